This is an optimization exercise on Yosys and OpenROAD, whose aim is small area, not a production implementation. Where RTL was checked, it was by simulation tests only, not by an equivalence proof against the original. Runs are listed by start time; runs that overlapped did not see each other's results, and the first one shown may already differ from the original design. Not every run is shown, and edits may drop behaviour that the tests do not exercise. No functional check of the RTL was part of runs 1 to 3 and 7. Power figures rest on the tool's default switching activity, not on a simulated workload.

==> design.v <==
module trit_tx (
    input  wire        clk,
    input  wire        rst,           
    input  wire        tick,          
    input  wire        cmd_valid,
    output wire        cmd_ready,
    input  wire [2:0]  cmd_op,
    input  wire [4:0]  cmd_ntrits,    
    input  wire [23:0] cmd_trits,     
    input  wire [15:0] cmd_period,
    input  wire [7:0]  cmd_replog,
    input  wire [31:0] cmd_a,         
    input  wire [31:0] cmd_b,         
    input  wire [2:0]  cmd_pin,
    output reg         rsp_valid,
    output reg  [2:0]  rsp_status,
    output reg  [31:0] rsp_word,
    output reg         rsp_same,
    output reg  [7:0]  pin_out
);
    localparam [2:0] OP_PACK        = 3'd0;
    localparam [2:0] OP_UNPACK      = 3'd1;
    localparam [2:0] OP_SAME_CODE   = 3'd2;
    localparam [2:0] OP_SEND_PACKED = 3'd3;
    localparam [2:0] OP_SEND_TRITS  = 3'd4;
    localparam [2:0] OP_SEND_PAIR   = 3'd5;
    localparam [2:0] S_OK              = 3'd0;
    localparam [2:0] S_E_OP_RESERVED   = 3'd1;
    localparam [2:0] S_E_TRIT_COUNT    = 3'd2;
    localparam [2:0] S_E_PERIOD_RANGE  = 3'd3;
    localparam [2:0] S_E_REPEAT_RANGE  = 3'd4;
    localparam [2:0] S_E_PAYLOAD_RANGE = 3'd5;
    localparam [2:0] S_E_RESERVED_CODE = 3'd6;
    localparam [1:0] PH_IDLE  = 2'd0;
    localparam [1:0] PH_WRITE = 2'd1;
    localparam [1:0] PH_WAIT  = 2'd2;
    localparam [1:0] PH_FINAL = 2'd3;
    localparam [1:0] C_FLOAT = 2'b10;
    localparam [1:0] C_HIGH  = 2'b11;
    function has_reserved_code(input [19:0] pl);
        integer i;
        begin
            has_reserved_code = 1'b0;
            for (i = 0; i < 10; i = i + 1)
                if (pl[2*i +: 2] == 2'b01)
                    has_reserved_code = 1'b1;
        end
    endfunction
    wire count_ok   = (cmd_ntrits == 5'd12);
    wire period_ok  = (cmd_period <= 16'd511);
    wire replog_ok  = (cmd_replog <= 8'd7);
    wire pa_ok      = (cmd_a <= 32'h000F_FFFF);
    wire pb_ok      = (cmd_b <= 32'h000F_FFFF);
    wire a_code_ok  = !has_reserved_code(cmd_a[19:0]);
    wire b_code_ok  = !has_reserved_code(cmd_b[19:0]);
    reg [2:0] cmd_status;
    always @(*) begin
        cmd_status = S_OK;
        case (cmd_op)
            OP_PACK, OP_SEND_TRITS: begin
                if (!count_ok)       cmd_status = S_E_TRIT_COUNT;
                else if (!period_ok) cmd_status = S_E_PERIOD_RANGE;
                else if (!replog_ok) cmd_status = S_E_REPEAT_RANGE;
            end
            OP_UNPACK, OP_SAME_CODE: cmd_status = S_OK;
            OP_SEND_PACKED: begin
                if (!a_code_ok)      cmd_status = S_E_RESERVED_CODE;
            end
            OP_SEND_PAIR: begin
                if (!period_ok)      cmd_status = S_E_PERIOD_RANGE;
                else if (!replog_ok) cmd_status = S_E_REPEAT_RANGE;
                else if (!pa_ok)     cmd_status = S_E_PAYLOAD_RANGE;
                else if (!pb_ok)     cmd_status = S_E_PAYLOAD_RANGE;
                else if (!a_code_ok) cmd_status = S_E_RESERVED_CODE;
                else if (!b_code_ok) cmd_status = S_E_RESERVED_CODE;
            end
            default:                 cmd_status = S_E_OP_RESERVED;
        endcase
    end
    wire is_send = (cmd_op == OP_SEND_PACKED) || (cmd_op == OP_SEND_TRITS) ||
                   (cmd_op == OP_SEND_PAIR);
    wire [31:0] pack_word = {cmd_period[8:0], cmd_replog[2:0], cmd_trits[19:0]};
    wire        same_code = (cmd_a[19:0] == cmd_b[19:0]);
    reg [1:0]  phase;
    reg        tel;           
    reg [6:0]  rep;           
    reg [3:0]  elem;          
    reg [2:0]  seg;           
    reg [13:0] wait_cnt;      
    reg [2:0]  lat_pin;
    reg [8:0]  lat_period;
    reg [2:0]  lat_replog;
    reg        lat_pair;      
    reg [23:0] lat_body0;
    reg [23:0] lat_body1;
    assign cmd_ready = (phase == PH_IDLE);
    wire accept = cmd_valid && cmd_ready;
    wire [23:0] cur_body = tel ? lat_body1 : lat_body0;
    wire [1:0]  cur_code = cur_body[(24 - 2 * elem) +: 2];
    reg        seg_level;
    reg [4:0]  seg_k;
    reg [2:0]  seg_count;
    always @(*) begin
        seg_count = 3'd2;
        if (elem == 4'd0) begin
            seg_level = (seg == 3'd0);
            seg_k     = (seg == 3'd0) ? 5'd1 : 5'd31;
        end else begin
            case (cur_code)
                C_HIGH: begin
                    seg_level = (seg == 3'd0);
                    seg_k     = (seg == 3'd0) ? 5'd5 : 5'd1;
                end
                C_FLOAT: begin
                    seg_level = (seg == 3'd0);
                    seg_k     = (seg == 3'd0) ? 5'd2 : 5'd4;
                end
                default: begin   
                    seg_level = (seg == 3'd0);
                    seg_k     = (seg == 3'd0) ? 5'd1 : 5'd5;
                end
            endcase
        end
    end
    wire [13:0] seg_ticks   = seg_k * lat_period;
    wire [7:0]  rep_total   = 8'd1 << lat_replog;
    wire        last_seg    = ({1'b0, seg} + 4'd1 >= {1'b0, seg_count});
    wire        last_elem   = (elem == 4'd12);
    wire        last_rep    = ({1'b0, rep} + 8'd1 >= rep_total);
    wire        last_tel    = (tel || !lat_pair);
    always @(posedge clk) begin
        if (rst) begin
            phase     <= PH_IDLE;
            rsp_valid <= 1'b0;
            pin_out   <= 8'd0;
        end else begin
            rsp_valid <= 1'b0;
            case (phase)
                PH_IDLE: begin
                    if (accept) begin
                        if (!is_send || cmd_status != S_OK) begin
                            rsp_valid  <= 1'b1;
                            rsp_status <= cmd_status;
                            rsp_word   <= 32'd0;
                            rsp_same   <= 1'b0;
                            if (cmd_status == S_OK) begin
                                if (cmd_op == OP_PACK)      rsp_word <= pack_word;
                                if (cmd_op == OP_UNPACK)    rsp_word <= cmd_a;
                                if (cmd_op == OP_SAME_CODE) rsp_same <= same_code;
                            end
                        end else begin
                            lat_pin <= cmd_pin;
                            case (cmd_op)
                                OP_SEND_TRITS: begin
                                    lat_period <= cmd_period[8:0];
                                    lat_replog <= cmd_replog[2:0];
                                    lat_pair   <= 1'b0;
                                    lat_body0  <= cmd_trits;
                                end
                                OP_SEND_PACKED: begin
                                    lat_period <= cmd_a[31:23];
                                    lat_replog <= cmd_a[22:20];
                                    lat_pair   <= 1'b0;
                                    lat_body0  <= {4'd0, cmd_a[19:0]};
                                end
                                default: begin   
                                    lat_period <= cmd_period[8:0];
                                    lat_replog <= cmd_replog[2:0];
                                    lat_pair   <= 1'b1;
                                    lat_body0  <= {4'd0, cmd_a[19:0]};
                                    lat_body1  <= {4'd0, cmd_b[19:0]};
                                end
                            endcase
                            tel   <= 1'b0;
                            rep   <= 7'd0;
                            elem  <= 4'd0;
                            seg   <= 3'd0;
                            phase <= PH_WRITE;
                        end
                    end
                end
                PH_WRITE: begin
                    pin_out[lat_pin] <= seg_level;
                    wait_cnt         <= seg_ticks;
                    phase            <= PH_WAIT;
                end
                PH_WAIT: begin
                    if (wait_cnt == 14'd0) begin
                        phase <= PH_WRITE;
                        if (!last_seg) begin
                            seg <= seg + 3'd1;
                        end else if (!last_elem) begin
                            seg  <= 3'd0;
                            elem <= elem + 4'd1;
                        end else if (!last_rep) begin
                            seg  <= 3'd0;
                            elem <= 4'd0;
                            rep  <= rep + 7'd1;
                        end else if (!last_tel) begin
                            seg  <= 3'd0;
                            elem <= 4'd0;
                            rep  <= 7'd0;
                            tel  <= 1'b1;
                        end else begin
                            phase <= PH_FINAL;
                        end
                    end else if (tick) begin
                        wait_cnt <= wait_cnt - 14'd1;
                    end
                end
                default: begin   
                    pin_out[lat_pin] <= 1'b0;
                    rsp_valid        <= 1'b1;
                    rsp_status       <= S_OK;
                    rsp_word         <= 32'd0;
                    rsp_same         <= 1'b0;
                    phase            <= PH_IDLE;
                end
            endcase
        end
    end
endmodule
==> run.sh <==
#!/bin/bash
# synth_recipe.tcl (not shown) runs the flow's synth.tcl, then flattens the netlist and writes it again
# the make line also repeats each setting of config.mk as NAME=value (left out here)
make -C /OpenROAD-flow-scripts/flow DESIGN_CONFIG=/design/flow/config.mk WORK_HOME=/design/flow/orfs CLKGATE_MAP_FILE= SYNTH_SCRIPT=/design/flow/synth_recipe.tcl finish
==> config.mk <==
export PLATFORM = sky130hd
export DESIGN_NAME = trit_tx
export DESIGN_NICKNAME = trit_tx
export VERILOG_FILES = /design/flow/design.v
export SDC_FILE = /design/flow/constraint.sdc
export NUM_CORES = 4
export LEC_CHECK = 0
export CAP_MARGIN = 20
export CORE_MARGIN = 2
export CORE_UTILIZATION = 40
export SLEW_MARGIN = 20
==> constraint.sdc <==
create_clock -name core_clock -period 10.0 [get_ports {clk}]
set_input_delay 2.0000 -clock core_clock [delete_from_list [all_inputs] [get_ports {clk}]]
set_output_delay 2.0000 -clock core_clock [all_outputs]
set_load 0.01 [all_outputs]
==> results of run 1 <==
[registers in the layout (all words and copies together) (netlist names)]
signal      cells
elem            4
lat_body0      24
lat_body1      20
lat_pair        1
lat_period      9
lat_pin         3
lat_replog      3
phase           2
pin_out         8
rep             7
rsp_same        1
rsp_status      3
rsp_valid       1
rsp_word       32
seg             3
tel             1
wait_cnt       14
[worst reg2reg max path: cells and delay by family, from the launching register on]
family          cells  cell delay (ns)
xor+xnor            2             0.52
flops               1             0.69
simple gates        5             0.47
fa+ha+maj           5             2.37
compound gates      6             1.31
mux                 1             0.34
buf+inv             4             0.32
[layout make-up]
cell class | count | area (sq um) | share of cell area (%)
timing repair buffer | 178 | 1770 | 15.4
multi-input combinational | 565 | 4490 | 39.3
tap | 280 | 350 | 3.06
clock buffer | 18 | 429 | 3.75
clock inverter | 13 | 191 | 1.67
sequential | 136 | 3970 | 34.7
inverter | 62 | 233 | 2.04
[through the flow]
stage          hold slack, ns  utilization [%]  cell area (sq um)  worst slack [ns]  total power, mW
2_1_floorplan           0.532                -               8770              3.27             1.14
3_3_place_gp            0.494             49.8              10800              3.89             1.41
3_5_place_dp            0.503             49.8              10800              3.71             1.41
4_1_cts                 0.517             52.7              11400              3.71             2.09
5_1_grt                 0.545             52.7              11400              3.23             2.19
6_report                0.509             52.7              11400              3.71             2.08
[power breakdown]
part           internal (mW)  total, mW  switching, mW
Combinational          0.299      0.621          0.322
Clock                  0.419      0.672          0.253
Sequential             0.738      0.782         0.0443
Total                   1.46       2.08          0.619
[synthesized netlist by cell type (all sizes together), types with 3 or more instances]
cell,count
or3,3
xor2,27
or2,6
mux2,29
mux4,11
nor4,20
fa,20
clkbuf,24
dfxtp,11
o22ai,4
and2,12
a41oi,3
inv,62
edfxtp,125
nand4,3
nand3,12
o2111ai,3
or4,3
buf,4
nor2b,18
a31oi,7
nand3b,8
nand2,56
nor2,76
a211oi,5
nor3,22
and3,10
o21ai,22
ha,46
a21o,4
nor4b,4
nand2b,15
xnor2,21
o21a,5
a22oi,39
mux2i,6
a21oi,17
nor3b,3
[kinds of logic (layout without fill, tap and decap cells)]
family	Yosys count	in the layout	share of synthesized area (%)
other cells	1	2	0.0428
mux	46	46	7.62
buf+inv	90	271	3.98
compound gates	125	125	10.1
fa+ha+maj	66	66	11.1
simple gates	278	278	16.9
xor+xnor	48	48	4.88
flops	136	136	45.3
[layer usage]
layer | part of all wire, % | up-vias | track usage, %
li1 | - | 3235 | -
met1 | 47 | 3105 | 26.5
met2 | 46 | 172 | 31.5
met3 | 4.8 | 26 | 4.16
met4 | 2.0 | 0 | 5.16
met5 | 0 | - | 0
[worst max path at each step]
stage | endpoint | cells after the start | startpoint
after global routing | wait_cnt[11]$_DFFE_PP_ | 23 | elem[0]$_SDFFCE_PP0P_
after CTS | wait_cnt[13]$_DFFE_PP_ | 23 | elem[0]$_SDFFCE_PP0P_
after floorplan | lat_body0[0]$_DFFE_PP_ | 7 | cmd_period[11]
after global placement | wait_cnt[12]$_DFFE_PP_ | 22 | elem[0]$_SDFFCE_PP0P_
final | wait_cnt[13]$_DFFE_PP_ | 23 | elem[0]$_SDFFCE_PP0P_
after detailed placement | wait_cnt[13]$_DFFE_PP_ | 23 | elem[0]$_SDFFCE_PP0P_
==> impl_metrics.csv, run 1 <==
group,metric,value,unit
power_and_ir_drop,pwr_density_cell,181,nW/um^2
finish,areaGrowthSynthToFinish,30.5,%
worst_setup_path,arrival,6.45,ns
global_route,grt_max_degree,38,
clock_network,cts_root_buf,"clkbuf_16",
finish,antenna_cells,0,
worst_setup_path,slowest_stage,"edfxtp_1",
drt,route.detailed.wl_per_inst,17.8,um
yosys,synth_edf_count,125,
global_route,grt_pass1_wl,35.2,mm
drt,finalWirelength,22.3,mm
timing,fmax,0.159,GHz
yosys,yosys.area.top_type,"edfxtp_1",
worst_setup_path,r2r-start,"elem[0]$_SDFFCE_PP0P_",
clock_network,cts_buffers,17,
hold_path,hp-start,"pin_out[3]$_SDFFE_PP0P_",
worst_setup_path,critPathBufInv,4,
clock_network,htreeDepth,4,
placed_design,port_buffers,172,
finish,final_nets,1153,
status,status,"no timing/DRC/antenna violations",
worst_setup_path,cp_cell_sequence,"inv_1, ha_1, mux4_2, nand2_1, o311ai_0, a31oi_1, nor2_2, xnor2_2, nand2_1, fa_1, inv_1, fa_1, inv_1, fa_1, inv_1, ha_1, nand2_1, o21ai_0, o311ai_0, a31oi_1, xnor2_1, nor2_1, a21oi_1",
timing,finalMaxSlewViolations,0,
yosys,ys_ff_latch,136,
worst_setup_path,critPathKind,"register to register",
finish,fillers,1924,
yosys,syn_inst,790,
yosys,synth_seq_area_share,45.3,%
timing,slew_headroom,36.8,%
yosys,synthesis.area_per_instance,11.1,sq um
run,cap_violations,0,
drt,drc,0,
clock_network,cts_hold_buf,0,
timing,worst_slew_pin_slew,0.946,ns
clock_network,cts_setup_buffers,0,
worst_setup_path,cp-start-kind,"register",
placed_design,dp_cells,1221,
finish,layout_common_cells,"clkdlybuf4s50_1 (172), edfxtp_1 (125), nor2_1 (74), inv_1 (62), nand2_1 (56)",
drt,drtPass1Iterations,5,
placed_design,gp_congestion,0.819,
clock_network,cts_max_path_buffers,2,
die,die-area,23100,sq um
drt,antenna_left,0,
die,fp.dieH,152,um
hold_path,worstHoldEndpoint,"pin_out[3]$_SDFFE_PP0P_",
global_route,grt_pass1_vias,6552,
clock_network,clock_sinks,136,
clock_network,clk_latency,0.43,ns
drt,drtIter0Drc,322,
clock_network,cts-resized-gates,0,
hold_path,min_path_cells,2,
finish,final_cells,1252,
timing,finalSetupViolations,0,
hold_path,hp-class,"register to register",
timing,hold_viol,0,
die,ios,173,
global_route,track_usage,19.4,%
yosys,synthTopCellsByArea,"edfxtp_1 (43%), ha_1 (6.6%), fa_1 (4.6%)",
drt,vias,6538,
yosys,ys_warn_count,1,
yosys,syn_area,8770,sq um
timing,period_share,62.9,%
drt,viasPerCell,5.22,
die,chipWidth,152,um
global_route,antenna_found_initial,0,
timing,rsz0062_at_grt,"no",
timing,fin_tns_setup,0,ns
power_and_ir_drop,max-vdd-ir-drop,0.129,mV
worst_setup_path,crit_fanout,15,
yosys,ys_types,72,
worst_setup_path,r2r_setup_slack,3.71,ns
timing,skew,0.0142,ns
worst_setup_path,critPathMostFrequentCell,"inv_1",
worst_setup_path,critPathMaxStageDelay,0.69,ns
die,start_util,40.4,%
placed_design,dp_hpwl,17.2,mm
clock_network,clk_pin_slew,0.06,ns
die,core,21700,sq um
worst_setup_path,cp.required,10.16,ns
clock_network,cts_tree,"built",
die,rows,54,
timing,fin_crit,6.29,ns
global_route,grt_overflow_total,0,
yosys,ys.flop_type,"edfxtp_1",
finish,drive_above_1_share,10.1,%
power_and_ir_drop,static-leakage-power,4.31,nW
yosys,synth_top_area_share,42.8,%
yosys,ys_async_sr_fraction,0,%
worst_setup_path,reg2reg_depth,23,
worst_setup_path,endpoint_kind,"register",
worst_setup_path,crit_family,"adder cells",
finish,mostFrequentLayoutCell,"clkdlybuf4s50_1",
worst_setup_path,timing.rr.end,"wait_cnt[13]$_DFFE_PP_",
==> inputs of run 2 (changes only) <==
==> design.v (replaced) <==
module trit_tx (
    input  wire        clk,
    input  wire        rst,           
    input  wire        tick,          
    input  wire        cmd_valid,
    output wire        cmd_ready,
    input  wire [2:0]  cmd_op,
    input  wire [4:0]  cmd_ntrits,    
    input  wire [23:0] cmd_trits,     
    input  wire [15:0] cmd_period,
    input  wire [7:0]  cmd_replog,
    input  wire [31:0] cmd_a,         
    input  wire [31:0] cmd_b,         
    input  wire [2:0]  cmd_pin,
    output reg         rsp_valid,
    output reg  [2:0]  rsp_status,
    output reg  [31:0] rsp_word,
    output reg         rsp_same,
    output reg  [7:0]  pin_out
);
    localparam [2:0] S_OK              = 3'd0;
    localparam [2:0] S_E_OP_RESERVED   = 3'd1;
    localparam [2:0] S_E_TRIT_COUNT    = 3'd2;
    localparam [2:0] S_E_PERIOD_RANGE  = 3'd3;
    localparam [2:0] S_E_REPEAT_RANGE  = 3'd4;
    localparam [2:0] S_E_PAYLOAD_RANGE = 3'd5;
    localparam [2:0] S_E_RESERVED_CODE = 3'd6;
    localparam [1:0] PH_IDLE  = 2'd0;
    localparam [1:0] PH_WRITE = 2'd1;
    localparam [1:0] PH_WAIT  = 2'd2;
    localparam [1:0] PH_FINAL = 2'd3;
    function has_reserved_code(input [19:0] pl);
        integer i;
        begin
            has_reserved_code = 1'b0;
            for (i = 0; i < 10; i = i + 1)
                if (pl[2*i +: 2] == 2'b01)
                    has_reserved_code = 1'b1;
        end
    endfunction
    wire count_ok   = (cmd_ntrits == 5'd12);
    wire period_ok  = (cmd_period[15:9] == 7'd0);
    wire replog_ok  = (cmd_replog[7:3] == 5'd0);
    wire pa_ok      = (cmd_a[31:20] == 12'd0);
    wire pb_ok      = (cmd_b[31:20] == 12'd0);
    wire a_code_ok  = !has_reserved_code(cmd_a[19:0]);
    wire b_code_ok  = !has_reserved_code(cmd_b[19:0]);
    reg [2:0] cmd_status;
    always @(*) begin
        cmd_status = S_OK;
        case (cmd_op)
            3'd0, 3'd4: begin
                if (!count_ok)       cmd_status = S_E_TRIT_COUNT;
                else if (!period_ok) cmd_status = S_E_PERIOD_RANGE;
                else if (!replog_ok) cmd_status = S_E_REPEAT_RANGE;
            end
            3'd1, 3'd2: cmd_status = S_OK;
            3'd3: begin
                if (!a_code_ok)      cmd_status = S_E_RESERVED_CODE;
            end
            3'd5: begin
                if (!period_ok)      cmd_status = S_E_PERIOD_RANGE;
                else if (!replog_ok) cmd_status = S_E_REPEAT_RANGE;
                else if (!pa_ok)     cmd_status = S_E_PAYLOAD_RANGE;
                else if (!pb_ok)     cmd_status = S_E_PAYLOAD_RANGE;
                else if (!a_code_ok) cmd_status = S_E_RESERVED_CODE;
                else if (!b_code_ok) cmd_status = S_E_RESERVED_CODE;
            end
            default:                 cmd_status = S_E_OP_RESERVED;
        endcase
    end
    wire ok      = (cmd_status == S_OK);
    wire is_send = (cmd_op == 3'd3) || (cmd_op == 3'd4) || (cmd_op == 3'd5);
    wire go      = is_send && ok;
    wire [11:0] hi_val = (cmd_op[0] && !cmd_op[2]) ? cmd_a[31:20] :
                         !cmd_op[1] ? {cmd_period[8:0], cmd_replog[2:0]} : 12'd0;
    wire [19:0] lo_val = cmd_op[0] ? cmd_a[19:0] :
                         !cmd_op[1] ? cmd_trits[19:0] : 20'd0;
    wire [31:0] word_val = ok ? {hi_val, lo_val} : 32'd0;
    wire [3:0]  x_val = go ? ((cmd_op == 3'd4) ? cmd_trits[23:20] : 4'd0)
                           : {cmd_status, (cmd_op == 3'd2) && (cmd_a[19:0] == cmd_b[19:0])};
    reg [1:0]  phase;
    reg        pair;          
    reg [6:0]  rep;           
    reg [3:0]  elem;          
    reg        seg;           
    reg [8:0]  wtk;           
    reg [4:0]  wper;          
    reg [2:0]  pin;
    reg [19:0] body_b;
    assign cmd_ready = (phase == PH_IDLE);
    wire accept = cmd_valid && cmd_ready;
    wire [8:0]  per    = rsp_word[31:23];
    wire [2:0]  rlog   = rsp_word[22:20];
    wire [23:0] body   = {rsp_status, rsp_same, rsp_word[19:0]};
    wire [1:0]  code   = body[(24 - 2 * elem) +: 2];
    wire        sync   = (elem == 4'd0);
    reg [4:0] seg_km1;
    always @(*) begin
        if (sync)                seg_km1 = seg ? 5'd30 : 5'd0;
        else if (code == 2'b11)  seg_km1 = seg ? 5'd0  : 5'd4;
        else if (code == 2'b10)  seg_km1 = seg ? 5'd3  : 5'd1;
        else                     seg_km1 = seg ? 5'd4  : 5'd0;
    end
    wire [6:0] rmask    = ~(7'h7f << rlog);
    wire       last_rep = ((rep | ~rmask) == 7'h7f);
    wire       last_elem = (elem == 4'd12);
    wire       wdone    = (wtk == 9'd0);
    wire       reload   = (wtk == 9'd1) && (wper != 5'd0);
    wire in_write = (phase == PH_WRITE);
    wire in_wait  = (phase == PH_WAIT);
    wire in_final = (phase == PH_FINAL);
    wire wait_end = in_wait && wdone;
    wire swap     = wait_end && seg && last_elem && last_rep && pair;
    always @(posedge clk) begin
        if (rst) begin
            phase     <= PH_IDLE;
            rsp_valid <= 1'b0;
            pin_out   <= 8'd0;
        end else begin
            rsp_valid <= in_final || (accept && !go);
            if (phase[0])
                pin_out[pin] <= ~seg;
            case (phase)
                PH_IDLE:  if (accept && go) phase <= PH_WRITE;
                PH_WRITE: phase <= PH_WAIT;
                PH_WAIT:  if (wdone)
                              phase <= (seg && last_elem && last_rep && !pair) ? PH_FINAL : PH_WRITE;
                default:  phase <= PH_IDLE;
            endcase
        end
    end
    always @(posedge clk) begin
        if (phase == PH_IDLE) begin
            rsp_word   <= word_val;
            {rsp_status, rsp_same} <= x_val;
            pin        <= cmd_pin;
            body_b     <= cmd_b[19:0];
            pair       <= (cmd_op == 3'd5);
        end else if (in_final) begin
            rsp_word   <= 32'd0;
            {rsp_status, rsp_same} <= 4'd0;
        end else if (swap) begin
            rsp_word[19:0] <= body_b;
            pair           <= 1'b0;
        end
    end
    always @(posedge clk) begin
        if (phase == PH_IDLE) begin
            seg  <= 1'b0;
            elem <= 4'd0;
            rep  <= 7'd0;
        end else if (in_write) begin
            wtk  <= per;
            wper <= seg_km1;
        end else if (in_wait) begin
            if (wdone) begin
                if (!seg) begin
                    seg <= 1'b1;
                end else if (!last_elem) begin
                    seg  <= 1'b0;
                    elem <= elem + 4'd1;
                end else if (!last_rep) begin
                    seg  <= 1'b0;
                    elem <= 4'd0;
                    rep  <= rep + 7'd1;
                end else if (pair) begin
                    seg  <= 1'b0;
                    elem <= 4'd0;
                    rep  <= 7'd0;
                end
            end else if (tick) begin
                if (reload) begin
                    wtk  <= per;
                    wper <= wper - 5'd1;
                end else begin
                    wtk  <= wtk - 9'd1;
                end
            end
        end
    end
endmodule
--- a/config.mk
+++ b/config.mk
@@ -5,7 +5,9 @@
 export SDC_FILE = /design/flow/constraint.sdc
 export NUM_CORES = 4
 export LEC_CHECK = 0
+export ABC_AREA = 1
 export CAP_MARGIN = 20
 export CORE_MARGIN = 2
 export CORE_UTILIZATION = 40
+export CTS_BUF_LIST = sky130_fd_sc_hd__clkbuf_8
 export SLEW_MARGIN = 20
==> impl_metrics.csv, run 2 <==
group,metric,value,unit
clock_network,clock_sinks,97,
yosys,ys_warn_count,1,
worst_setup_path,cp-start-kind,"input pin",
finish,regArea,2680,sq um
clock_network,clk_latency,0.37,ns
die,core,13900,sq um
global_route,top_usage_layer,"met2",
yosys,synth.most_common_cell,"nand2_1",
finish,regMostFlops,"rsp_word",
die,fp.dieH,124,um
die,start_util,41.2,%
hold_path,hp-class,"register to register",
yosys,ys.flop_type,"edfxtp_1",
global_route,grt_pass1_wl,26.8,mm
yosys,synth_edf_count,74,
drt,antenna_left,0,
die,die-area,15300,sq um
worst_setup_path,critPathKind,"input pin to register",
global_route,antenna_found_initial,0,
finish,drive_above_1_share,7.54,%
finish,finish.utilization,56.1,%
finish,layout_common_cells,"clkdlybuf4s50_1 (172), nand2_1 (129), inv_1 (84), nor2_1 (80), edfxtp_1 (74)",
global_route,gr-usage-met3,4.03,%
power_and_ir_drop,max-vdd-ir-drop,0.0745,mV
timing,worst_slew_pin_slew,0.972,ns
worst_setup_path,reg2reg_depth,10,
yosys,synth_top_area_share,38.7,%
clock_network,cts_root_buf,"clkbuf_8",
yosys,syn_area,5740,sq um
yosys,ys_types,47,
global_route,grt_use_met1,33.5,%
global_route,grt_pass1_vias,5147,
placed_design,gp_congestion,0.890,
timing,finalMaxSlewViolations,0,
timing,fmax,0.196,GHz
finish,top_regs,"rsp_word (32), body_b (20), wtk (9)",
status,status,"no timing/DRC/antenna violations",
die,ios,173,
finish,largest_register_ffs,32,
yosys,synthTopCellsByCount,"nand2_1 (129), inv_1 (84), nor2_1 (80), edfxtp_1 (74), nand3_1 (46)",
clock_network,cts_buffers,9,
clock_network,cts_tree,"built",
worst_setup_path,timing.rr.end,"rsp_word[11]$_DFFE_PP_",
finish,final_nets,997,
timing,finalSetupViolations,0,
clock_network,cts_hold_buf,0,
global_route,grt_util_met2,35.6,%
clock_network,htreeDepth,3,
hold_path,min_path_cells,1,
yosys,synthTopCellsByArea,"edfxtp_1 (39%), nand2_1 (8.4%), dfxtp_1 (8.0%)",
yosys,synth_seq_area_share,46.7,%
timing,rsz0062_at_grt,"no",
worst_setup_path,crit_fanout,32,
power_and_ir_drop,p_total,1.58,mW
finish,fillers,1282,
drt,viasPerCell,5.20,
power_and_ir_drop,pwr_density_cell,202,nW/um^2
global_route,grt_max_degree,33,
placed_design,port_buffers,172,
drt,drtIter0Drc,475,
die,rows,43,
finish,mostFrequentLayoutCell,"clkdlybuf4s50_1",
global_route,track_usage,23.1,%
yosys,synthesis.area_per_instance,8.27,sq um
worst_setup_path,arrival,5.22,ns
timing,period_share,51.1,%
timing,hold_viol,0,
drt,drc,0,
finish,areaGrowthSynthToFinish,36.2,%
timing,fin_tns_setup,0,ns
drt,route.detailed.wl_per_inst,16.8,um
drt,drtPass1Iterations,7,
global_route,grt_overflow_total,0,
hold_path,hp-start,"rep[5]$_SDFFE_PP0P_",
timing,fin_crit,5.11,ns
clock_network,clk_pin_slew,0.10,ns
worst_setup_path,endpoint_kind,"register",
hold_path,worstHoldEndpoint,"rep[5]$_SDFFE_PP0P_",
yosys,ys_ff_latch,97,
drt,vias,5417,
yosys,yosys.area.top_type,"edfxtp_1",
worst_setup_path,r2r_setup_slack,6.86,ns
finish,multi_input_comb_area,2620,sq um
power_and_ir_drop,static-leakage-power,3.08,nW
worst_setup_path,critPathLaunch,"cmd_op[0]",
clock_network,cts-resized-gates,0,
die,chipWidth,124,um
worst_setup_path,cp.required,10.11,ns
timing,skew,0.0115,ns
drt,finalWirelength,17.5,mm
clock_network,cts_setup_buffers,0,
yosys,ys_async_sr_fraction,0,%
placed_design,dp_hpwl,14.1,mm
finish,antenna_cells,0,
clock_network,cts_max_path_buffers,2,
worst_setup_path,r2r-start,"elem[0]$_SDFFE_PP0P_",
timing,slew_headroom,35.2,%
yosys,syn_inst,694,
run,cap_violations,0,
==> run 2: area by class of cell <==
| cell class | instances | share of cell area (%) |
|---|---|---|
| tap | 180 | 2.88 |
| sequential | 97 | 34.3 |
| timing repair buffer | 175 | 22.3 |
| multi-input combinational | 485 | 33.5 |
| inverter | 89 | 4.27 |
| clock inverter | 7 | 1.22 |
| clock buffer | 9 | 1.58 |
==> run 2: worst max-delay path by stage <==
stage	end	slack [ns]
2_1_floorplan	rsp_word[1]$_DFFE_PP_	6.62
3_3_place_gp	rsp_word[0]$_DFFE_PP_	4.71
3_5_place_dp	rsp_word[0]$_DFFE_PP_	4.55
4_1_cts	rsp_word[0]$_DFFE_PP_	4.96
5_1_grt	rsp_word[0]$_DFFE_PP_	4.60
6_report	rsp_word[0]$_DFFE_PP_	4.89
==> run 2: kinds of logic after synthesis <==
kind of cell               after synthesis  share of synthesized area [%]
and+or+nand+nor                        308                           23.9
AOI/OAI and AO/OA                      146                           16.0
buffers and inverters                  112                           7.80
DFF                                     97                           46.7
xor gates and xnor gates                18                           2.75
adders and majority gates               13                           2.83
==> run 2: critical path, stage by stage <==
cell and delay [ns]:
clkdlybuf4s50_1 1.06, inv_1 0.09, nor2_1 0.57, inv_1 0.38, nor2_1 0.20, nand2_1 0.08, inv_2 0.06, a21oi_1 0.04
nand2_1 0.14, nor2_4 0.08, nand2_4 0.37, o21ai_0 0.13
==> run 2: power by group <==
| group | switching, mW | internal, mW |
|---|---|---|
| sequential | 0.0860 | 0.621 |
| combinational | 0.328 | 0.258 |
| clock | 0.143 | 0.141 |
==> run 2: metal layers <==
metal	share of wire (%)	vias up
met5	0	-
met4	1.2	0
met3	6.2	15
met2	46	215
met1	47	2500
li1	-	2687
==> run 2: through the flow <==
step	setup WS [ns]	instance area, sq um	hold slack (ns)	std cells
CTS	4.96	7820	0.480	1042
finish	4.89	7820	0.474	1042
global route	4.60	7820	0.484	1042
global placement	4.71	7600	0.452	1026
detailed placement	4.55	7600	0.458	1026
floorplan	6.62	5740	0.441	694
==> inputs of run 3 (changes only) <==
==> flow/run.sh (new file) <==
#!/bin/bash
# Standard ORFS layout with two changes: the port buffers use the smallest
# buffer cell, and CTS inserts no dummy loads.
set -euo pipefail
export BUFFER_PORTS_ARGS="-buffer_cell sky130_fd_sc_hd__buf_1"
export CTS_ARGS="-sink_clustering_enable -repair_clock_nets -dont_use_dummy_load -buf_list sky130_fd_sc_hd__clkbuf_8"
bash standard.sh finish > flow.log 2>&1
==> standard.sh (new file) <==
#!/bin/bash
# synth_recipe.tcl (not shown) runs the flow's synth.tcl, then flattens the netlist and writes it again
# the make line also repeats each setting of config.mk as NAME=value (left out here)
make -C /OpenROAD-flow-scripts/flow DESIGN_CONFIG=/design/flow/config.mk WORK_HOME=/design/flow/orfs CLKGATE_MAP_FILE= SYNTH_SCRIPT=/design/flow/synth_recipe.tcl "${@:-finish}"
--- a/config.mk
+++ b/config.mk
@@ -9,5 +9,4 @@
 export CAP_MARGIN = 20
 export CORE_MARGIN = 2
 export CORE_UTILIZATION = 40
-export CTS_BUF_LIST = sky130_fd_sc_hd__clkbuf_8
 export SLEW_MARGIN = 20
removed: run.sh
==> impl_metrics.csv, run 3 <==
group,metric,value,unit
yosys,synthTopCellsByCount,"nand2_1 (129), inv_1 (84), nor2_1 (80), edfxtp_1 (74), nand3_1 (46)",
timing,fin_crit,4.81,ns
yosys,syn_area,5740,sq um
power_and_ir_drop,p_total,1.38,mW
yosys,ys_types,47,
die,fp.dieH,124,um
die,start_util,41.2,%
worst_setup_path,cp.required,10.10,ns
yosys,synth_seq_area_share,46.7,%
worst_setup_path,arrival,4.92,ns
worst_setup_path,cp-start-kind,"input pin",
yosys,synth_xor_area_share,2.75,%
finish,areaGrowthSynthToFinish,15.9,%
clock_network,cts_root_buf,"clkbuf_8",
placed_design,dp_cells,1027,
finish,final_cells,1036,
placed_design,dp_hpwl,12.8,mm
timing,finalMaxSlewViolations,0,
power_and_ir_drop,static-leakage-power,2.58,nW
global_route,gr-usage-met3,2.66,%
finish,top_regs,"rsp_word (32), body_b (20), wtk (9)",
power_and_ir_drop,pwr_density_cell,207,nW/um^2
clock_network,clock_sinks,97,
global_route,grt_overflow_total,0,
worst_setup_path,r2r-start,"elem[0]$_SDFFE_PP0P_",
yosys,synthAdderAreaFrac,2.83,%
yosys,syn_inst,694,
drt,route.detailed.wl_per_inst,15.6,um
finish,final_nets,998,
global_route,track_usage,21.3,%
worst_setup_path,reg2reg_depth,10,
clock_network,cts_setup_buffers,0,
placed_design,port_buffers,172,
finish,largest_register_ffs,32,
yosys,ys_ff_latch,97,
die,die-area,15300,sq um
drt,drtPass1Iterations,5,
die,ios,173,
drt,vias,5325,
yosys,synth.most_common_cell,"nand2_1",
finish,mostFrequentLayoutCell,"buf_1",
drt,drtIter0Drc,382,
yosys,yosys.area_share.simple,23.9,%
yosys,synth_top_area_share,38.7,%
yosys,synthTopCellsByArea,"edfxtp_1 (39%), nand2_1 (8.4%), dfxtp_1 (8.0%)",
global_route,grt_util_met2,33.3,%
hold_path,hp-start,"pin_out[7]$_SDFFE_PP0P_",
drt,finalWirelength,16.1,mm
global_route,grt_pass1_wl,24.8,mm
die,core,13900,sq um
timing,period_share,48.1,%
finish,fillers,1362,
die,rows,43,
drt,drc,0,
worst_setup_path,r2r_setup_slack,6.94,ns
yosys,ys_async_sr_fraction,0,%
timing,worst_slew_pin_slew,1.06,ns
placed_design,gp_congestion,0.985,
clock_network,htreeDepth,3,
yosys,synth_comb_area_leader,"simple AND/OR/NAND/NOR gates",
finish,layout_common_cells,"buf_1 (172), nand2_1 (129), inv_1 (84), nor2_1 (80), edfxtp_1 (74)",
global_route,antenna_found_initial,0,
timing,hold_viol,0,
drt,antenna_left,0,
clock_network,clk_latency,0.38,ns
clock_network,clk_pin_slew,0.09,ns
yosys,ys.flop_type,"edfxtp_1",
power_and_ir_drop,max-vdd-ir-drop,0.0872,mV
timing,skew,0.0392,ns
finish,drive_above_1_share,6.89,%
timing,fin_hold_ws,0.475,ns
clock_network,cts_buffers,9,
yosys,synth_edf_count,74,
clock_network,cts_tree,"built",
finish,antenna_cells,0,
clock_network,cts_hold_buf,0,
run,cap_violations,0,
yosys,synthesis.area_per_instance,8.27,sq um
yosys,yosys.area.top_type,"edfxtp_1",
timing,finalSetupViolations,0,
finish,regMostFlops,"rsp_word",
timing,fin_tns_setup,0,ns
yosys,ys_warn_count,1,
global_route,grt_pass1_vias,4855,
hold_path,min_path_cells,2,
hold_path,worstHoldEndpoint,"pin_out[7]$_SDFFE_PP0P_",
yosys,muxShareOfSynthArea,0,%
yosys,synth_compound_area_share,16.0,%
global_route,grt_max_degree,33,
worst_setup_path,timing.rr.end,"rsp_word[13]$_DFFE_PP_",
worst_setup_path,endpoint_kind,"register",
timing,fmax,0.208,GHz
timing,slew_headroom,29.6,%
timing,rsz0062_at_grt,"no",
hold_path,hp-class,"register to register",
global_route,top_usage_layer,"met2",
die,chipWidth,124,um
worst_setup_path,critPathKind,"input pin to register",
status,status,"no timing/DRC/antenna violations",
global_route,grt_use_met1,30.3,%
clock_network,cts-resized-gates,0,
drt,viasPerCell,5.14,
clock_network,cts_max_path_buffers,2,
worst_setup_path,crit_fanout,32,
## run 3: cell counts after synthesis
Identical to the previous run, type by type.
## run 3: kinds of logic (layout without fill, tap and decap cells)
group                      Yosys count  count (layout)
DFF                                 97              97
AOI/OAI and AO/OA                  146             146
buffers and inverters              112             274
adders and majority gates           13              13
and+or+nand+nor                    308             308
xor gates and xnor gates            18              18
## run 3: power breakdown
group          internal, mW  leakage [nW]  switching (mW)  total [mW]
combinational         0.145          1.56           0.321       0.466
clock                0.0809        0.0647           0.121       0.202
sequential            0.622         0.955          0.0868       0.708
total                 0.848          2.58           0.529        1.38
## run 3: critical path, stage by stage
cell and delay, ns:
buf_1 0.76, inv_1 0.09, nor2_1 0.58, inv_1 0.38, nor2_1 0.20, nand2_1 0.08, inv_2 0.06, a21oi_1 0.04
nand2_1 0.13, nor2_4 0.08, nand2_4 0.36, o21ai_0 0.13
## run 3: per-layer routing
metal  wire length, um  part of all wire, %
met5                 0                    0
met4               353                  2.2
met3              1130                  7.0
met2              7290                   45
met1              7360                   46
## run 3: worst max path at each step
stage | slack [ns] | depth (start not counted) | endpoint | startpoint
finish | 5.19 | 12 | rsp_word[19]$_DFFE_PP_ | cmd_op[0]
global route | 4.86 | 12 | rsp_word[19]$_DFFE_PP_ | cmd_op[0]
CTS | 5.26 | 12 | rsp_word[19]$_DFFE_PP_ | cmd_op[0]
detailed placement | 4.87 | 12 | rsp_word[19]$_DFFE_PP_ | cmd_op[0]
global placement | 4.99 | 12 | rsp_word[0]$_DFFE_PP_ | cmd_op[0]
floorplan | 6.62 | 9 | rsp_word[1]$_DFFE_PP_ | cmd_period[14]
## run 3: stage by stage
step	area, sq um	setup WS, ns	utilization (%)
global placement	6530	4.99	46.8
finish	6650	5.19	47.7
CTS	6650	5.26	47.7
detailed placement	6530	4.87	46.8
global route	6650	4.86	47.7
floorplan	5740	6.62	-
## run 3: cell type report
type,instances,area [sq um],area share [%]
Timing Repair Buffer,176,676,10.2
Multi-Input combinational cell,485,2610,39.2
Inverter,89,334,5.02
Tap cell,180,225,3.39
Sequential cell,97,2680,40.3
Clock buffer,9,124,1.86
==> inputs of run 4 (changes only) <==
--- a/design.v
+++ b/design.v
@@ -72,13 +72,6 @@
     wire ok      = (cmd_status == S_OK);
     wire is_send = (cmd_op == 3'd3) || (cmd_op == 3'd4) || (cmd_op == 3'd5);
     wire go      = is_send && ok;
-    wire [11:0] hi_val = (cmd_op[0] && !cmd_op[2]) ? cmd_a[31:20] :
-                         !cmd_op[1] ? {cmd_period[8:0], cmd_replog[2:0]} : 12'd0;
-    wire [19:0] lo_val = cmd_op[0] ? cmd_a[19:0] :
-                         !cmd_op[1] ? cmd_trits[19:0] : 20'd0;
-    wire [31:0] word_val = ok ? {hi_val, lo_val} : 32'd0;
-    wire [3:0]  x_val = go ? ((cmd_op == 3'd4) ? cmd_trits[23:20] : 4'd0)
-                           : {cmd_status, (cmd_op == 3'd2) && (cmd_a[19:0] == cmd_b[19:0])};
     reg [1:0]  phase;
     reg        pair;          
     reg [6:0]  rep;           
@@ -88,11 +81,25 @@
     reg [4:0]  wper;          
     reg [2:0]  pin;
     reg [19:0] body_b;
-    assign cmd_ready = (phase == PH_IDLE);
-    wire accept = cmd_valid && cmd_ready;
+    wire idle     = (phase == PH_IDLE);
+    wire in_write = (phase == PH_WRITE);
+    wire in_wait  = (phase == PH_WAIT);
+    wire in_final = (phase == PH_FINAL);
+    assign cmd_ready = idle;
+    wire accept = cmd_valid && idle;
+    wire sel_a_lo = idle && ok && cmd_op[0];
+    wire sel_t_lo = idle && ok && !cmd_op[0] && !cmd_op[1];
+    wire sel_a_hi = idle && ok && cmd_op[0] && !cmd_op[2];
+    wire sel_p_hi = idle && ok && !cmd_op[1] && (cmd_op[2] || !cmd_op[0]);
+    wire [31:0] word_d = {{12{sel_a_hi}} & cmd_a[31:20] | {12{sel_p_hi}} & {cmd_period[8:0], cmd_replog[2:0]},
+                          {20{sel_a_lo}} & cmd_a[19:0]  | {20{sel_t_lo}} & cmd_trits[19:0]};
+    wire [3:0]  x_val = go ? ((cmd_op == 3'd4) ? cmd_trits[23:20] : 4'd0)
+                           : {cmd_status, (cmd_op == 3'd2) && (cmd_a[19:0] == cmd_b[19:0])};
+    wire [3:0]  x_d   = idle ? x_val : 4'd0;
     wire [8:0]  per    = rsp_word[31:23];
     wire [2:0]  rlog   = rsp_word[22:20];
-    wire [23:0] body   = {rsp_status, rsp_same, rsp_word[19:0]};
+    wire [3:0]  xt     = {rsp_status, rsp_same};
+    wire [23:0] body   = {xt, rsp_word[19:0]};
     wire [1:0]  code   = body[(24 - 2 * elem) +: 2];
     wire        sync   = (elem == 4'd0);
     reg [4:0] seg_km1;
@@ -102,16 +109,15 @@
         else if (code == 2'b10)  seg_km1 = seg ? 5'd3  : 5'd1;
         else                     seg_km1 = seg ? 5'd4  : 5'd0;
     end
-    wire [6:0] rmask    = ~(7'h7f << rlog);
-    wire       last_rep = ((rep | ~rmask) == 7'h7f);
+    wire [6:0] rmask     = ~(7'h7f << rlog);
+    wire       last_rep  = ((rep | ~rmask) == 7'h7f);
     wire       last_elem = (elem == 4'd12);
-    wire       wdone    = (wtk == 9'd0);
-    wire       reload   = (wtk == 9'd1) && (wper != 5'd0);
-    wire in_write = (phase == PH_WRITE);
-    wire in_wait  = (phase == PH_WAIT);
-    wire in_final = (phase == PH_FINAL);
-    wire wait_end = in_wait && wdone;
-    wire swap     = wait_end && seg && last_elem && last_rep && pair;
+    wire       last_tel  = !pair;
+    wire       wdone     = (wtk == 9'd0);
+    wire       reload    = (wtk == 9'd1) && (wper != 5'd0);
+    wire       wait_end  = in_wait && wdone;
+    wire       swap      = wait_end && seg && last_elem && last_rep && !last_tel;
+    wire [19:0] lo_d  = word_d[19:0] | ({20{swap}} & body_b);
     always @(posedge clk) begin
         if (rst) begin
             phase     <= PH_IDLE;
@@ -125,28 +131,27 @@
                 PH_IDLE:  if (accept && go) phase <= PH_WRITE;
                 PH_WRITE: phase <= PH_WAIT;
                 PH_WAIT:  if (wdone)
-                              phase <= (seg && last_elem && last_rep && !pair) ? PH_FINAL : PH_WRITE;
+                              phase <= (seg && last_elem && last_rep && last_tel) ? PH_FINAL : PH_WRITE;
                 default:  phase <= PH_IDLE;
             endcase
         end
     end
     always @(posedge clk) begin
-        if (phase == PH_IDLE) begin
-            rsp_word   <= word_val;
-            {rsp_status, rsp_same} <= x_val;
-            pin        <= cmd_pin;
-            body_b     <= cmd_b[19:0];
-            pair       <= (cmd_op == 3'd5);
-        end else if (in_final) begin
-            rsp_word   <= 32'd0;
-            {rsp_status, rsp_same} <= 4'd0;
-        end else if (swap) begin
-            rsp_word[19:0] <= body_b;
-            pair           <= 1'b0;
+        if (idle || in_final) begin
+            rsp_word[31:20] <= word_d[31:20];
+            {rsp_status, rsp_same} <= x_d;
         end
+        if (idle || in_final || swap)
+            rsp_word[19:0] <= lo_d;
+        if (idle) begin
+            pin    <= cmd_pin;
+            body_b <= cmd_b[19:0];
+        end
+        if (idle || swap)
+            pair   <= idle && (cmd_op == 3'd5);
     end
     always @(posedge clk) begin
-        if (phase == PH_IDLE) begin
+        if (idle) begin
             seg  <= 1'b0;
             elem <= 4'd0;
             rep  <= 7'd0;
@@ -164,7 +169,7 @@
                     seg  <= 1'b0;
                     elem <= 4'd0;
                     rep  <= rep + 7'd1;
-                end else if (pair) begin
+                end else if (!last_tel) begin
                     seg  <= 1'b0;
                     elem <= 4'd0;
                     rep  <= 7'd0;
==> flow/run.sh (replaced) <==
#!/bin/bash
# Standard ORFS layout with these changes: synthesis maps with an area-oriented
# ABC script (flow/abc_area.script), the port buffers use the smallest buffer
# cell, and CTS uses its own buffer list and clustering with no dummy loads.
set -euo pipefail
here=$(pwd)
cp -r "$FLOW_HOME/scripts" "$here/scripts"
cp "$here/flow/abc_area.script" "$here/scripts/abc_area.script"
export BUFFER_PORTS_ARGS="-buffer_cell sky130_fd_sc_hd__buf_1"
export CTS_ARGS="-sink_clustering_enable -repair_clock_nets -dont_use_dummy_load -buf_list sky130_fd_sc_hd__clkbuf_16 -sink_clustering_size 50 -sink_clustering_max_diameter 300"
bash standard.sh SCRIPTS_DIR="$here/scripts" finish > flow.log 2>&1
==> flow/abc_area.script (new file) <==
strash
dc2
&get -n
&dch -f
&nf -a -R 1000
&put
topo
==> impl_metrics.csv, run 4 <==
group,metric,value,unit
drt,drtIter0Drc,334,
worst_setup_path,endpoint_kind,"register",
global_route,grt_pass1_wl,22.5,mm
drt,route.detailed.wl_per_inst,17.3,um
yosys,synth.most_common_cell,"edfxtp_1",
worst_setup_path,critPathLaunch,"cmd_a[11]",
finish,fillers,1235,
yosys,ys_async_sr_fraction,0,%
drt,viasPerCell,5.53,
drt,drtPass1Iterations,5,
finish,areaGrowthSynthToFinish,22.2,%
timing,finalSetupViolations,0,
clock_network,clock_sinks,97,
yosys,synth_top_area_share,43.7,%
yosys,synth_edf_count,74,
die,chipWidth,117,um
power_and_ir_drop,pwr_density_cell,213,nW/um^2
power_and_ir_drop,static-leakage-power,2.07,nW
hold_path,min_path_cells,2,
hold_path,worstHoldEndpoint,"pin_out[2]$_SDFFE_PP0P_",
drt,vias,4686,
yosys,ys_types,45,
worst_setup_path,arrival,5.80,ns
drt,antenna_left,0,
timing,hold_viol,0,
global_route,grt_pass1_vias,4462,
timing,fin_crit,5.60,ns
placed_design,gp_congestion,0.862,
finish,finish.utilization,49.7,%
finish,antenna_cells,0,
clock_network,cts_setup_buffers,0,
clock_network,cts_buffers,9,
drt,finalWirelength,14.6,mm
timing,period_share,56.0,%
worst_setup_path,critPathKind,"input pin to register",
timing,finalMaxSlewViolations,0,
clock_network,cts-resized-gates,0,
yosys,syn_area,5090,sq um
yosys,ys_ff_latch,97,
finish,regMostFlops,"rsp_word",
placed_design,port_buffers,172,
timing,rsz0062_at_grt,"no",
global_route,antenna_found_initial,0,
worst_setup_path,cp-start-kind,"input pin",
clock_network,htreeDepth,3,
run,cap_violations,0,
finish,drive_above_1_share,3.11,%
finish,mostFrequentLayoutCell,"buf_1",
die,start_util,40.6,%
die,die-area,13600,sq um
worst_setup_path,cp.required,10.21,ns
drt,drc,0,
clock_network,cts_root_buf,"clkbuf_16",
clock_network,clk_latency,0.35,ns
timing,fin_tns_setup,0,ns
finish,top_regs,"rsp_word (32), body_b (20), wtk (9)",
worst_setup_path,reg2reg_depth,7,
clock_network,clk_pin_slew,0.06,ns
yosys,yosys.area.top_type,"edfxtp_1",
power_and_ir_drop,max-vdd-ir-drop,0.102,mV
finish,largest_register_ffs,32,
yosys,ys_warn_count,1,
die,rows,41,
yosys,synth_seq_area_share,52.7,%
status,status,"no timing/DRC/antenna violations",
worst_setup_path,slowest_stage,"nor2_1",
finish,layout_common_cells,"buf_1 (172), edfxtp_1 (74), nor2_1 (53), nand2_1 (47), clkinv_1 (37)",
timing,skew,0.0199,ns
worst_setup_path,r2r-start,"phase[0]$_SDFFE_PP0P_",
timing,setup_slack,4.40,ns
hold_path,hp-class,"register to register",
timing,slew_headroom,41.5,%
timing,fmax,0.179,GHz
yosys,synthTopCellsByArea,"edfxtp_1 (44%), dfxtp_1 (9.1%), nor2_1 (4.0%)",
placed_design,dp_hpwl,11.5,mm
worst_setup_path,critPathMaxStageDelay,0.85,ns
worst_setup_path,crit_fanout,13,
yosys,syn_inst,489,
yosys,synthTopCellsByCount,"edfxtp_1 (74), nor2_1 (54), nand2_1 (47), clkinv_1 (37), nor3_1 (31)",
worst_setup_path,cp_cell_sequence,"buf_1, clkinv_1, a222oi_1, o221ai_1, nor4_1, o2111ai_1, o2111a_1, a311oi_1, nand4_1, nor2_1, a22oi_1, nand2_1",
hold_path,hp-start,"pin_out[2]$_SDFFE_PP0P_",
die,ios,173,
global_route,grt_overflow_total,0,
worst_setup_path,r2r_setup_slack,6.81,ns
global_route,grt_max_degree,32,
worst_setup_path,timing.rr.end,"rsp_word[19]$_DFFE_PP_",
timing,worst_slew_pin_slew,0.875,ns
yosys,ys.flop_type,"edfxtp_1",
global_route,track_usage,21.8,%
finish,final_nets,818,
clock_network,cts_max_path_buffers,2,
clock_network,cts_tree,"built",
yosys,synthesis.area_per_instance,10.4,sq um
placed_design,dpl_worst_slack,4.10,ns
clock_network,cts_hold_buf,0,
die,fp.dieH,117,um
die,core,12500,sq um
==> run 4: changes by cell type after synthesis, moves of 7 or more <==
| cell | previous run | this run |
|---|---|---|
| inv_1 | 84 | 0 |
| nand2_1 | 129 | 47 |
| clkinv_1 | 0 | 37 |
| nand3_1 | 46 | 9 |
| o21ai_0 | 42 | 14 |
| nor2_1 | 80 | 54 |
| nor3_1 | 11 | 31 |
| o21ai_2 | 18 | 0 |
| clkbuf_1 | 15 | 0 |
| a22o_1 | 0 | 13 |
| a221o_1 | 0 | 11 |
| xnor2_1 | 4 | 15 |
| xor2_1 | 14 | 5 |
| nor4_1 | 6 | 13 |
==> run 4: area by class of cell <==
cell class | count | area, sq um | area share [%]
Timing Repair Buffer | 177 | 683 | 11.0
Sequential cell | 97 | 2680 | 43.1
Inverter | 37 | 139 | 2.23
Tap cell | 172 | 215 | 3.46
Multi-Input combinational cell | 355 | 2270 | 36.5
Clock buffer | 9 | 225 | 3.62
==> run 4: layer usage <==
layer | share of wire, % | vias to the layer above | track usage [%]
li1 | - | 2260 | -
met5 | 0 | - | 0
met2 | 50 | 186 | 36.2
met3 | 5.9 | 27 | 4.67
met1 | 42 | 2213 | 28.1
met4 | 2.2 | 0 | 8.08
==> run 4: report_power, final <==
group / total, mW / leakage [nW] / switching [mW] / internal, mW
sequential: 0.669 / 0.956 / 0.0762 / 0.593
clock: 0.290 / 0.111 / 0.132 / 0.159
combinational: 0.367 / 1.00 / 0.247 / 0.121
total: 1.33 / 2.07 / 0.455 / 0.872
==> run 4: how the worst max path moves through the flow <==
stage                                   to  slack [ns]
finish              rsp_word[19]$_DFFE_PP_        4.40
global route         rsp_word[0]$_DFFE_PP_        4.09
CTS                 rsp_word[19]$_DFFE_PP_        4.45
detailed placement  rsp_word[19]$_DFFE_PP_        4.10
global placement    rsp_word[19]$_DFFE_PP_        4.27
floorplan           rsp_word[10]$_DFFE_PP_        4.39
==> run 4: logic make-up after synthesis <==
kind of cell | after synthesis | share of synthesized area [%]
AND/OR/NAND/NOR | 191 | 17.9
AO/OA/AOI/OAI | 122 | 16.9
flip-flops | 97 | 52.7
buffers and inverters | 37 | 2.73
XOR/XNOR | 20 | 3.44
adder cells (fa/ha/maj) | 14 | 3.44
multiplexers | 8 | 2.83
==> run 4: metrics by stage <==
stage	hold WS [ns]	total power, mW	cell area (sq um)	std cells
5_1_grt	0.500	1.40	6220	847
2_1_floorplan	0.443	0.877	5090	489
3_5_place_dp	0.476	1.05	5990	838
3_3_place_gp	0.468	1.04	5990	838
4_1_cts	0.484	1.34	6210	847
6_report	0.481	1.33	6220	847
==> run 4: critical path: cells and delay by family <==
| kind | cells | cell delay, ns |
|---|---|---|
| AND/OR/NAND/NOR | 4 | 1.90 |
| AO/OA/AOI/OAI | 6 | 1.68 |
| buffers and inverters | 2 | 0.21 |
==> inputs of run 5 (changes only) <==
--- a/flow/run.sh
+++ b/flow/run.sh
@@ -7,5 +7,5 @@
 cp -r "$FLOW_HOME/scripts" "$here/scripts"
 cp "$here/flow/abc_area.script" "$here/scripts/abc_area.script"
 export BUFFER_PORTS_ARGS="-buffer_cell sky130_fd_sc_hd__buf_1"
-export CTS_ARGS="-sink_clustering_enable -repair_clock_nets -dont_use_dummy_load -buf_list sky130_fd_sc_hd__clkbuf_16 -sink_clustering_size 50 -sink_clustering_max_diameter 300"
+export CTS_ARGS="-sink_clustering_enable -repair_clock_nets -dont_use_dummy_load -buf_list sky130_fd_sc_hd__clkbuf_8"
 bash standard.sh SCRIPTS_DIR="$here/scripts" finish > flow.log 2>&1
==> impl_metrics.csv, run 5 <==
group,metric,value,unit
die,core,12500,sq um
die,ios,173,
power_and_ir_drop,max-vdd-ir-drop,0.0938,mV
clock_network,clock_sinks,97,
worst_setup_path,cp.required,10.23,ns
timing,period_share,56.1,%
global_route,grt_pass1_wl,22.5,mm
finish,drive_above_1_share,3.11,%
status,status,"no timing/DRC/antenna violations",
placed_design,port_buffers,172,
timing,fin_crit,5.61,ns
finish,finish.utilization,48.9,%
worst_setup_path,slowest_stage,"nor2_1",
yosys,syn_inst,489,
global_route,grt_pass1_vias,4499,
timing,fmax,0.178,GHz
drt,drtIter0Drc,333,
clock_network,cts_setup_buffers,0,
die,die-area,13600,sq um
worst_setup_path,critPathBufInv,2,
yosys,yosys.area.top_type,"edfxtp_1",
die,start_util,40.6,%
finish,regMostFlops,"rsp_word",
finish,fillers,1243,
die,chipWidth,117,um
timing,rsz0062_at_grt,"no",
yosys,ys_types,45,
timing,fin_tns_setup,0,ns
timing,hold_viol,0,
global_route,grt_max_degree,32,
finish,antenna_cells,0,
clock_network,cts_root_buf,"clkbuf_8",
clock_network,htreeDepth,3,
worst_setup_path,critPathKind,"input pin to register",
yosys,synthTopCellsByCount,"edfxtp_1 (74), nor2_1 (54), nand2_1 (47), clkinv_1 (37), nor3_1 (31)",
yosys,ys.flop_type,"edfxtp_1",
worst_setup_path,cp_cell_sequence,"buf_1, clkinv_1, a222oi_1, o221ai_1, nor4_1, o2111ai_1, o2111a_1, a311oi_1, nand4_1, nor2_1, a22oi_1, nand2_1",
yosys,synth_top_area_share,43.7,%
drt,drtPass1Iterations,5,
global_route,antenna_found_initial,0,
yosys,synthesis.area_per_instance,10.4,sq um
worst_setup_path,arrival,5.84,ns
finish,final_cells,847,
worst_setup_path,crit_fanout,13,
yosys,synth_seq_area_share,52.7,%
global_route,track_usage,21.8,%
yosys,ys_warn_count,1,
drt,vias,4666,
drt,drc,0,
yosys,synthTopCellsByArea,"edfxtp_1 (44%), dfxtp_1 (9.1%), nor2_1 (4.0%)",
hold_path,hp-class,"register to register",
finish,top_regs,"rsp_word (32), body_b (20), wtk (9)",
finish,largest_register_ffs,32,
die,rows,41,
finish,mostFrequentLayoutCell,"buf_1",
placed_design,dp_hpwl,11.5,mm
clock_network,cts_tree,"built",
worst_setup_path,cp-start-kind,"input pin",
clock_network,cts_max_path_buffers,2,
placed_design,gp_congestion,0.862,
clock_network,clk_latency,0.38,ns
run,cap_violations,0,
yosys,synth_edf_count,74,
power_and_ir_drop,p_total,1.24,mW
drt,route.detailed.wl_per_inst,17.3,um
finish,multi_input_comb_area,2270,sq um
power_and_ir_drop,static-leakage-power,2.02,nW
worst_setup_path,endpoint_kind,"register",
timing,finalSetupViolations,0,
yosys,ys_ff_latch,97,
finish,final_nets,818,
global_route,grt_overflow_total,0,
drt,antenna_left,0,
worst_setup_path,critPathMaxStageDelay,0.86,ns
finish,areaGrowthSynthToFinish,20.2,%
timing,finalMaxSlewViolations,0,
power_and_ir_drop,pwr_density_cell,203,nW/um^2
finish,regArea,2680,sq um
yosys,syn_area,5090,sq um
drt,viasPerCell,5.51,
clock_network,clk_pin_slew,0.08,ns
placed_design,dp_cells,838,
timing,worst_slew_pin_slew,0.850,ns
die,fp.dieH,117,um
timing,skew,0.0292,ns
yosys,ys_async_sr_fraction,0,%
clock_network,cts_hold_buf,0,
drt,finalWirelength,14.7,mm
clock_network,cts-resized-gates,0,
finish,layout_common_cells,"buf_1 (172), edfxtp_1 (74), nor2_1 (53), nand2_1 (47), clkinv_1 (37)",
clock_network,cts_buffers,9,
worst_setup_path,crit_family,"simple AND/OR/NAND/NOR gates",
yosys,synth.most_common_cell,"edfxtp_1",
timing,slew_headroom,43.1,%
run 5: worst paths after layout:
check	slack [ns]	to	startpoint	cells past startpoint
max	4.39	rsp_word[0]$_DFFE_PP_	cmd_a[11]	12
min	0.48	pin_out[2]$_SDFFE_PP0P_	pin_out[2]$_SDFFE_PP0P_	2
max reg2reg	6.76	rsp_word[0]$_DFFE_PP_	phase[0]$_SDFFE_PP0P_	7
min reg2reg	0.48	pin_out[2]$_SDFFE_PP0P_	pin_out[2]$_SDFFE_PP0P_	2
run 5: cells by family after synthesis:
| logic type | share of synthesized area (%) |
|---|---|
| simple gates | 17.9 |
| compound gates | 16.9 |
| flops | 52.7 |
| buf+inv | 2.73 |
| xor+xnor | 3.44 |
| fa+ha+maj | 3.44 |
| mux | 2.83 |
run 5: power breakdown:
group | switching [mW] | total (mW) | internal (mW)
sequential | 0.0766 | 0.669 | 0.592
combinational | 0.248 | 0.368 | 0.121
clock | 0.124 | 0.205 | 0.0810
total | 0.448 | 1.24 | 0.794
run 5: cell type report:
class	instances	share of cell area [%]
multi-input cells	355	37.2
well taps	172	3.52
repair buffers	177	11.2
flip-flops and latches	97	43.9
inverters	37	2.27
clock buffers	9	2.03
run 5: per-layer routing:
layer | up-vias | global-route usage, % | wire (um)
li1 | 2256 | - | -
met1 | 2225 | 28.3 | 6310
met2 | 159 | 36.1 | 7250
met3 | 26 | 3.37 | 802
met4 | 0 | 9.73 | 326
met5 | - | 0 | 0
run 5: metrics by stage:
step	cell area [sq um]	setup WS, ns	hold slack (ns)
finish	6120	4.39	0.484
global placement	5990	4.27	0.468
floorplan	5090	4.39	0.443
detailed placement	5990	4.10	0.476
CTS	6110	4.48	0.487
global route	6120	4.12	0.503
run 5: worst register-to-register path, stage by stage, from the launching register on:
cell	delay [ns]
dfxtp_1	0.38
clkinv_1	0.16
ha_1	0.33
buf_4	0.46
nand4_1	0.60
nor2_1	0.86
a22oi_1	0.21
nand2_1	0.11
==> inputs of run 6 (changes only) <==
==> flow/run.sh (replaced) <==
#!/bin/bash
# Standard ORFS layout with these changes: synthesis maps with an area-oriented
# ABC script (flow/abc_area.script) and without the adder cell map, the port
# buffers use the smallest buffer cell, and CTS inserts no dummy loads.
set -euo pipefail
here=$(pwd)
cp -r "$FLOW_HOME/scripts" "$here/scripts"
cp "$here/flow/abc_area.script" "$here/scripts/abc_area.script"
export BUFFER_PORTS_ARGS="-buffer_cell sky130_fd_sc_hd__buf_1"
export CTS_ARGS="-sink_clustering_enable -repair_clock_nets -dont_use_dummy_load -buf_list sky130_fd_sc_hd__clkbuf_8"
bash standard.sh SCRIPTS_DIR="$here/scripts" ADDER_MAP_FILE= finish > flow.log 2>&1
==> flow/abc_area.script (replaced) <==
strash
&get -n
&deepsyn -T 60
&put
&get -n
&dch -f
&nf -a -R 1000
&put
mfs3 -a
topo
==> impl_metrics.csv, run 6 <==
group,metric,value,unit
clock_network,clk_latency,0.38,ns
timing,slew_headroom,39.5,%
finish,final_nets,774,
yosys,synthesis.area_per_instance,10.3,sq um
die,rows,39,
yosys,synthTopCellsByArea,"edfxtp_1 (47%), dfxtp_1 (9.8%), a222oi_1 (4.7%)",
clock_network,cts_root_buf,"clkbuf_8",
global_route,grt_use_met1,33.3,%
status,status,"no timing/DRC/antenna violations",
global_route,grt_pass1_wl,23.2,mm
global_route,antenna_found_initial,0,
yosys,ys_warn_count,1,
die,start_util,41.1,%
drt,vias,4496,
yosys,syn_inst,457,
hold_path,hp-class,"register to register",
die,chipWidth,113,um
hold_path,min_path_cells,2,
timing,finalSetupViolations,0,
global_route,gr-usage-met3,3.24,%
yosys,ys_types,42,
worst_setup_path,critPathCapture,"rsp_word[11]$_DFFE_PP_",
worst_setup_path,endpoint_kind,"register",
die,ios,173,
timing,rsz0062_at_grt,"no",
finish,layout_common_cells,"buf_1 (172), edfxtp_1 (74), clkinv_1 (57), nor2_1 (46), nand2_1 (38)",
die,die-area,12700,sq um
global_route,grt_util_met2,37.4,%
worst_setup_path,crit_fanout,20,
clock_network,cts_hold_buf,0,
drt,antenna_left,0,
finish,fillers,1083,
drt,viasPerCell,5.71,
clock_network,cts_tree,"built",
clock_network,cts-resized-gates,0,
clock_network,cts_max_path_buffers,2,
clock_network,htreeDepth,3,
worst_setup_path,arrival,5.20,ns
finish,drive_above_1_share,2.79,%
yosys,synth.most_common_cell,"edfxtp_1",
drt,drc,0,
placed_design,place_area,5610,sq um
yosys,synth_top_area_share,47.1,%
timing,hold_viol,0,
power_and_ir_drop,max-vdd-ir-drop,0.113,mV
worst_setup_path,cp.required,10.24,ns
worst_setup_path,cp-start-kind,"input pin",
yosys,yosys.area.top_type,"edfxtp_1",
power_and_ir_drop,pwr_density_cell,183,nW/um^2
clock_network,cts_buffers,9,
global_route,top_usage_layer,"met2",
timing,fmax,0.202,GHz
worst_setup_path,critPathKind,"input pin to register",
die,core,11500,sq um
worst_setup_path,reg2reg_depth,12,
global_route,grt_max_degree,31,
placed_design,dp_hpwl,11.5,mm
drt,drtIter0Drc,571,
finish,top_regs,"rsp_word (32), body_b (20), wtk (9)",
yosys,ys_ff_latch,97,
timing,skew,0.0209,ns
worst_setup_path,r2r-start,"wtk[1]$_DFFE_PP_",
yosys,synthTopCellsByCount,"edfxtp_1 (74), clkinv_1 (57), nor2_1 (46), nand2_1 (38), a21oi_1 (25)",
placed_design,port_buffers,172,
worst_setup_path,critPathLaunch,"cmd_a[15]",
timing,fin_tns_setup,0,ns
yosys,ys.flop_type,"edfxtp_1",
yosys,ys_async_sr_fraction,0,%
worst_setup_path,r2r_setup_slack,5.78,ns
global_route,track_usage,23.5,%
drt,finalWirelength,14.8,mm
run,cap_violations,0,
yosys,syn_area,4720,sq um
clock_network,clock_sinks,97,
yosys,synth_seq_area_share,56.9,%
clock_network,clk_pin_slew,0.08,ns
drt,drtPass1Iterations,9,
drt,route.detailed.wl_per_inst,18.8,um
clock_network,cts_setup_buffers,0,
die,fp.dieH,113,um
global_route,grt_pass1_vias,4389,
timing,finalMaxSlewViolations,0,
global_route,grt_overflow_total,0,
power_and_ir_drop,static-leakage-power,1.87,nW
finish,antenna_cells,0,
finish,areaGrowthSynthToFinish,21.4,%
finish,final_area,5730,sq um
timing,period_share,49.6,%
finish,largest_register_ffs,32,
yosys,synth_edf_count,74,
finish,mostFrequentLayoutCell,"buf_1",
timing,worst_slew_pin_slew,0.906,ns
worst_setup_path,timing.rr.end,"rsp_word[6]$_DFFE_PP_",
finish,regMostFlops,"rsp_word",
placed_design,gp_congestion,0.915,
timing,fin_crit,4.96,ns
-- run 6: cell count changes after synthesis, moves of 4 or more --
cell	delta
a221oi_1	+4
nand2_1	-9
clkinv_1	+20
a221o_1	-11
ha_1	-14
a222oi_1	+21
nor3_1	-12
a22oi_1	-14
o21ai_0	+10
xnor2_1	-10
nand4_1	-5
mux4_2	-5
nor2_1	-8
-- run 6: per-layer routing --
metal / routed length [um] / vias up
met5: 0 / -
met4: 205 / 0
met3: 870 / 16
met2: 7150 / 178
met1: 6590 / 2148
li1: - / 2154
-- run 6: critical path, stage by stage --
cell       delay, ns
buf_1           0.18
nand2b_1        0.16
o2111ai_1       0.10
nor4_1          0.44
nand3_1         0.12
a2111oi_0       0.49
o31ai_1         0.12
a31oi_1         0.29
nand4_1         0.21
nor2b_2         0.49
buf_4           0.36
a222oi_1        0.16
clkinv_1        0.07
-- run 6: area by class of cell --
class                           count  area (sq um)  share of cell area [%]
Multi-Input combinational cell    303          1830                    32.0
Inverter                           57           214                    3.73
Tap cell                          143           179                    3.12
Sequential cell                    97          2680                    46.8
Timing Repair Buffer              179           698                    12.2
Clock buffer                        9           124                    2.16
-- run 6: cell families after synthesis --
logic type	count (synthesis)	synth area share (%)
AND/OR/NAND/NOR	152	15.1
AO/OA/AOI/OAI	140	21.5
flip-flops	97	56.9
buffers and inverters	57	4.53
XOR/XNOR	11	2.04
-- run 6: how the worst min path moves through the flow --
stage | from | to | slack [ns]
after global placement | rep[6]$_SDFFE_PP0P_ | rep[6]$_SDFFE_PP0P_ | 0.45
after floorplan | rep[6]$_SDFFE_PP0P_ | rep[6]$_SDFFE_PP0P_ | 0.43
final | rep[6]$_SDFFE_PP0P_ | rep[6]$_SDFFE_PP0P_ | 0.49
after CTS | rep[6]$_SDFFE_PP0P_ | rep[6]$_SDFFE_PP0P_ | 0.49
after detailed placement | rep[6]$_SDFFE_PP0P_ | rep[6]$_SDFFE_PP0P_ | 0.47
after global routing | pin_out[6]$_SDFFE_PP0P_ | pin_out[6]$_SDFFE_PP0P_ | 0.52
-- run 6: report_power, final --
group / internal [mW] / switching, mW / total [mW]
combinational: 0.0753 / 0.162 / 0.237
sequential: 0.542 / 0.0618 / 0.604
clock: 0.0810 / 0.127 / 0.208
total: 0.698 / 0.350 / 1.05
-- run 6: through the flow --
step | setup slack (ns) | instances | util [%] | power, mW | hold slack, ns
after floorplan | 4.88 | 457 | - | 0.717 | 0.435
after global routing | 4.59 | 788 | 50.0 | 1.10 | 0.525
after global placement | 4.90 | 779 | 48.9 | 0.845 | 0.451
after detailed placement | 4.70 | 779 | 48.9 | 0.850 | 0.468
after CTS | 5.07 | 788 | 50.0 | 1.05 | 0.489
final | 5.04 | 788 | 50.0 | 1.05 | 0.491
==> inputs of run 7 (changes only) <==
--- a/design.v
+++ b/design.v
@@ -118,6 +118,8 @@
     wire       wait_end  = in_wait && wdone;
     wire       swap      = wait_end && seg && last_elem && last_rep && !last_tel;
     wire [19:0] lo_d  = word_d[19:0] | ({20{swap}} & body_b);
+    wire        hold    = !idle && !in_final;
+    wire        hold_lo = hold && !swap;
     always @(posedge clk) begin
         if (rst) begin
             phase     <= PH_IDLE;
@@ -137,12 +139,9 @@
         end
     end
     always @(posedge clk) begin
-        if (idle || in_final) begin
-            rsp_word[31:20] <= word_d[31:20];
-            {rsp_status, rsp_same} <= x_d;
-        end
-        if (idle || in_final || swap)
-            rsp_word[19:0] <= lo_d;
+        rsp_word[31:20] <= word_d[31:20] | ({12{hold}} & rsp_word[31:20]);
+        {rsp_status, rsp_same} <= x_d | ({4{hold}} & {rsp_status, rsp_same});
+        rsp_word[19:0] <= lo_d | ({20{hold_lo}} & rsp_word[19:0]);
         if (idle) begin
             pin    <= cmd_pin;
             body_b <= cmd_b[19:0];
@@ -150,38 +149,23 @@
         if (idle || swap)
             pair   <= idle && (cmd_op == 3'd5);
     end
+    wire       tk       = in_wait && !wdone && tick;
+    wire       ld_tk    = in_write || (tk && reload);
+    wire       dec_tk   = tk && !reload;
+    wire       hold_tk  = !ld_tk && !dec_tk;
+    wire       ld_per   = in_write;
+    wire       dec_per  = tk && reload;
+    wire       hold_per = !ld_per && !dec_per;
+    wire       seg_end  = wait_end && seg;         
+    wire       adv_elem = seg_end && !last_elem;
+    wire       adv_rep  = seg_end && last_elem && !last_rep;
+    wire       hold_ctr = !idle && !seg_end;       
+    wire       fin_go   = seg_end && last_elem && last_rep && last_tel;
     always @(posedge clk) begin
-        if (idle) begin
-            seg  <= 1'b0;
-            elem <= 4'd0;
-            rep  <= 7'd0;
-        end else if (in_write) begin
-            wtk  <= per;
-            wper <= seg_km1;
-        end else if (in_wait) begin
-            if (wdone) begin
-                if (!seg) begin
-                    seg <= 1'b1;
-                end else if (!last_elem) begin
-                    seg  <= 1'b0;
-                    elem <= elem + 4'd1;
-                end else if (!last_rep) begin
-                    seg  <= 1'b0;
-                    elem <= 4'd0;
-                    rep  <= rep + 7'd1;
-                end else if (!last_tel) begin
-                    seg  <= 1'b0;
-                    elem <= 4'd0;
-                    rep  <= 7'd0;
-                end
-            end else if (tick) begin
-                if (reload) begin
-                    wtk  <= per;
-                    wper <= wper - 5'd1;
-                end else begin
-                    wtk  <= wtk - 9'd1;
-                end
-            end
-        end
+        wtk  <= ({9{ld_tk}} & per) | ({9{dec_tk}} & (wtk - 9'd1)) | ({9{hold_tk}} & wtk);
+        wper <= ({5{ld_per}} & seg_km1) | ({5{dec_per}} & (wper - 5'd1)) | ({5{hold_per}} & wper);
+        seg  <= (wait_end && !seg) || (seg && !idle && (!wait_end || fin_go));
+        elem <= ({4{adv_elem}} & (elem + 4'd1)) | ({4{hold_ctr}} & elem);
+        rep  <= ({7{adv_rep}} & (rep + 7'd1)) | ({7{hold_ctr || adv_elem}} & rep);
     end
 endmodule
==> impl_metrics.csv, run 7 <==
group,metric,value,unit
status,status,"no timing/DRC/antenna violations",
yosys,synthTopCellsByArea,"dfxtp_1 (33%), edfxtp_1 (16%), nand2_1 (7.4%)",
finish,areaGrowthSynthToFinish,22.4,%
timing,finalSetupViolations,0,
global_route,grt_pass1_wl,22.8,mm
worst_setup_path,cp.required,10.32,ns
yosys,synth_top_area_share,33.0,%
die,ios,173,
yosys,ys.flop_type,"dfxtp_1",
clock_network,clk_latency,0.38,ns
timing,worst_slew_pin_slew,1.01,ns
clock_network,cts_hold_buf,0,
yosys,synth_seq_area_share,49.3,%
die,chipWidth,109,um
clock_network,cts_max_path_buffers,2,
die,die-area,11900,sq um
worst_setup_path,critPathKind,"input pin to register",
placed_design,dp_hpwl,11.1,mm
worst_setup_path,arrival,5.22,ns
finish,finish.utilization,50.0,%
worst_setup_path,reg2reg_depth,10,
clock_network,clock_sinks,97,
drt,viasPerCell,5.71,
drt,drtPass1Iterations,8,
drt,finalWirelength,14.7,mm
timing,skew,0.0171,ns
global_route,antenna_found_initial,0,
finish,regMostFlops,"rsp_word",
timing,period_share,49.0,%
clock_network,cts_root_buf,"clkbuf_8",
global_route,track_usage,25.1,%
timing,rsz0062_at_grt,"no",
finish,multi_input_comb_area,2120,sq um
run,cap_violations,0,
die,fp.dieH,109,um
timing,fin_tns_setup,0,ns
yosys,synth.most_common_cell,"nand2_1",
worst_setup_path,cp-start-kind,"input pin",
hold_path,hp-class,"register to register",
yosys,yosys.area.top_type,"dfxtp_1",
global_route,grt_max_degree,28,
power_and_ir_drop,static-leakage-power,1.95,nW
yosys,synthesis.area_per_instance,8.83,sq um
finish,drive_above_1_share,2.47,%
drt,antenna_left,0,
yosys,ys_async_sr_fraction,0,%
finish,final_nets,817,
clock_network,htreeDepth,3,
yosys,syn_area,4430,sq um
timing,fin_crit,4.90,ns
worst_setup_path,endpoint_kind,"register",
clock_network,cts_setup_buffers,0,
yosys,ys_ff_latch,97,
timing,slew_headroom,32.8,%
drt,drc,0,
finish,regArea,2180,sq um
worst_setup_path,crit_fanout,20,
finish,antenna_cells,0,
finish,top_regs,"rsp_word (32), body_b (20), wtk (9)",
power_and_ir_drop,pwr_density_cell,188,nW/um^2
drt,route.detailed.wl_per_inst,17.7,um
timing,hold_viol,0,
drt,vias,4729,
clock_network,clk_pin_slew,0.08,ns
yosys,synth_edf_count,24,
clock_network,cts_tree,"built",
die,rows,38,
placed_design,gp_congestion,0.926,
power_and_ir_drop,max-vdd-ir-drop,0.107,mV
global_route,grt_overflow_total,0,
yosys,synthTopCellsByCount,"nand2_1 (87), dfxtp_1 (73), nor2_1 (39), clkinv_1 (36), o21ai_0 (35)",
yosys,ys_types,47,
finish,largest_register_ffs,32,
timing,fmax,0.204,GHz
timing,finalMaxSlewViolations,0,
placed_design,port_buffers,172,
clock_network,cts_buffers,9,
yosys,ys_warn_count,1,
yosys,syn_inst,502,
drt,drtIter0Drc,479,
finish,fillers,1074,
hold_path,min_path_cells,2,
clock_network,cts-resized-gates,0,
global_route,grt_pass1_vias,4627,
finish,mostFrequentLayoutCell,"buf_1",
die,core,10800,sq um
die,start_util,40.9,%
finish,layout_common_cells,"buf_1 (172), nand2_1 (87), dfxtp_1 (73), nor2_1 (38), clkinv_1 (36)",
-- run 7: cell count changes in the layout (fill, tap and decap cells not counted), sizes merged, moves of 7 or more --
| cell | delta |
|---|---|
| clkinv | -21 |
| edfxtp | -50 |
| nor2 | -7 |
| a22o | -13 |
| o21ai | +11 |
| a221oi | -7 |
| nand2 | +49 |
| dfxtp | +50 |
| a22oi | +9 |
-- run 7: cell type report --
class | instances | share of cell area (%)
Timing Repair Buffer | 177 | 12.6
Multi-Input combinational cell | 369 | 39.2
Sequential cell | 97 | 40.2
Clock buffer | 9 | 2.28
Tap cell | 140 | 3.23
Inverter | 36 | 2.49
-- run 7: path summary, 6_finish.rpt --
kind | start | to | slack, ns
min | rep[6]$_DFF_P_ | rep[6]$_DFF_P_ | 0.46
min reg2reg | rep[6]$_DFF_P_ | rep[6]$_DFF_P_ | 0.46
max | cmd_a[24] | rsp_word[16]$_DFF_P_ | 5.10
max reg2reg | wtk[4]$_DFF_P_ | rsp_word[16]$_DFF_P_ | 6.34
-- run 7: metal layers --
| layer | part of all wire (%) | up-vias | track usage, % |
|---|---|---|---|
| met5 | 0 | - | 0 |
| met4 | 2.5 | 0 | 8.77 |
| met3 | 7.2 | 28 | 6.69 |
| met2 | 48 | 191 | 41.3 |
| met1 | 42 | 2223 | 31.8 |
| li1 | - | 2287 | - |
-- run 7: per-stage QoR --
step           total power [mW]  cells  worst slack, ns  hold slack [ns]  instance area (sq um)
2_1_floorplan             0.693    502             4.58            0.434                   4430
3_3_place_gp              0.817    819             4.87            0.445                   5300
3_5_place_dp              0.823    819             4.76            0.453                   5300
4_1_cts                    1.03    828             5.15            0.463                   5420
5_1_grt                    1.08    828             4.82            0.497                   5420
6_report                   1.02    828             5.10            0.463                   5420
-- run 7: power by group --
group          internal [mW]  switching [mW]
clock                 0.0809           0.125
combinational         0.0934           0.170
sequential             0.489          0.0630
-- run 7: critical path: stages --
cell and delay [ns]:
buf_1 0.09, or4_1 0.58, nor4_1 0.41, a311oi_1 0.18, a21oi_1 0.17, nor2_1 0.06, nor3_1 0.24, nand2_1 0.10
nand2b_1 0.22, nor2b_2 0.47, buf_4 0.38, a222oi_1 0.16, nand2_1 0.13
-- run 7: cell families after synthesis --
kind of cell | count (synthesis) | share of synthesized area (%)
AND/OR/NAND/NOR | 207 | 21.8
AO/OA/AOI/OAI | 155 | 24.4
flip-flops | 97 | 49.3
buffers and inverters | 36 | 3.05
XOR/XNOR | 4 | 0.791
multiplexers | 3 | 0.678
==> inputs of run 8 (changes only) <==
--- a/design.v
+++ b/design.v
@@ -80,7 +80,7 @@
     reg [8:0]  wtk;           
     reg [4:0]  wper;          
     reg [2:0]  pin;
-    reg [19:0] body_b;
+    reg [15:0] body_b;        
     wire idle     = (phase == PH_IDLE);
     wire in_write = (phase == PH_WRITE);
     wire in_wait  = (phase == PH_WAIT);
@@ -93,13 +93,14 @@
     wire sel_p_hi = idle && ok && !cmd_op[1] && (cmd_op[2] || !cmd_op[0]);
     wire [31:0] word_d = {{12{sel_a_hi}} & cmd_a[31:20] | {12{sel_p_hi}} & {cmd_period[8:0], cmd_replog[2:0]},
                           {20{sel_a_lo}} & cmd_a[19:0]  | {20{sel_t_lo}} & cmd_trits[19:0]};
-    wire [3:0]  x_val = go ? ((cmd_op == 3'd4) ? cmd_trits[23:20] : 4'd0)
+    wire [3:0]  x_val = go ? ((cmd_op == 3'd4) ? cmd_trits[23:20] :
+                              (cmd_op == 3'd5) ? cmd_b[19:16] : 4'd0)
                            : {cmd_status, (cmd_op == 3'd2) && (cmd_a[19:0] == cmd_b[19:0])};
     wire [3:0]  x_d   = idle ? x_val : 4'd0;
     wire [8:0]  per    = rsp_word[31:23];
     wire [2:0]  rlog   = rsp_word[22:20];
     wire [3:0]  xt     = {rsp_status, rsp_same};
-    wire [23:0] body   = {xt, rsp_word[19:0]};
+    wire [23:0] body   = {pair ? 4'd0 : xt, rsp_word[19:0]};
     wire [1:0]  code   = body[(24 - 2 * elem) +: 2];
     wire        sync   = (elem == 4'd0);
     reg [4:0] seg_km1;
@@ -117,7 +118,7 @@
     wire       reload    = (wtk == 9'd1) && (wper != 5'd0);
     wire       wait_end  = in_wait && wdone;
     wire       swap      = wait_end && seg && last_elem && last_rep && !last_tel;
-    wire [19:0] lo_d  = word_d[19:0] | ({20{swap}} & body_b);
+    wire [19:0] lo_d  = word_d[19:0] | ({20{swap}} & {xt, body_b});
     wire        hold    = !idle && !in_final;
     wire        hold_lo = hold && !swap;
     always @(posedge clk) begin
@@ -140,11 +141,11 @@
     end
     always @(posedge clk) begin
         rsp_word[31:20] <= word_d[31:20] | ({12{hold}} & rsp_word[31:20]);
-        {rsp_status, rsp_same} <= x_d | ({4{hold}} & {rsp_status, rsp_same});
+        {rsp_status, rsp_same} <= x_d | ({4{hold_lo}} & {rsp_status, rsp_same});
         rsp_word[19:0] <= lo_d | ({20{hold_lo}} & rsp_word[19:0]);
         if (idle) begin
             pin    <= cmd_pin;
-            body_b <= cmd_b[19:0];
+            body_b <= cmd_b[15:0];
         end
         if (idle || swap)
             pair   <= idle && (cmd_op == 3'd5);
==> impl_metrics.csv, run 8 <==
group,metric,value,unit
status,status,"no timing/DRC/antenna violations",
timing,period_share,50.0,%
timing,fin_tns_setup,0,ns
yosys,yosys.area.top_type,"dfxtp_1",
clock_network,cts_buffers,9,
power_and_ir_drop,max-vdd-ir-drop,0.0603,mV
clock_network,clk_pin_slew,0.08,ns
finish,fillers,1082,
yosys,muxShareOfSynthArea,0.694,%
clock_network,cts_hold_buf,0,
finish,regMostFlops,"rsp_word",
finish,areaGrowthSynthToFinish,22.6,%
worst_setup_path,crit_fanout,21,
clock_network,clock_sinks,93,
finish,mostFrequentLayoutCell,"buf_1",
drt,route.detailed.wl_per_inst,17.7,um
die,fp.dieH,108,um
power_and_ir_drop,seqPwrFrac,56.8,%
global_route,grt_pass1_vias,4565,
yosys,ys.flop_type,"dfxtp_1",
worst_setup_path,cp_cell_sequence,"buf_1, or4_1, nor4_1, o21ai_0, a22oi_1, nand3b_1, or3_1, nor2b_2, buf_4, and2_0, a221o_1",
yosys,ys_ff_latch,93,
yosys,synthAdderAreaFrac,0,%
drt,drtPass1Iterations,8,
global_route,track_usage,24.9,%
global_route,antenna_found_initial,0,
timing,hold_viol,0,
yosys,synthTopCellsByCount,"nand2_1 (102), dfxtp_1 (73), o21ai_0 (40), nor2_1 (39), clkinv_1 (32)",
yosys,synthTopCellsByArea,"dfxtp_1 (34%), edfxtp_1 (14%), nand2_1 (8.8%)",
clock_network,cts-resized-gates,0,
global_route,grt_overflow_total,0,
global_route,grt_max_degree,26,
clock_network,cts_tree,"built",
yosys,ys_async_sr_fraction,0,%
worst_setup_path,arrival,5.29,ns
die,core,10400,sq um
finish,final_cells,822,
die,die-area,11700,sq um
yosys,syn_area,4330,sq um
worst_setup_path,cp.required,10.30,ns
placed_design,port_buffers,172,
timing,fmax,0.200,GHz
power_and_ir_drop,netSwitchingFraction,30.6,%
drt,finalWirelength,14.5,mm
placed_design,dp_hpwl,11.4,mm
yosys,ys_types,47,
worst_setup_path,critPathMaxStageDelay,0.50,ns
drt,antenna_left,0,
drt,viasPerCell,5.76,
yosys,synth_top_area_share,33.8,%
hold_path,hp-class,"register to register",
timing,finalSetupViolations,0,
drt,drtIter0Drc,383,
yosys,synthesis.area_per_instance,8.64,sq um
finish,layout_common_cells,"buf_1 (172), nand2_1 (102), dfxtp_1 (73), o21ai_0 (40), nor2_1 (38)",
global_route,grt_pass1_wl,22.6,mm
worst_setup_path,endpoint_kind,"register",
timing,skew,0.0144,ns
yosys,synth_seq_area_share,47.6,%
worst_setup_path,critPathKind,"input pin to register",
clock_network,clk_latency,0.36,ns
power_and_ir_drop,clkPwrFrac,24.5,%
clock_network,cts_setup_buffers,0,
worst_setup_path,crit_family,"simple AND/OR/NAND/NOR gates",
yosys,syn_inst,501,
drt,vias,4737,
yosys,synth_edf_count,20,
die,ios,173,
finish,top_regs,"rsp_word (32), body_b (16), wtk (9)",
drt,drc,0,
worst_setup_path,cp-start-kind,"input pin",
finish,largest_register_ffs,32,
finish,drive_above_1_share,2.33,%
power_and_ir_drop,pwr-share-comb,18.7,%
timing,rsz0062_at_grt,"no",
power_and_ir_drop,p_int,0.575,mW
die,rows,37,
timing,fin_crit,5.00,ns
timing,slew_headroom,38.3,%
yosys,synth_xor_area_share,1.42,%
power_and_ir_drop,switching_power,0.253,mW
yosys,ys_warn_count,1,
power_and_ir_drop,pwr_density_cell,156,nW/um^2
clock_network,cts_root_buf,"clkbuf_8",
power_and_ir_drop,static-leakage-power,1.92,nW
die,chipWidth,108,um
worst_setup_path,critPathBufInv,2,
die,start_util,41.6,%
yosys,synth.most_common_cell,"nand2_1",
timing,finalMaxSlewViolations,0,
finish,final_nets,815,
yosys,synth_compound_area_share,25.5,%
clock_network,cts_max_path_buffers,2,
finish,antenna_cells,0,
placed_design,dp_cells,813,
timing,worst_slew_pin_slew,0.923,ns
yosys,synth_comb_area_leader,"compound AO/OA/AOI/OAI gates",
worst_setup_path,slowest_stage,"or4_1",
yosys,yosys.area_share.simple,22.0,%
run,cap_violations,0,
clock_network,htreeDepth,3,
placed_design,gp_congestion,0.917,
## run 8: cell count changes after synthesis, moves of 5 or more
cell	change
a21oi_1	-13
a22o_1	+5
a22oi_1	+5
nand2_1	+15
nor3_1	-8
o21ai_0	+5
o22ai_1	+5
xnor2_1	+5
## run 8: per-layer routing
metal  track usage (%)  up-vias  share of wire (%)
met5                 0        -                  0
met4              9.89        0                2.1
met3              5.00       26                8.4
met2              39.7      220                 46
met1              33.3     2214                 44
li1                  -     2277                  -
## run 8: cells by family after synthesis
family / Yosys count
multiplexers: 3
flip-flops: 93
AO/OA/AOI/OAI: 157
buffers and inverters: 32
XOR/XNOR: 7
AND/OR/NAND/NOR: 209
## run 8: path summary, 6_finish.rpt
path / startpoint / end / slack [ns] / cells after the start
min reg2reg: wper[4]$_DFF_P_ / wper[4]$_DFF_P_ / 0.44 / 2
min: wper[4]$_DFF_P_ / wper[4]$_DFF_P_ / 0.44 / 2
max reg2reg: wtk[5]$_DFF_P_ / rsp_word[1]$_DFF_P_ / 6.55 / 10
max: cmd_period[10] / rsp_status[0]$_DFF_P_ / 5.00 / 11
## run 8: worst min-delay path, stage by stage (launching register included)
cell	delay (ns)
dfxtp_1	0.31
nand2_1	0.05
nand2_1	0.04
## run 8: area by class of cell
class | instances | area [sq um] | area share [%]
clock buffers | 9 | 124 | 2.33
inverters | 32 | 120 | 2.26
repair buffers | 176 | 676 | 12.7
well taps | 136 | 170 | 3.21
flip-flops and latches | 93 | 2060 | 38.8
multi-input cells | 376 | 2160 | 40.6
## run 8: power by group through the flow
| stage | sequential, mW | combinational (mW) | clock [mW] |
|---|---|---|---|
| floorplan | 0.472 | 0.0848 | 0 |
| global placement | 0.478 | 0.151 | 0 |
| detailed placement | 0.478 | 0.154 | 0 |
| CTS | 0.470 | 0.154 | 0.206 |
| global route | 0.477 | 0.172 | 0.223 |
| finish | 0.471 | 0.155 | 0.203 |
## run 8: through the flow
step | hold WS (ns) | util, % | instance area, sq um | power [mW] | setup WS [ns]
after global routing | 0.461 | 51.0 | 5310 | 0.873 | 4.68
after floorplan | 0.417 | - | 4330 | 0.557 | 4.79
after global placement | 0.434 | 49.8 | 5180 | 0.629 | 4.79
after CTS | 0.445 | 51.0 | 5310 | 0.830 | 5.05
final | 0.444 | 51.0 | 5310 | 0.828 | 5.00
after detailed placement | 0.432 | 49.8 | 5180 | 0.632 | 4.64
==> inputs of run 9 (changes only) <==
--- a/config.mk
+++ b/config.mk
@@ -9,4 +9,5 @@
 export CAP_MARGIN = 20
 export CORE_MARGIN = 2
 export CORE_UTILIZATION = 40
+export GPL_TIMING_DRIVEN = 0
 export SLEW_MARGIN = 20
==> impl_metrics.csv, run 9 <==
group,metric,value,unit
timing,fmax,0.208,GHz
yosys,synth.most_common_cell,"nand2_1",
timing,period_share,48.0,%
power_and_ir_drop,static-leakage-power,1.94,nW
yosys,ys_async_sr_fraction,0,%
clock_network,clk_pin_slew,0.09,ns
worst_setup_path,arrival,5.13,ns
clock_network,htreeDepth,3,
timing,slew_headroom,37.6,%
timing,hold_viol,0,
finish,areaGrowthSynthToFinish,24.0,%
timing,rsz0062_at_grt,"no",
drt,drtIter0Drc,455,
yosys,synthesis.area_per_instance,8.64,sq um
finish,final_nets,815,
finish,regMostFlops,"rsp_word",
yosys,ys_ff_latch,93,
global_route,grt_pass1_wl,22.1,mm
finish,finish.utilization,51.5,%
hold_path,hp-class,"register to register",
drt,viasPerCell,5.67,
clock_network,cts_tree,"built",
yosys,syn_area,4330,sq um
finish,antenna_cells,0,
timing,fin_hold_ws,0.451,ns
power_and_ir_drop,max-vdd-ir-drop,0.0580,mV
yosys,synth_top_area_share,33.8,%
yosys,synth_seq_area_share,47.6,%
power_and_ir_drop,pwr_density_cell,155,nW/um^2
timing,skew,0.0192,ns
clock_network,clock_sinks,93,
clock_network,cts_setup_buffers,0,
global_route,track_usage,24.5,%
die,core,10400,sq um
finish,final_area,5370,sq um
clock_network,cts_root_buf,"clkbuf_8",
drt,drtPass1Iterations,8,
status,status,"no timing/DRC/antenna violations",
die,die-area,11700,sq um
clock_network,cts-resized-gates,0,
worst_setup_path,endpoint_kind,"register",
placed_design,place_area,5240,sq um
drt,route.detailed.wl_per_inst,17.1,um
timing,fin_tns_setup,0,ns
worst_setup_path,cp-start-kind,"input pin",
placed_design,dp_hpwl,11.0,mm
die,chipWidth,108,um
yosys,synth_edf_count,20,
placed_design,port_buffers,172,
die,ios,173,
clock_network,clk_latency,0.38,ns
yosys,synthTopCellsByCount,"nand2_1 (102), dfxtp_1 (73), o21ai_0 (40), nor2_1 (39), clkinv_1 (32)",
die,fp.dieH,108,um
finish,multi_input_comb_area,2170,sq um
finish,layout_common_cells,"buf_1 (172), nand2_1 (102), dfxtp_1 (73), o21ai_0 (40), nor2_1 (38)",
finish,fillers,1054,
finish,largest_register_ffs,32,
global_route,antenna_found_initial,0,
yosys,syn_inst,501,
clock_network,cts_buffers,9,
drt,finalWirelength,14.0,mm
finish,regArea,2060,sq um
yosys,ys.flop_type,"dfxtp_1",
worst_setup_path,crit_fanout,13,
die,start_util,41.6,%
worst_setup_path,critPathKind,"input pin to register",
placed_design,gp_congestion,0.902,
global_route,grt_overflow_total,0,
power_and_ir_drop,p_total,0.834,mW
finish,mostFrequentLayoutCell,"buf_1",
die,rows,37,
yosys,ys_types,47,
drt,vias,4663,
finish,top_regs,"rsp_word (32), body_b (16), wtk (9)",
global_route,grt_pass1_vias,4422,
timing,fin_crit,4.80,ns
timing,finalSetupViolations,0,
global_route,grt_max_degree,23,
yosys,synthTopCellsByArea,"dfxtp_1 (34%), edfxtp_1 (14%), nand2_1 (8.8%)",
clock_network,cts_max_path_buffers,2,
yosys,ys_warn_count,1,
finish,drive_above_1_share,2.48,%
timing,finalMaxSlewViolations,0,
clock_network,cts_hold_buf,0,
worst_setup_path,cp.required,10.32,ns
yosys,yosys.area.top_type,"dfxtp_1",
drt,drc,0,
drt,antenna_left,0,
run,cap_violations,0,
timing,worst_slew_pin_slew,0.936,ns
## run 9: cell counts after synthesis
Identical to the previous run, type by type.
## run 9: final timing paths
check	slack [ns]	start	depth (start not counted)	end
max	5.20	cmd_a[1]	13	rsp_word[2]$_DFF_P_
min	0.45	wper[4]$_DFF_P_	2	wper[4]$_DFF_P_
max reg2reg	6.37	wtk[5]$_DFF_P_	11	rsp_status[2]$_DFF_P_
min reg2reg	0.45	wper[4]$_DFF_P_	2	wper[4]$_DFF_P_
## run 9: final cells by class
type	instances	area share (%)
clock buffers	9	2.31
inverters	32	2.24
multi-input cells	376	40.5
flip-flops and latches	93	38.4
well taps	136	3.17
repair buffers	176	13.4
## run 9: power by group
part / internal (mW) / switching, mW / leakage, nW / total [mW]
combinational: 0.0667 / 0.0919 / 1.07 / 0.159
sequential: 0.431 / 0.0396 / 0.807 / 0.470
clock: 0.0809 / 0.124 / 0.0647 / 0.205
total: 0.578 / 0.255 / 1.94 / 0.834
## run 9: layer usage
layer	track usage [%]	routed length (um)
met4	8.33	286
met2	40.2	6580
met1	32.7	6080
met3	4.10	1090
met5	0	0
## run 9: kinds of logic after synthesis
kind of cell | synth area share [%]
AO/OA/AOI/OAI | 25.5
XOR/XNOR | 1.42
buffers and inverters | 2.77
flip-flops | 47.6
multiplexers | 0.694
AND/OR/NAND/NOR | 22.0
## run 9: through the flow
stage | cells | setup slack [ns]
floorplan | 501 | 4.79
global placement | 809 | 3.57
detailed placement | 813 | 4.83
CTS | 822 | 5.22
global route | 822 | 4.88
finish | 822 | 5.20
## run 9: worst max-delay path, cell delays in order
cell and delay, ns:
buf_1 0.22, clkinv_1 0.10, a222oi_1 0.32, and3_1 0.25, o2111ai_1 0.20, nand4_1 0.14
a311oi_1 0.11, nand3b_1 0.25, or3_1 0.43, nor3_2 0.50, buf_4 0.32, a222oi_1 0.15
nand2_1 0.13
==> inputs of run 10 (changes only) <==
--- a/flow/run.sh
+++ b/flow/run.sh
@@ -2,6 +2,7 @@
 # Standard ORFS layout with these changes: synthesis maps with an area-oriented
 # ABC script (flow/abc_area.script) and without the adder cell map, the port
 # buffers use the smallest buffer cell, and CTS inserts no dummy loads.
+# The make output goes to flow.log; each step's own log is under orfs/logs/.
 set -euo pipefail
 here=$(pwd)
 cp -r "$FLOW_HOME/scripts" "$here/scripts"
--- a/config.mk
+++ b/config.mk
@@ -9,5 +9,4 @@
 export CAP_MARGIN = 20
 export CORE_MARGIN = 2
 export CORE_UTILIZATION = 40
-export GPL_TIMING_DRIVEN = 0
 export SLEW_MARGIN = 20
==> impl_metrics.csv, run 10 <==
group,metric,value,unit
worst_setup_path,critPathLaunch,"cmd_period[10]",
worst_setup_path,crit_fanout,21,
clock_network,clk_latency,0.36,ns
power_and_ir_drop,static-leakage-power,1.92,nW
worst_setup_path,endpoint_kind,"register",
timing,worst_slew_pin_slew,0.923,ns
power_and_ir_drop,max-vdd-ir-drop,0.0603,mV
finish,fillers,1082,
worst_setup_path,critPathKind,"input pin to register",
clock_network,cts_root_buf,"clkbuf_8",
placed_design,port_buffers,172,
timing,skew,0.0144,ns
power_and_ir_drop,p_total,0.828,mW
clock_network,htreeDepth,3,
global_route,grt_overflow_total,0,
placed_design,gp_congestion,0.917,
clock_network,cts_max_path_buffers,2,
worst_setup_path,arrival,5.29,ns
drt,route.detailed.wl_per_inst,17.7,um
drt,met1_length,6.34,mm
yosys,synth.most_common_cell,"nand2_1",
global_route,track_usage,24.9,%
finish,mostFrequentLayoutCell,"buf_1",
finish,largest_register_ffs,32,
worst_setup_path,cp.required,10.30,ns
die,start_util,41.6,%
clock_network,clock_sinks,93,
finish,areaGrowthSynthToFinish,22.6,%
drt,finalWirelength,14.5,mm
yosys,synth_edf_count,20,
yosys,ys_async_sr_fraction,0,%
drt,antenna_left,0,
global_route,grt_pass1_vias,4565,
power_and_ir_drop,pwr_density_cell,156,nW/um^2
global_route,antenna_found_initial,0,
hold_path,hp-start,"wper[4]$_DFF_P_",
yosys,ys_ff_latch,93,
die,core,10400,sq um
global_route,grt_max_degree,26,
yosys,ys.flop_type,"dfxtp_1",
yosys,ys_warn_count,1,
timing,rsz0062_at_grt,"no",
die,ios,173,
yosys,synthTopCellsByCount,"nand2_1 (102), dfxtp_1 (73), o21ai_0 (40), nor2_1 (39), clkinv_1 (32)",
yosys,yosys.area.top_type,"dfxtp_1",
finish,multi_input_comb_area,2160,sq um
timing,finalSetupViolations,0,
yosys,synth_seq_area_share,47.6,%
yosys,synthesis.area_per_instance,8.64,sq um
yosys,synth_top_area_share,33.8,%
finish,final_cells,822,
yosys,synthTopCellsByArea,"dfxtp_1 (34%), edfxtp_1 (14%), nand2_1 (8.8%)",
drt,drtPass1Iterations,8,
die,rows,37,
drt,wl_met2,6.65,mm
run,cap_violations,0,
drt,wl_met3,1.22,mm
placed_design,dp_hpwl,11.4,mm
drt,dr.max_layer_used,"met4",
timing,fmax,0.200,GHz
global_route,grt_pass1_wl,22.6,mm
yosys,syn_area,4330,sq um
drt,viasPerCell,5.76,
yosys,syn_inst,501,
drt,vias,4737,
clock_network,cts_hold_buf,0,
placed_design,dp_cells,813,
worst_setup_path,cp-start-kind,"input pin",
die,die-area,11700,sq um
hold_path,hp-class,"register to register",
die,fp.dieH,108,um
finish,drive_above_1_share,2.33,%
clock_network,cts_buffers,9,
timing,slew_headroom,38.3,%
clock_network,clk_pin_slew,0.08,ns
status,status,"no timing/DRC/antenna violations",
drt,drtIter0Drc,383,
timing,period_share,50.0,%
timing,finalMaxSlewViolations,0,
drt,drc,0,
clock_network,cts_tree,"built",
timing,fin_tns_setup,0,ns
timing,hold_viol,0,
finish,final_nets,815,
timing,fin_hold_ws,0.444,ns
yosys,ys_types,47,
finish,top_regs,"rsp_word (32), body_b (16), wtk (9)",
clock_network,cts-resized-gates,0,
finish,regArea,2060,sq um
die,chipWidth,108,um
finish,antenna_cells,0,
timing,fin_crit,5.00,ns
clock_network,cts_setup_buffers,0,
worst_setup_path,r2r-start,"wtk[5]$_DFF_P_",
finish,layout_common_cells,"buf_1 (172), nand2_1 (102), dfxtp_1 (73), o21ai_0 (40), nor2_1 (38)",
finish,regMostFlops,"rsp_word",
[run 10: cell counts after synthesis]
No cell type changed its count.
[run 10: layer usage]
metal	vias up	GRT usage, %
met4	0	9.89
li1	2277	-
met5	-	0
met2	220	39.7
met1	2214	33.3
met3	26	5.00
[run 10: metrics by stage]
step | setup slack (ns) | cell area [sq um] | utilization [%]
after floorplan | 4.79 | 4330 | -
after global placement | 4.79 | 5180 | 49.8
after detailed placement | 4.64 | 5180 | 49.8
after CTS | 5.05 | 5310 | 51.0
after global routing | 4.68 | 5310 | 51.0
final | 5.00 | 5310 | 51.0
[run 10: final cells by class]
| type | count | area share, % |
|---|---|---|
| sequential | 93 | 38.8 |
| multi-input combinational | 376 | 40.6 |
| tap | 136 | 3.21 |
| clock buffer | 9 | 2.33 |
| inverter | 32 | 2.26 |
| timing repair buffer | 176 | 12.7 |
[run 10: power breakdown]
group	internal (mW)	switching, mW	total (mW)
Combinational	0.0631	0.0915	0.155
Clock	0.0810	0.122	0.203
Sequential	0.431	0.0398	0.471
[run 10: critical path, stage by stage]
cell      delay, ns
buf_1          0.06
or4_1          0.50
nor4_1         0.41
o21ai_0        0.17
a22oi_1        0.25
nand3b_1       0.16
or3_1          0.39
nor2b_2        0.50
buf_4          0.38
and2_0         0.27
a221o_1        0.18
[run 10: kinds of logic after synthesis]
kind of cell    Yosys count  synth area share [%]
simple gates            209                  22.0
compound gates          157                  25.5
flops                    93                  47.6
buf+inv                  32                  2.77
xor+xnor                  7                  1.42
mux                       3                 0.694
[run 10: worst paths after layout]
path	cells past startpoint	slack (ns)	endpoint
max	11	5.00	rsp_status[0]$_DFF_P_
min reg2reg	2	0.44	wper[4]$_DFF_P_
min	2	0.44	wper[4]$_DFF_P_
max reg2reg	10	6.55	rsp_word[1]$_DFF_P_
==> inputs of run 11 (changes only) <==
--- a/config.mk
+++ b/config.mk
@@ -6,7 +6,7 @@
 export NUM_CORES = 4
 export LEC_CHECK = 0
 export ABC_AREA = 1
-export CAP_MARGIN = 20
+export CAP_MARGIN = 0
 export CORE_MARGIN = 2
 export CORE_UTILIZATION = 40
-export SLEW_MARGIN = 20
+export SLEW_MARGIN = 0
==> impl_metrics.csv, run 11 <==
group,metric,value,unit
die,die-area,11700,sq um
clock_network,clk_latency,0.37,ns
timing,finalSetupViolations,0,
power_and_ir_drop,netSwitchingFraction,30.2,%
finish,regArea,2060,sq um
hold_path,worstHoldEndpoint,"rsp_word[19]$_DFF_P_",
worst_setup_path,timing.rr.end,"rsp_status[1]$_DFF_P_",
clock_network,cts-resized-gates,0,
drt,finalWirelength,14.3,mm
finish,top_regs,"rsp_word (32), body_b (16), wtk (9)",
timing,worst_slew_pin_slew,0.964,ns
yosys,synthesis.area_per_instance,8.90,sq um
hold_path,hp-start,"rsp_word[19]$_DFF_P_",
drt,drtPass1Iterations,11,
power_and_ir_drop,pwr-share-comb,18.4,%
finish,fillers,1037,
worst_setup_path,critPathKind,"input pin to register",
power_and_ir_drop,clkPwrFrac,24.6,%
worst_setup_path,endpoint_kind,"register",
power_and_ir_drop,p_total,0.820,mW
global_route,grt_overflow_total,0,
power_and_ir_drop,pwr_density_cell,154,nW/um^2
yosys,syn_inst,486,
finish,antenna_cells,0,
placed_design,port_buffers,172,
die,start_util,41.5,%
worst_setup_path,cp_cell_sequence,"buf_1, clkinv_1, a221oi_1, o221ai_1, nor3_1, nand3_1, nand2_1, nand2_1, a221oi_1, nand3_1, nor3_1, or2_0, a222oi_1, clkinv_1",
die,chipWidth,108,um
placed_design,gp_congestion,0.912,
finish,areaGrowthSynthToFinish,22.9,%
power_and_ir_drop,static-leakage-power,1.82,nW
yosys,synth_seq_area_share,47.7,%
yosys,synth_edf_count,20,
global_route,track_usage,24.6,%
worst_setup_path,cp-start-kind,"input pin",
hold_path,hp-class,"register to register",
yosys,synth_top_area_share,33.8,%
power_and_ir_drop,seqPwrFrac,57.0,%
power_and_ir_drop,max-vdd-ir-drop,0.0640,mV
timing,fmax,0.201,GHz
drt,drtIter0Drc,432,
run,cap_violations,0,
yosys,synth_comb_area_leader,"compound AO/OA/AOI/OAI gates",
yosys,synth_xor_area_share,2.23,%
worst_setup_path,r2r_setup_slack,6.74,ns
yosys,muxShareOfSynthArea,0.694,%
finish,final_nets,801,
power_and_ir_drop,switching_power,0.247,mW
yosys,synth_compound_area_share,25.5,%
timing,fin_crit,4.99,ns
die,rows,37,
timing,slew_headroom,35.5,%
drt,antenna_left,0,
clock_network,cts_setup_buffers,0,
placed_design,dp_hpwl,10.9,mm
yosys,ys_async_sr_fraction,0,%
clock_network,cts_root_buf,"clkbuf_8",
global_route,grt_pass1_wl,22.1,mm
yosys,syn_area,4320,sq um
yosys,synthTopCellsByCount,"dfxtp_1 (73), nand2_1 (68), clkinv_1 (52), a222oi_1 (36), o21ai_0 (35)",
clock_network,cts_hold_buf,0,
finish,layout_common_cells,"buf_1 (172), dfxtp_1 (73), nand2_1 (68), clkinv_1 (52), a222oi_1 (36)",
yosys,synthTopCellsByArea,"dfxtp_1 (34%), edfxtp_1 (14%), a222oi_1 (8.3%)",
worst_setup_path,reg2reg_depth,11,
global_route,antenna_found_initial,0,
finish,mostFrequentLayoutCell,"buf_1",
clock_network,cts_tree,"built",
drt,drc,0,
die,ios,173,
power_and_ir_drop,p_int,0.573,mW
worst_setup_path,crit_fanout,12,
worst_setup_path,r2r-start,"wtk[4]$_DFF_P_",
timing,period_share,49.9,%
clock_network,cts_max_path_buffers,2,
yosys,yosys.area_share.simple,19.4,%
finish,drive_above_1_share,2.38,%
timing,rsz0062_at_grt,"no",
worst_setup_path,slowest_stage,"or2_0",
clock_network,cts_buffers,9,
finish,regMostFlops,"rsp_word",
worst_setup_path,critPathBufInv,3,
yosys,ys_ff_latch,93,
status,status,"no timing/DRC/antenna violations",
yosys,ys_warn_count,1,
finish,multi_input_comb_area,2080,sq um
timing,hold_viol,0,
yosys,yosys.area.top_type,"dfxtp_1",
timing,finalMaxSlewViolations,0,
worst_setup_path,crit_family,"simple AND/OR/NAND/NOR gates",
timing,skew,0.0120,ns
finish,largest_register_ffs,32,
yosys,synthAdderAreaFrac,0,%
yosys,ys.flop_type,"dfxtp_1",
worst_setup_path,critPathMaxStageDelay,0.67,ns
worst_setup_path,cp.required,10.32,ns
die,core,10400,sq um
drt,route.detailed.wl_per_inst,17.7,um
yosys,synth.most_common_cell,"dfxtp_1",
clock_network,htreeDepth,3,
global_route,grt_max_degree,25,
yosys,ys_types,43,
drt,viasPerCell,5.79,
worst_setup_path,arrival,5.30,ns
drt,vias,4676,
hold_path,min_path_cells,2,
clock_network,clock_sinks,93,
global_route,grt_pass1_vias,4440,
die,fp.dieH,108,um
timing,fin_tns_setup,0,ns
clock_network,clk_pin_slew,0.08,ns
run 11: layout make-up:
cell class / instances / area share (%)
tap: 136 / 3.20
multi-input combinational: 341 / 39.1
inverter: 52 / 3.67
timing repair buffer: 177 / 12.9
sequential: 93 / 38.8
clock buffer: 9 / 2.33
run 11: tightest hold or removal path: cells and delay by family (launching register included):
family	cells	cell delay, ns
DFF	1	0.33
and+or+nand+nor	2	0.10
run 11: cell families (layout without fill, tap and decap cells):
kind of cell              after synthesis  in the layout
and+or+nand+nor                       177            177
AOI/OAI and AO/OA                     150            150
DFF                                    93             93
buffers and inverters                  52            238
xor gates and xnor gates               11             11
muxes                                   3              3
run 11: metrics by stage:
| stage | utilization [%] | instances | instance area, sq um | setup slack, ns | hold slack (ns) |
|---|---|---|---|---|---|
| 2_1_floorplan | - | 486 | 4320 | 4.01 | 0.439 |
| 6_report | 51.0 | 808 | 5310 | 5.01 | 0.467 |
| 4_1_cts | 51.0 | 808 | 5310 | 5.06 | 0.472 |
| 5_1_grt | 51.0 | 808 | 5310 | 4.66 | 0.494 |
| 3_3_place_gp | 49.8 | 799 | 5190 | 4.85 | 0.449 |
| 3_5_place_dp | 49.8 | 799 | 5190 | 4.66 | 0.461 |
run 11: power groups by stage:
stage	combinational (mW)	sequential, mW	clock (mW)
detailed placement	0.150	0.475	0
floorplan	0.0843	0.470	0
finish	0.151	0.467	0.201
global route	0.169	0.473	0.221
CTS	0.151	0.467	0.209
global placement	0.148	0.474	0
run 11: worst max path at each step:
stage	startpoint	endpoint	slack (ns)	cells past startpoint
6_report	cmd_a[13]	rsp_word[20]$_DFF_P_	5.01	14
5_1_grt	cmd_a[1]	rsp_word[28]$_DFF_P_	4.66	14
4_1_cts	cmd_a[13]	rsp_word[20]$_DFF_P_	5.06	14
3_5_place_dp	cmd_a[13]	rsp_word[20]$_DFF_P_	4.66	14
3_3_place_gp	cmd_period[10]	rsp_word[18]$_DFF_P_	4.85	10
2_1_floorplan	cmd_period[10]	rsp_word[20]$_DFF_P_	4.01	9
run 11: layer usage:
metal / global-route usage, % / wire [um]
met5: 0 / 0
met4: 9.52 / 238
met3: 4.04 / 1030
met2: 39.5 / 6670
met1: 33.3 / 6370
==> inputs of run 12 (changes only) <==
--- a/config.mk
+++ b/config.mk
@@ -6,7 +6,7 @@
 export NUM_CORES = 4
 export LEC_CHECK = 0
 export ABC_AREA = 1
-export CAP_MARGIN = 0
+export CAP_MARGIN = 20
 export CORE_MARGIN = 2
-export CORE_UTILIZATION = 40
-export SLEW_MARGIN = 0
+export CORE_UTILIZATION = 55
+export SLEW_MARGIN = 20
==> impl_metrics.csv, run 12 <==
group,metric,value,unit
hold_path,min_path_cells,2,
global_route,antenna_found_initial,0,
worst_setup_path,critPathMaxStageDelay,0.50,ns
yosys,synthesis.area_per_instance,8.64,sq um
global_route,grt_pass1_wl,21.2,mm
worst_setup_path,cp-start-kind,"input pin",
finish,antenna_cells,0,
yosys,ys_warn_count,1,
finish,final_area,5270,sq um
die,fp.dieH,92.7,um
yosys,ys_ff_latch,93,
clock_network,cts_max_path_buffers,2,
finish,regArea,2060,sq um
drt,viasPerCell,6.13,
global_route,grt_overflow_total,0,
placed_design,dp_cells,779,
worst_setup_path,critPathKind,"input pin to register",
worst_setup_path,crit_family,"simple AND/OR/NAND/NOR gates",
placed_design,place_area,5140,sq um
placed_design,port_buffers,172,
timing,fin_crit,4.90,ns
finish,mostFrequentLayoutCell,"buf_1",
worst_setup_path,critPathBufInv,2,
power_and_ir_drop,p_total,0.820,mW
finish,regMostFlops,"rsp_word",
timing,skew,0.0326,ns
worst_setup_path,crit_fanout,21,
clock_network,htreeDepth,3,
timing,fin_hold_ws,0.450,ns
power_and_ir_drop,clkPwrFrac,23.9,%
run,cap_violations,0,
clock_network,cts_buffers,9,
finish,final_nets,815,
yosys,synthTopCellsByArea,"dfxtp_1 (34%), edfxtp_1 (14%), nand2_1 (8.8%)",
drt,drtIter0Drc,460,
worst_setup_path,cp.required,10.27,ns
worst_setup_path,reg2reg_depth,10,
power_and_ir_drop,netSwitchingFraction,29.8,%
placed_design,gp_congestion,0.986,
yosys,ys.flop_type,"dfxtp_1",
global_route,track_usage,31.5,%
power_and_ir_drop,switching_power,0.245,mW
timing,fin_tns_setup,0,ns
clock_network,clk_latency,0.36,ns
yosys,ys_async_sr_fraction,0,%
status,status,"no timing/DRC/antenna violations",
die,start_util,56.3,%
clock_network,clock_sinks,93,
worst_setup_path,r2r_setup_slack,6.55,ns
timing,period_share,49.0,%
placed_design,dp_hpwl,10.5,mm
power_and_ir_drop,pwr_density_cell,156,nW/um^2
yosys,synth_top_area_share,33.8,%
clock_network,cts_setup_buffers,0,
worst_setup_path,timing.rr.end,"rsp_word[1]$_DFF_P_",
worst_setup_path,r2r-start,"wtk[5]$_DFF_P_",
clock_network,cts_tree,"built",
die,core,7690,sq um
hold_path,hp-class,"register to register",
clock_network,cts_root_buf,"clkbuf_8",
hold_path,worstHoldEndpoint,"wper[4]$_DFF_P_",
yosys,synth.most_common_cell,"nand2_1",
yosys,ys_types,47,
die,die-area,8600,sq um
worst_setup_path,slowest_stage,"or4_1",
die,ios,173,
yosys,yosys.area.top_type,"dfxtp_1",
clock_network,clk_pin_slew,0.06,ns
worst_setup_path,cp_cell_sequence,"buf_1, or4_1, nor4_1, o21ai_0, a22oi_1, nand3b_1, or3_1, nor2b_2, buf_4, and2_0, a221o_1",
die,chipWidth,92.7,um
finish,drive_above_1_share,2.33,%
timing,hold_viol,0,
power_and_ir_drop,pwr-share-comb,18.9,%
timing,finalSetupViolations,0,
worst_setup_path,arrival,5.18,ns
timing,slew_headroom,40.6,%
worst_setup_path,endpoint_kind,"register",
power_and_ir_drop,seqPwrFrac,57.3,%
drt,route.detailed.wl_per_inst,17.2,um
finish,multi_input_comb_area,2160,sq um
timing,fmax,0.204,GHz
drt,finalWirelength,13.5,mm
timing,setup_slack,5.10,ns
finish,final_cells,788,
finish,top_regs,"rsp_word (32), body_b (16), wtk (9)",
yosys,synthTopCellsByCount,"nand2_1 (102), dfxtp_1 (73), o21ai_0 (40), nor2_1 (39), clkinv_1 (32)",
global_route,grt_max_degree,27,
timing,rsz0062_at_grt,"no",
yosys,syn_inst,501,
yosys,syn_area,4330,sq um
clock_network,cts-resized-gates,0,
drt,antenna_left,0,
drt,vias,4828,
finish,finish.utilization,68.5,%
clock_network,cts_hold_buf,0,
finish,largest_register_ffs,32,
yosys,synth_edf_count,20,
drt,drc,0,
die,rows,32,
power_and_ir_drop,static-leakage-power,1.92,nW
global_route,grt_pass1_vias,4309,
finish,fillers,686,
yosys,synth_seq_area_share,47.6,%
power_and_ir_drop,p_int,0.575,mW
finish,layout_common_cells,"buf_1 (172), nand2_1 (102), dfxtp_1 (73), o21ai_0 (40), nor2_1 (38)",
timing,finalMaxSlewViolations,0,
placed_design,dpl_worst_slack,4.79,ns
hold_path,hp-start,"wper[4]$_DFF_P_",
drt,drtPass1Iterations,8,
finish,areaGrowthSynthToFinish,21.6,%
power_and_ir_drop,max-vdd-ir-drop,0.0973,mV
timing,worst_slew_pin_slew,0.891,ns
[run 12: cell count changes after synthesis, moves of 10 or more]
cell	before	now
nand2_1	68	102
a22oi_1	7	18
a222oi_1	36	22
clkinv_1	52	32
nor2_1	29	39
nand3_1	17	5
[run 12: kinds of logic after synthesis]
group	after synthesis	synth area share, %
XOR/XNOR	7	1.42
AO/OA/AOI/OAI	157	25.5
AND/OR/NAND/NOR	209	22.0
buffers and inverters	32	2.77
flip-flops	93	47.6
multiplexers	3	0.694
[run 12: power by group through the flow]
stage / combinational [mW] / sequential, mW / clock [mW]
after floorplan: 0.0848 / 0.472 / 0
after CTS: 0.154 / 0.469 / 0.199
after detailed placement: 0.153 / 0.477 / 0
after global placement: 0.149 / 0.475 / 0
final: 0.155 / 0.470 / 0.196
after global routing: 0.173 / 0.475 / 0.214
[run 12: layout make-up]
cell class                      instances  area share (%)
Multi-Input combinational cell        376            41.0
Tap cell                              102            2.42
Timing Repair Buffer                  176            12.8
Sequential cell                        93            39.2
Inverter                               32            2.28
Clock buffer                            9            2.35
[run 12: layer usage]
layer | vias up | global-route usage, % | part of all wire [%]
met1 | 2232 | 40.3 | 39
met2 | 298 | 53.7 | 49
met3 | 20 | 7.73 | 10
met5 | - | 0 | 0
li1 | 2278 | - | -
met4 | 0 | 7.48 | 1.4
[run 12: worst max-delay path by stage]
stage,startpoint,to,slack (ns),cells past startpoint
detailed placement,cmd_period[10],rsp_status[1]$_DFF_P_,4.79,11
finish,cmd_period[10],rsp_status[1]$_DFF_P_,5.10,11
floorplan,cmd_period[10],rsp_same$_DFF_P_,4.79,9
global placement,cmd_period[10],rsp_status[2]$_DFF_P_,4.89,11
CTS,cmd_period[10],rsp_status[1]$_DFF_P_,5.12,11
global route,cmd_period[10],rsp_status[1]$_DFF_P_,4.80,11
[run 12: tightest hold or removal path: cells and delay by family (launching register included)]
family	cells	cell delay, ns
flip-flops	1	0.30
AND/OR/NAND/NOR	2	0.10

-- port drivers added, routing unchanged --
The flow's constraints put no driver on any port. The routed layouts listed below were extracted and timed again, unchanged, in two steps. Step 1 (the two cells are an assumption about what drives the block):
set clk [get_ports {clk}]
set_driving_cell -lib_cell sky130_fd_sc_hd__clkbuf_16 $clk
set_driving_cell -lib_cell sky130_fd_sc_hd__buf_2 [delete_from_list [all_inputs] $clk]
Step 2 moves the port delays by t, midway between the first and last clock arrival at a register: inputs arrive t later, outputs are due t later. That takes back most of the time a late clock gives input paths. a / b / c = ideal / step 1 / step 2; a / b = the first two.
| run | t, ns | setup slack, ns | worst setup path after step 2 | latest minus earliest clock arrival (ns) | pins driven straight from the clock port |
|---|---|---|---|---|---|
| run 1 | 0.463 | 3.707 / 3.707 / 3.707 | register to register | 0.015 / 0.014 | 1 |
| run 2 | 0.405 | 4.892 / 4.905 / 4.499 | input to register | 0.012 / 0.011 | 1 |
| run 3 | 0.398 | 5.186 / 5.194 / 4.796 | input to register | 0.040 / 0.040 | 1 |
| run 4 | 0.377 | 4.402 / 4.411 / 4.034 | input to register | 0.020 / 0.020 | 1 |
| run 5 | 0.395 | 4.395 / 4.397 / 4.002 | input to register | 0.030 / 0.030 | 1 |
| run 6 | 0.405 | 5.042 / 5.056 / 4.650 | input to register | 0.021 / 0.021 | 1 |
| run 7 | 0.407 | 5.103 / 5.117 / 4.710 | input to register | 0.017 / 0.017 | 1 |
| run 8 | 0.391 | 5.002 / 5.008 / 4.618 | input to register | 0.014 / 0.015 | 1 |
| run 9 | 0.403 | 5.196 / 5.205 / 4.801 | input to register | 0.019 / 0.019 | 1 |
| run 10 | 0.391 | 5.002 / 5.008 / 4.618 | input to register | 0.014 / 0.015 | 1 |
| run 11 | 0.398 | 5.014 / 5.024 / 4.626 | input to register | 0.013 / 0.013 | 1 |
| run 12 | 0.374 | 5.096 / 5.087 / 4.712 | input to register | 0.033 / 0.033 | 1 |
After both steps setup and hold are still met in every run listed. For run 9, which loses most, drivers alone change the setup slack by +0.009 ns; drivers and shift together by -0.395 ns.
